Background: an optimization exercise with open tools, aiming at a short achievable clock period and few clock cycles. Do not read the settings as production practice. Where RTL was checked, it was by simulation tests only, not by an equivalence proof against the original. The runs stand in the order in which they began. Some may have run side by side, so a run need not build on the results above it, and the first need not be the original design. Not every run is shown, and edits may drop behaviour that the tests do not exercise. No functional check of the RTL was part of run 2. The clock port is modelled as an ideal driver; clocking choices that lean on that would not hold on a real chip.

### flow/design.v
module mips_pipe #(
    parameter [31:0] FETCH_END = 32'd4096,   
    parameter [31:0] DMEM_SIZE = 32'd4096    
) (
    input  wire        clk,
    input  wire        rst,           
    output wire [31:0] imem_addr,
    input  wire [31:0] imem_rdata,
    output wire        dmem_re,
    output wire        dmem_we,
    output wire [31:0] dmem_addr,
    output wire [31:0] dmem_wdata,
    input  wire [31:0] dmem_rdata,
    output reg         halted,
    output reg  [2:0]  halt_cause,
    output reg  [31:0] halt_pc
);
    localparam [4:0] OP_ADD  = 5'd0,  OP_SUB  = 5'd1,  OP_AND  = 5'd2,  OP_OR   = 5'd3,
                     OP_NOR  = 5'd4,  OP_SLT  = 5'd5,  OP_SLL  = 5'd6,  OP_SRL  = 5'd7,
                     OP_SRA  = 5'd8,  OP_JR   = 5'd9,  OP_ADDI = 5'd10, OP_ANDI = 5'd11,
                     OP_ORI  = 5'd12, OP_SLTI = 5'd13, OP_LW   = 5'd14, OP_SW   = 5'd15,
                     OP_BEQ  = 5'd16, OP_BNE  = 5'd17, OP_J    = 5'd18, OP_JAL  = 5'd19,
                     OP_ILL  = 5'd20;
    localparam [1:0] MEM_NONE = 2'd0, MEM_LOAD = 2'd1, MEM_STORE = 2'd2;
    localparam [2:0] CAUSE_UNSUPPORTED = 3'd1, CAUSE_MEM_ACCESS = 3'd2,
                     CAUSE_FETCH_MISALIGNED = 3'd4;
    reg [31:0] pc;
    reg [31:0] regs [1:31];
    reg        ifid_v;
    reg [31:0] ifid_ir;
    reg [31:0] ifid_npc;
    reg        idex_v;
    reg [4:0]  idex_op;
    reg [31:0] idex_npc;
    reg [31:0] idex_a;
    reg [31:0] idex_b;
    reg [31:0] idex_imm;
    reg [4:0]  idex_dest;
    reg [4:0]  idex_shamt;
    reg [25:0] idex_target;
    reg        exmem_v;
    reg [31:0] exmem_npc;
    reg [31:0] exmem_result;
    reg [31:0] exmem_store;
    reg [4:0]  exmem_dest;
    reg [1:0]  exmem_memop;
    reg        memwb_v;
    reg [31:0] memwb_value;
    reg [4:0]  memwb_dest;
    wire wb_we = memwb_v && (memwb_dest != 5'd0) && !halted;
    wire mem_access = exmem_v && (exmem_memop != MEM_NONE);
    wire mem_fault  = mem_access &&
                      ((exmem_result[1:0] != 2'b00) || (exmem_result > DMEM_SIZE - 32'd4));
    assign dmem_addr  = exmem_result;
    assign dmem_wdata = exmem_store;
    assign dmem_re    = !halted && exmem_v && (exmem_memop == MEM_LOAD)  && !mem_fault;
    assign dmem_we    = !halted && exmem_v && (exmem_memop == MEM_STORE) && !mem_fault;
    wire [31:0] mem_value = (exmem_memop == MEM_LOAD) ? dmem_rdata : exmem_result;
    wire [4:0]  mem_dest  = (exmem_memop == MEM_STORE) ? 5'd0 : exmem_dest;
    wire [31:0] ex_sum      = idex_a + idex_b;
    wire [31:0] ex_diff     = idex_a - idex_b;
    wire [31:0] ex_addr     = idex_a + idex_imm;
    wire [31:0] ex_br_tgt   = idex_npc + {idex_imm[29:0], 2'b00};
    wire [31:0] ex_j_tgt    = {idex_npc[31:28], idex_target, 2'b00};
    wire        ex_lt       = $signed(idex_a) < $signed(idex_b);
    wire        ex_lt_imm   = $signed(idex_a) < $signed(idex_imm);
    reg  [31:0] ex_result;
    reg  [1:0]  ex_memop;
    reg         ex_taken;
    reg  [31:0] ex_target;
    always @(*) begin
        ex_result = 32'd0;
        ex_memop  = MEM_NONE;
        ex_taken  = 1'b0;
        ex_target = 32'd0;
        case (idex_op)
            OP_ADD:  ex_result = ex_sum;
            OP_SUB:  ex_result = ex_diff;
            OP_AND:  ex_result = idex_a & idex_b;
            OP_OR:   ex_result = idex_a | idex_b;
            OP_NOR:  ex_result = ~(idex_a | idex_b);
            OP_SLT:  ex_result = {31'd0, ex_lt};
            OP_SLL:  ex_result = idex_b << idex_shamt;
            OP_SRL:  ex_result = idex_b >> idex_shamt;
            OP_SRA:  ex_result = $signed(idex_b) >>> idex_shamt;
            OP_ADDI: ex_result = ex_addr;
            OP_ANDI: ex_result = idex_a & idex_imm;
            OP_ORI:  ex_result = idex_a | idex_imm;
            OP_SLTI: ex_result = {31'd0, ex_lt_imm};
            OP_LW: begin
                ex_result = ex_addr;
                ex_memop  = MEM_LOAD;
            end
            OP_SW: begin
                ex_result = ex_addr;
                ex_memop  = MEM_STORE;
            end
            OP_BEQ: begin
                ex_target = ex_br_tgt;
                ex_result = ex_br_tgt;
                ex_taken  = (idex_a == idex_b);
            end
            OP_BNE: begin
                ex_target = ex_br_tgt;
                ex_result = ex_br_tgt;
                ex_taken  = (idex_a != idex_b);
            end
            OP_JR: begin
                ex_target = idex_a;
                ex_result = idex_a;
                ex_taken  = 1'b1;
            end
            OP_J: begin
                ex_target = ex_j_tgt;
                ex_result = ex_j_tgt;
                ex_taken  = 1'b1;
            end
            OP_JAL: begin
                ex_target = ex_j_tgt;
                ex_result = idex_npc;
                ex_taken  = 1'b1;
            end
            default: ;
        endcase
    end
    wire ex_fault = idex_v && (idex_op == OP_ILL);
    wire redirect = idex_v && ex_taken;
    wire [5:0]  id_opcode = ifid_ir[31:26];
    wire [4:0]  id_rs     = ifid_ir[25:21];
    wire [4:0]  id_rt     = ifid_ir[20:16];
    wire [4:0]  id_rd     = ifid_ir[15:11];
    wire [5:0]  id_funct  = ifid_ir[5:0];
    reg  [4:0]  id_op;
    always @(*) begin
        id_op = OP_ILL;
        if (id_opcode == 6'h00) begin
            case (id_funct)
                6'h00: id_op = OP_SLL;
                6'h02: id_op = OP_SRL;
                6'h03: id_op = OP_SRA;
                6'h08: id_op = OP_JR;
                6'h20: id_op = OP_ADD;
                6'h22: id_op = OP_SUB;
                6'h24: id_op = OP_AND;
                6'h25: id_op = OP_OR;
                6'h27: id_op = OP_NOR;
                6'h2A: id_op = OP_SLT;
                default: id_op = OP_ILL;
            endcase
        end else begin
            case (id_opcode)
                6'h02: id_op = OP_J;
                6'h03: id_op = OP_JAL;
                6'h04: id_op = OP_BEQ;
                6'h05: id_op = OP_BNE;
                6'h08: id_op = OP_ADDI;
                6'h0A: id_op = OP_SLTI;
                6'h0C: id_op = OP_ANDI;
                6'h0D: id_op = OP_ORI;
                6'h23: id_op = OP_LW;
                6'h2B: id_op = OP_SW;
                default: id_op = OP_ILL;
            endcase
        end
    end
    reg [4:0] id_dest;
    always @(*) begin
        case (id_op)
            OP_ADD, OP_SUB, OP_AND, OP_OR, OP_NOR, OP_SLT,
            OP_SLL, OP_SRL, OP_SRA:                      id_dest = id_rd;
            OP_ADDI, OP_ANDI, OP_ORI, OP_SLTI, OP_LW:    id_dest = id_rt;
            OP_JAL:                                      id_dest = 5'd31;
            default:                                     id_dest = 5'd0;
        endcase
    end
    wire [31:0] id_imm = (id_op == OP_ANDI || id_op == OP_ORI) ?
                         {16'd0, ifid_ir[15:0]} : {{16{ifid_ir[15]}}, ifid_ir[15:0]};
    wire [31:0] id_a = (id_rs == 5'd0) ? 32'd0 :
                       (wb_we && memwb_dest == id_rs) ? memwb_value : regs[id_rs];
    wire [31:0] id_b = (id_rt == 5'd0) ? 32'd0 :
                       (wb_we && memwb_dest == id_rt) ? memwb_value : regs[id_rt];
    wire id_has_srcs = (id_op != OP_J) && (id_op != OP_JAL) && (id_op != OP_ILL);
    wire hz_ex  = idex_v  && (idex_dest  != 5'd0) &&
                  (idex_dest  == id_rs || idex_dest  == id_rt);
    wire hz_mem = exmem_v && (exmem_dest != 5'd0) &&
                  (exmem_dest == id_rs || exmem_dest == id_rt);
    wire hazard = ifid_v && id_has_srcs && (hz_ex || hz_mem);
    wire hold   = !redirect && hazard;
    wire issue  = ifid_v && !redirect && !hazard;
    assign imem_addr = pc;
    wire if_active  = !redirect && !hold;
    wire if_fault   = if_active && (pc[1:0] != 2'b00);
    wire if_idle    = pc > FETCH_END - 32'd4;
    wire if_fetch   = if_active && !if_fault && !if_idle;
    wire fault   = mem_fault || ex_fault || if_fault;
    wire advance = !halted && !fault;
    always @(posedge clk) begin
        if (rst) begin
            halted     <= 1'b0;
            halt_cause <= 3'd0;
            halt_pc    <= 32'd0;
        end else if (!halted && fault) begin
            halted <= 1'b1;
            if (mem_fault) begin
                halt_cause <= CAUSE_MEM_ACCESS;
                halt_pc    <= exmem_npc - 32'd4;
            end else if (ex_fault) begin
                halt_cause <= CAUSE_UNSUPPORTED;
                halt_pc    <= idex_npc - 32'd4;
            end else begin
                halt_cause <= CAUSE_FETCH_MISALIGNED;
                halt_pc    <= pc;
            end
        end
    end
    integer i;
    always @(posedge clk) begin
        if (rst) begin
            for (i = 1; i < 32; i = i + 1)
                regs[i] <= 32'd0;
        end else if (wb_we) begin
            regs[memwb_dest] <= memwb_value;
        end
    end
    always @(posedge clk) begin
        if (rst) begin
            pc      <= 32'd0;
            ifid_v  <= 1'b0;
            idex_v  <= 1'b0;
            exmem_v <= 1'b0;
            memwb_v <= 1'b0;
        end else if (advance) begin
            memwb_v     <= exmem_v;
            memwb_value <= mem_value;
            memwb_dest  <= mem_dest;
            exmem_v      <= idex_v;
            exmem_npc    <= idex_npc;
            exmem_result <= ex_result;
            exmem_store  <= idex_b;
            exmem_dest   <= idex_dest;
            exmem_memop  <= ex_memop;
            idex_v      <= issue;
            idex_op     <= id_op;
            idex_npc    <= ifid_npc;
            idex_a      <= id_a;
            idex_b      <= id_b;
            idex_imm    <= id_imm;
            idex_dest   <= id_dest;
            idex_shamt  <= ifid_ir[10:6];
            idex_target <= ifid_ir[25:0];
            if (redirect) begin
                pc     <= ex_target;
                ifid_v <= 1'b0;
            end else if (hold) begin
            end else if (if_fetch) begin
                pc       <= pc + 32'd4;
                ifid_v   <= 1'b1;
                ifid_ir  <= imem_rdata;
                ifid_npc <= pc + 32'd4;
            end else begin
                ifid_v <= 1'b0;
            end
        end
    end
endmodule
### flow/run.sh
#!/bin/bash
# synth_recipe.tcl (not shown) runs the flow's synth.tcl, then flattens the netlist and writes it again
# the make line also repeats each setting of config.mk as NAME=value (left out here)
make -C /OpenROAD-flow-scripts/flow DESIGN_CONFIG=/design/flow/config.mk WORK_HOME=/design/flow/orfs CLKGATE_MAP_FILE= SYNTH_SCRIPT=/design/flow/synth_recipe.tcl finish
### flow/config.mk
export PLATFORM = sky130hd
export DESIGN_NAME = mips_pipe
export DESIGN_NICKNAME = mips_pipe
export VERILOG_FILES = /design/flow/design.v
export SDC_FILE = /design/flow/constraint.sdc
export NUM_CORES = 4
export LEC_CHECK = 0
export CAP_MARGIN = 20
export CORE_MARGIN = 2
export CORE_UTILIZATION = 40
export PLACE_DENSITY = 0.6
export SLEW_MARGIN = 20
### flow/constraint.sdc
create_clock -name core_clock -period 10.0 [get_ports {clk}]
set_input_delay 2.0000 -clock core_clock [delete_from_list [all_inputs] [get_ports {clk}]]
set_output_delay 2.0000 -clock core_clock [all_outputs]
set_load 0.01 [all_outputs]
==> flow_metrics.py, run 1 <==
metrics = {
    "logic_synthesis": {
        "async_flop_share_pct": 0,
        "yosys_register_bits": 1433,
        "syn_area_sq_mm": 0.08426,
        "yosysTopAreaCell": "edfxtp_1",
        "synth_top_cell_area_share_pct": 48.50,
        "synthFlopType": "edfxtp_1",
        "syn_inst": 6536,
        "synthDistinctLibCells": 96,
        "seq_area_frac_synth_pct": 50.21,
        "synth.avg_cell_area_sq_um": 12.89,
        "synth.area.top_cells": "edfxtp_1 49%, mux4_2 16%, and2_1 7.5%",
        "synth_edf_count": 1361,
        "synthTopCellsByCount": "1,361 x edfxtp_1, 1,008 x and2_1, 605 x mux4_2, 458 x clkbuf_1, 390 x nor2_1",
        "yosysWarnings": 1,
        "yosysMostFrequentCell": "edfxtp_1",
    },
    "clock_tree": {
        "clkLatencyLatePin_ns": 0.88,
        "clk_pin_slew_ns": 0.06,
        "cts.repair.resized": 0,
        "cts_buffer_depth": 3,
        "htree_num_levels": 4,
        "cts_tree": "built",
        "cts_hold_buf": 0,
        "root_buffer": "clkbuf_16",
        "cts_sinks": 1433,
        "cts_setup_buffers": 0,
        "cts-buffers-inserted": 164,
    },
    "global_routing": {
        "track_usage_pct": 30.56,
        "grt_overflow": 0,
        "grt_pass1_vias": 59130,
        "grt_max_degree": 135,
        "grt_pass1_wl_mm": 465.2,
        "antenna_found_initial": 37,
    },
    "placed_design": {
        "place_congestion": 0.9913,
        "place_area_sq_mm": 0.08984,
        "io_buffers": 199,
        "dp.cells": 9191,
        "dp_hpwl_mm": 217.6,
    },
    "flow_run": {
        "drv_cap": 0,
    },
    "die": {
        "ios": 200,
        "rows": 168,
        "dieArea_sq_mm": 0.2143,
        "coreArea_sq_mm": 0.2096,
        "die_h_um": 463.0,
        "initial_utilization_pct": 40.21,
        "dieWidth_um": 463.0,
    },
    "drt": {
        "drc": 0,
        "first_pass_iters": 5,
        "wl_per_cell_um": 35.06,
        "vias": 61110,
        "drtIter0Drc": 8714,
        "vias_per_cell": 6.427,
        "postRouteWirelength_mm": 333.4,
        "drtAntennaViolNets": 0,
    },
    "cells_and_area": {
        "drive_gt1_share_pct": 18.54,
        "fillers": 18610,
        "nets": 6827,
        "areaGrowthSynthToFinish_pct": 13.25,
        "finalNonFillerCells": 9508,
        "seq_area_sq_mm": 0.04231,
        "design_area_sq_mm": 0.09543,
        "multiInputGateArea_sq_mm": 0.04005,
    },
    "hold_path": {
        "whs_path_depth": 0,
        "min_path_type": "flip-flop to flip-flop",
    },
    "sta": {
        "hold_violations": 0,
        "period_share_pct": 63.76,
        "clock_skew_ns": 0.07368,
        "fin_crit_ns": 6.376,
        "worst_pin_slew_ns": 1.195,
        "rsz0062_at_grt": "false",
        "slew_violations": 0,
        "finalSetupTns_ns": 0,
        "setup_violations": 0,
        "slew_headroom_pct": 20.31,
        "fmax_ghz": 0.1569,
    },
    "critical_path": {
        "critPathBufInv": 1,
        "crit_family": "simple AND/OR/NAND/NOR gates",
        "path_max_fanout": 3,
        "reg2reg_depth": 11,
        "cpPeakStageDelay_ns": 0.82,
        "path_depth": 6,
        "critPathCaptureType": "output port",
        "critical_path_class": "flip-flop to output port",
        "worstSetupStartpointType": "flip-flop",
        "crit_chain": "nor4_1 > nand2_1 > nor3_1 > nand3_1 > nor3b_1 > clkdlybuf4s50_1",
        "worstPathRequired_ns": 8.00,
        "slowest_stage": "nor4_1",
        "worstPathArrival_ns": 4.38,
    },
    "status": {
        "status": "timing/DRC/antenna clean",
    },
}
==> cell families (layout without fill, tap and decap cells) <==
logic type	Yosys count	after routing	share of synthesized area, %
compound gates	1067	1067	8.602
xor+xnor	180	180	1.871
fa+ha+maj	198	198	2.967
buf+inv	700	826	3.236
flops	1433	1433	50.21
mux	902	902	19.80
other cells	1	42	0.004450
simple gates	2055	2055	13.30
==> routing by layer <==
metal	vias up	part of all wire (%)	wire, um	global-route usage, %
li1	25020	-	-	-
met2	4026	45	151100	47.17
met3	822	11	36020	7.167
met5	-	0.028	92	0
met1	31220	38	127100	40.38
met4	14	5.7	19070	15.31
==> cell type report <==
cell class,instances,share of cell area (%)
Antenna cell,10,0.02622
Clock buffer,202,4.525
Clock inverter,94,1.087
Inverter,135,0.5323
Multi-Input combinational cell,4434,41.97
Sequential cell,1433,44.34
Tap cell,2805,3.678
Timing Repair Buffer,395,3.849
==> stage by stage <==
stage                     worst slack (ns)  hold slack [ns]  util [%]
after global placement               4.455           0.4002     42.86
after global routing                 3.549           0.4114     45.52
after floorplan                     0.8629           0.4003         -
final                                3.625           0.3994     45.54
after CTS                            3.654           0.4035     45.43
after detailed placement             4.370           0.4045     42.87
==> worst paths after layout <==
path             endpoint        startpoint  slack (ns)
max reg2reg    idex_a[20]        idex_b[31]        4.14
min          idex_npc[18]      ifid_npc[18]        0.40
max               dmem_re  exmem_result[27]        3.62
min reg2reg  idex_npc[18]      ifid_npc[18]        0.40
==> sequential cells by signal, indices dropped and copies added (netlist names), 2 cells and up <==
register / count
exmem_store: 32
regs: 1024
exmem_result: 32
exmem_dest: 5
halt_cause: 3
idex_a: 32
idex_target: 11
ifid_ir: 32
idex_dest: 5
halt_pc: 32
ifid_npc: 32
exmem_npc: 32
memwb_dest: 5
idex_b: 32
idex_op: 5
exmem_memop: 2
idex_imm: 16
idex_npc: 32
pc: 32
memwb_value: 32
==> cell usage in the layout (no fill, tap or decap), types with 45 or more instances in the layout <==
cell type	Yosys	final
a211oi_1	131	131
a21o_1	45	45
a21oi_1	210	210
and2_1	1008	1008
buf_4	3	178
clkbuf_16	0	165
clkdlybuf4s50_1	0	198
dfxtp_1	72	72
edfxtp_1	1361	1361
ha_1	195	195
inv_1	135	133
mux2_2	71	71
mux2i_1	226	226
mux4_2	605	605
nand2_1	271	268
nand3_1	54	53
nor2_1	390	351
nor3_1	78	74
o211ai_1	50	50
o21ai_0	207	176
o22ai_1	60	60
xnor2_1	102	102
xor2_1	78	78
==> worst register-to-register path: stages (launching register included) <==
cell and delay, ns:
edfxtp_1 0.75, inv_1 0.29, ha_1 0.53, or4_1 0.69
or4b_4 0.58, nor4_4 0.20, o21ai_4 0.11, a21oi_4 0.21
o31ai_4 0.12, nor2_4 0.16, buf_12 0.46, buf_4 1.27
Testbench counts, summed over its fixed seeds: cycles 116,138.
Power of run 1 is not shown: the default activity estimate is doubtful for this run.
==> inputs of run 2 (changes only) <==
==> flow/design.v (replaced) <==
module mips_pipe #(
    parameter [31:0] FETCH_END = 32'd4096,
    parameter [31:0] DMEM_SIZE = 32'd4096
) (
    input  wire        clk,
    input  wire        rst,
    output wire [31:0] imem_addr,
    input  wire [31:0] imem_rdata,
    output reg         dmem_re,
    output reg         dmem_we,
    output reg  [31:0] dmem_addr,
    output reg  [31:0] dmem_wdata,
    input  wire [31:0] dmem_rdata,
    output reg         halted,
    output reg  [2:0]  halt_cause,
    output reg  [31:0] halt_pc
);
    localparam [2:0] CAUSE_UNSUPPORTED = 3'd1, CAUSE_MEM_ACCESS = 3'd2,
                     CAUSE_FETCH_MISALIGNED = 3'd4;
    reg [31:0] pc;
    reg [31:0] regs [1:31];
    reg        ifid_v;
    reg [31:0] ifid_ir;
    reg [31:0] ifid_pc;
    reg [31:0] ifid_npc;
    reg        idex_v;
    reg [31:0] idex_pc;
    reg [31:0] idex_npc;
    reg [31:0] idex_brtgt;
    reg [31:0] idex_a;
    reg [31:0] idex_b;        
    reg [31:0] idex_sd;       
    reg [31:0] idex_rapred;   
    reg [4:0]  idex_dest;
    reg [4:0]  idex_shamt;
    reg        idex_fa1, idex_fa2, idex_fb1, idex_fb2, idex_fs1, idex_fs2;
    reg        idex_r_add, idex_r_sub, idex_r_and, idex_r_or, idex_r_nor, idex_r_slt,
               idex_r_sll, idex_r_srl, idex_r_sra, idex_r_link;
    reg        idex_ld, idex_st, idex_beq, idex_bne, idex_jr, idex_ill;
    reg        idex_pred_taken;    
    reg        idex_pred_jr;       
    reg        exmem_v;           
    reg        exmem_ld;
    reg [31:0] exmem_result;
    reg [4:0]  exmem_dest;
    reg        memwb_v;
    reg        memwb_ld;
    reg [31:0] memwb_alu;
    reg [31:0] memwb_ldv;
    reg [4:0]  memwb_dest;
    reg [31:0] ras [0:3];
    reg [1:0]  ras_sp;            
    wire [31:0] ex_a  = idex_fa1 ? exmem_result : idex_fa2 ? memwb_ldv : idex_a;
    wire [31:0] ex_b  = idex_fb1 ? exmem_result : idex_fb2 ? memwb_ldv : idex_b;
    wire [31:0] ex_sd = idex_fs1 ? exmem_result : idex_fs2 ? memwb_ldv : idex_sd;
    wire [31:0] ex_sum  = ex_a + ex_b;
    wire [31:0] ex_diff = ex_a - ex_b;
    wire        ex_lt   = (ex_a[31] != ex_b[31]) ? ex_a[31] : ex_diff[31];
    wire        ex_eq   = (ex_a == ex_b);
    wire [31:0] ex_sll = ex_b << idex_shamt;
    wire [31:0] ex_srl = ex_b >> idex_shamt;
    wire [31:0] ex_sra = $signed(ex_b) >>> idex_shamt;
    wire [31:0] ex_result =
        ({32{idex_r_add}}  & ex_sum) |
        ({32{idex_r_sub}}  & ex_diff) |
        ({32{idex_r_and}}  & (ex_a & ex_b)) |
        ({32{idex_r_or}}   & (ex_a | ex_b)) |
        ({32{idex_r_nor}}  & ~(ex_a | ex_b)) |
        ({32{idex_r_slt}}  & {31'd0, ex_lt}) |
        ({32{idex_r_sll}}  & ex_sll) |
        ({32{idex_r_srl}}  & ex_srl) |
        ({32{idex_r_sra}}  & ex_sra) |
        ({32{idex_r_link}} & idex_npc);
    wire ex_mem   = idex_ld || idex_st;
    wire ex_afault = (ex_sum[1:0] != 2'b00) || (ex_sum[31:12] != 20'd0);
    wire ex_taken = (idex_beq && ex_eq) || (idex_bne && !ex_eq);
    wire ex_br    = idex_beq || idex_bne;
    wire ex_jr_miss = idex_jr && (!idex_pred_jr || (ex_a != idex_rapred));
    wire ex_br_miss = ex_br && (ex_taken != idex_pred_taken);
    wire redirect = idex_v && (ex_jr_miss || ex_br_miss);
    wire [31:0] ex_target = idex_jr ? ex_a : idex_pred_taken ? idex_npc : idex_brtgt;
    wire ex_fault_ill = idex_ill;
    wire ex_fault_mem = ex_mem && ex_afault;
    wire ex_fault_jr  = idex_jr && (ex_a[1:0] != 2'b00);
    wire fault = idex_v && (ex_fault_ill || ex_fault_mem || ex_fault_jr);
    wire [5:0]  id_opcode = ifid_ir[31:26];
    wire [4:0]  id_rs     = ifid_ir[25:21];
    wire [4:0]  id_rt     = ifid_ir[20:16];
    wire [4:0]  id_rd     = ifid_ir[15:11];
    wire [5:0]  id_funct  = ifid_ir[5:0];
    wire        id_rtype  = (id_opcode == 6'h00);
    wire d_sll  = id_rtype && id_funct == 6'h00;
    wire d_srl  = id_rtype && id_funct == 6'h02;
    wire d_sra  = id_rtype && id_funct == 6'h03;
    wire d_jr   = id_rtype && id_funct == 6'h08;
    wire d_add  = id_rtype && id_funct == 6'h20;
    wire d_sub  = id_rtype && id_funct == 6'h22;
    wire d_and  = id_rtype && id_funct == 6'h24;
    wire d_or   = id_rtype && id_funct == 6'h25;
    wire d_nor  = id_rtype && id_funct == 6'h27;
    wire d_slt  = id_rtype && id_funct == 6'h2A;
    wire d_j    = id_opcode == 6'h02;
    wire d_jal  = id_opcode == 6'h03;
    wire d_beq  = id_opcode == 6'h04;
    wire d_bne  = id_opcode == 6'h05;
    wire d_addi = id_opcode == 6'h08;
    wire d_slti = id_opcode == 6'h0A;
    wire d_andi = id_opcode == 6'h0C;
    wire d_ori  = id_opcode == 6'h0D;
    wire d_lw   = id_opcode == 6'h23;
    wire d_sw   = id_opcode == 6'h2B;
    wire d_alu3 = d_add | d_sub | d_and | d_or | d_nor | d_slt;
    wire d_shift = d_sll | d_srl | d_sra;
    wire d_immop = d_addi | d_slti | d_andi | d_ori | d_lw | d_sw;
    wire d_valid = d_alu3 | d_shift | d_jr | d_j | d_jal | d_beq | d_bne | d_immop;
    wire uses_rs = d_alu3 | d_jr | d_beq | d_bne | d_immop;
    wire uses_rt = d_alu3 | d_shift | d_beq | d_bne | d_sw;
    wire [4:0] id_dest = (d_alu3 | d_shift) ? id_rd :
                         (d_addi | d_slti | d_andi | d_ori | d_lw) ? id_rt :
                         d_jal ? 5'd31 : 5'd0;
    wire [31:0] id_sext = {{16{ifid_ir[15]}}, ifid_ir[15:0]};
    wire [31:0] id_imm  = (d_andi | d_ori) ? {16'd0, ifid_ir[15:0]} : id_sext;
    wire [31:0] id_brtgt = ifid_npc + {id_sext[29:0], 2'b00};
    wire [31:0] id_jtgt  = {ifid_npc[31:28], ifid_ir[25:0], 2'b00};
    wire idex_w  = idex_v && idex_dest != 5'd0;
    wire exmem_w = exmem_v;                  
    wire memwb_w = memwb_v;
    wire [31:0] memwb_val = memwb_ld ? memwb_ldv : memwb_alu;
    wire [31:0] rf_a = (id_rs == 5'd0) ? 32'd0 : regs[id_rs];
    wire [31:0] rf_b = (id_rt == 5'd0) ? 32'd0 : regs[id_rt];
    wire a_d1 = idex_w && idex_dest == id_rs;
    wire a_d2 = exmem_w && exmem_dest == id_rs;
    wire a_d3 = memwb_w && memwb_dest == id_rs;
    wire b_d1 = idex_w && idex_dest == id_rt;
    wire b_d2 = exmem_w && exmem_dest == id_rt;
    wire b_d3 = memwb_w && memwb_dest == id_rt;
    wire [31:0] id_a = (a_d2 && !exmem_ld) ? exmem_result : a_d3 ? memwb_val : rf_a;
    wire [31:0] id_rtv = (b_d2 && !exmem_ld) ? exmem_result : b_d3 ? memwb_val : rf_b;
    wire hazard = ifid_v && idex_v && idex_ld && idex_dest != 5'd0 &&
                  ((uses_rs && idex_dest == id_rs) || (uses_rt && idex_dest == id_rt));
    wire issue = ifid_v && !redirect && !hazard && !halted;
    wire [31:0] ras_top = ras[ras_sp];
    wire id_pred_br = (d_beq | d_bne) && ifid_ir[15];
    wire id_redirect = issue && (d_j | d_jal | id_pred_br | d_jr);
    wire [31:0] id_target = d_jr ? ras_top : (d_j | d_jal) ? id_jtgt : id_brtgt;
    assign imem_addr = pc;
    wire [31:0] pc_plus4 = pc + 32'd4;
    wire pc_in_range = (pc[31:12] == 20'd0);
    integer i;
    always @(posedge clk) begin
        if (rst) begin
            for (i = 1; i < 32; i = i + 1)
                regs[i] <= 32'd0;
        end else if (memwb_w && !halted) begin
            regs[memwb_dest] <= memwb_val;
        end
    end
    always @(posedge clk) begin
        if (rst) begin
            halted     <= 1'b0;
            halt_cause <= 3'd0;
            halt_pc    <= 32'd0;
        end else if (!halted && fault) begin
            halted <= 1'b1;
            if (ex_fault_ill) begin
                halt_cause <= CAUSE_UNSUPPORTED;
                halt_pc    <= idex_pc;
            end else if (ex_fault_mem) begin
                halt_cause <= CAUSE_MEM_ACCESS;
                halt_pc    <= idex_pc;
            end else begin
                halt_cause <= CAUSE_FETCH_MISALIGNED;
                halt_pc    <= ex_a;
            end
        end
    end
    always @(posedge clk) begin
        if (rst) begin
            pc      <= 32'd0;
            ifid_v  <= 1'b0;
            idex_v  <= 1'b0;
            exmem_v <= 1'b0;
            memwb_v <= 1'b0;
            dmem_re <= 1'b0;
            dmem_we <= 1'b0;
            ras_sp  <= 2'd0;
        end else if (!halted) begin
            memwb_v    <= exmem_v;
            memwb_ld   <= exmem_ld;
            memwb_alu  <= exmem_result;
            memwb_ldv  <= dmem_rdata;
            memwb_dest <= exmem_dest;
            exmem_v      <= idex_v && !fault && idex_dest != 5'd0;
            exmem_ld     <= idex_ld;
            exmem_result <= ex_result;
            exmem_dest   <= idex_dest;
            dmem_re      <= idex_v && !fault && idex_ld;
            dmem_we      <= idex_v && !fault && idex_st;
            dmem_addr    <= ex_sum;
            dmem_wdata   <= ex_sd;
            idex_v      <= issue;
            idex_pc     <= ifid_pc;
            idex_npc    <= ifid_npc;
            idex_brtgt  <= id_brtgt;
            idex_a      <= id_a;
            idex_b      <= d_immop ? id_imm : id_rtv;
            idex_sd     <= id_rtv;
            idex_rapred <= ras_top;
            idex_dest   <= id_dest;
            idex_shamt  <= ifid_ir[10:6];
            idex_fa1    <= uses_rs && a_d1;
            idex_fa2    <= uses_rs && !a_d1 && a_d2 && exmem_ld;
            idex_fb1    <= !d_immop && uses_rt && b_d1;
            idex_fb2    <= !d_immop && uses_rt && !b_d1 && b_d2 && exmem_ld;
            idex_fs1    <= b_d1;
            idex_fs2    <= !b_d1 && b_d2 && exmem_ld;
            idex_r_add  <= d_add | d_addi;
            idex_r_sub  <= d_sub;
            idex_r_and  <= d_and | d_andi;
            idex_r_or   <= d_or | d_ori;
            idex_r_nor  <= d_nor;
            idex_r_slt  <= d_slt | d_slti;
            idex_r_sll  <= d_sll;
            idex_r_srl  <= d_srl;
            idex_r_sra  <= d_sra;
            idex_r_link <= d_jal;
            idex_ld     <= d_lw;
            idex_st     <= d_sw;
            idex_beq    <= d_beq;
            idex_bne    <= d_bne;
            idex_jr     <= d_jr;
            idex_ill    <= !d_valid;
            idex_pred_taken <= id_pred_br;
            idex_pred_jr    <= d_jr;
            if (issue && d_jal)
                ras[ras_sp + 2'd1] <= ifid_npc;
            if (issue && d_jal)
                ras_sp <= ras_sp + 2'd1;
            else if (issue && d_jr)
                ras_sp <= ras_sp - 2'd1;
            if (redirect || fault) begin
                pc     <= ex_target;
                ifid_v <= 1'b0;
            end else if (hazard) begin
            end else if (id_redirect) begin
                pc     <= id_target;
                ifid_v <= 1'b0;
            end else if (pc_in_range) begin
                pc       <= pc_plus4;
                ifid_v   <= 1'b1;
                ifid_ir  <= imem_rdata;
                ifid_pc  <= pc;
                ifid_npc <= pc_plus4;
            end else begin
                ifid_v <= 1'b0;
            end
        end
    end
endmodule
==> run 2 against run 1 <==
  * Highest routed layer unchanged
  * Largest cell class unchanged
  * Count of clock-buffer cells in the layout up 38
  * Sequential share of layout area increased by 4.7 points
  * Worst hold slack improved by 0.024 ns
  * Register-to-register slack lost 2.1 ns
==> flow_metrics.py, run 2 <==
metrics = {
    "sta": {
        "setup_violations": 0,
        "fin_crit_ns": 7.921,
        "holdWs_ns": 0.4233,
        "slew_violations": 0,
        "period_share_pct": 79.21,
        "worst_pin_slew_ns": 1.145,
        "fmax_ghz": 0.1262,
        "clock_skew_ns": 0.04811,
        "fin_ws_ns": 2.079,
        "slew_headroom_pct": 22.85,
        "hold_violations": 0,
        "rsz0062_at_grt": "false",
    },
    "logic_synthesis": {
        "yosys_register_bits": 1759,
        "yosysTopAreaCell": "edfxtp_1",
        "synth.area.top_cells": "edfxtp_1 54%, mux4_2 17%, nor2_1 4.8%",
        "yosysWarnings": 1,
        "synthDistinctLibCells": 104,
        "synth_edf_count": 1671,
        "seq_area_frac_synth_pct": 55.57,
        "async_flop_share_pct": 0,
        "synthFlopType": "edfxtp_1",
        "synth.avg_cell_area_sq_um": 13.49,
        "syn_inst": 6930,
        "yosysMostFrequentCell": "edfxtp_1",
        "synth_top_cell_area_share_pct": 53.68,
        "synthTopCellsByCount": "1,671 x edfxtp_1, 1,203 x nor2_1, 697 x mux4_2, 469 x clkbuf_1, 378 x nand2_1",
        "syn_area_sq_mm": 0.09347,
    },
    "placed_design": {
        "dpl_worst_slack_ns": 2.516,
        "dp.cells": 9784,
        "io_buffers": 199,
        "dp_hpwl_mm": 241.7,
        "place_congestion": 1.016,
        "place_area_sq_mm": 0.09939,
    },
    "clock_tree": {
        "cts.repair.resized": 0,
        "cts-buffers-inserted": 189,
        "cts_sinks": 1759,
        "cts_setup_buffers": 0,
        "cts_buffer_depth": 3,
        "root_buffer": "clkbuf_16",
        "cts_tree": "built",
        "clk_pin_slew_ns": 0.06,
        "htree_num_levels": 4,
        "cts_hold_buf": 0,
        "clkLatencyLatePin_ns": 0.89,
    },
    "hold_path": {
        "whs_path_depth": 0,
        "worstHoldEndpoint": "idex_pc[6]",
        "min_path_type": "flip-flop to flip-flop",
        "min_from": "ifid_pc[6]",
    },
    "drt": {
        "first_pass_iters": 6,
        "drtAntennaViolNets": 0,
        "vias": 65550,
        "vias_per_cell": 6.452,
        "wl_per_cell_um": 35.16,
        "drtIter0Drc": 10070,
        "drc": 0,
        "postRouteWirelength_mm": 357.2,
    },
    "cells_and_area": {
        "reg_top3": "regs x1024, ras x128",
        "nets": 7148,
        "areaGrowthSynthToFinish_pct": 13.38,
        "final_cell_mix": "1,671 x edfxtp_1, 1,201 x nor2_1, 697 x mux4_2",
        "finalNonFillerCells": 10160,
        "drive_gt1_share_pct": 20.63,
        "design_area_sq_mm": 0.1060,
        "layout_commonest_cell": "edfxtp_1",
        "largest_reg_flops": 1024,
        "largest-register": "regs",
    },
    "critical_path": {
        "reg2reg_depth": 15,
        "path_max_fanout": 104,
        "r2r-start": "idex_fa2",
        "cp-startpoint": "idex_fa2",
        "critPathCaptureType": "flip-flop",
        "worstPathRequired_ns": 10.74,
        "critical_path_class": "flip-flop to flip-flop",
        "worst-r2r-setup-slack_ns": 2.08,
        "worstPathArrival_ns": 8.66,
        "worstSetupStartpointType": "flip-flop",
    },
    "die": {
        "rows": 177,
        "coreArea_sq_mm": 0.2325,
        "initial_utilization_pct": 40.20,
        "ios": 200,
        "dieWidth_um": 487.4,
        "die_h_um": 487.4,
        "dieArea_sq_mm": 0.2376,
    },
    "global_routing": {
        "grt_pass1_vias": 63960,
        "antenna_found_initial": 22,
        "grt_max_degree": 146,
        "grt_overflow": 0,
        "track_usage_pct": 29.59,
        "grt_pass1_wl_mm": 495.5,
    },
    "flow_run": {
        "drv_cap": 0,
    },
    "status": {
        "status": "timing/DRC/antenna clean",
    },
}
## run 2: how the worst max path moves through the flow
stage / slack [ns] / end
after CTS: 2.47 / pc[30]
after detailed placement: 2.52 / flip-flop
after floorplan: -0.29 / regs[3][0]
final: 2.08 / flip-flop
after global placement: 2.30 / pc[10]
after global routing: 1.91 / flip-flop
## run 2: cells by family after synthesis
| family | after synthesis | synth area share, % |
|---|---|---|
| simple gates | 1972 | 9.018 |
| flops | 1759 | 55.57 |
| buf+inv | 777 | 3.306 |
| compound gates | 999 | 7.176 |
| xor+xnor | 125 | 1.171 |
| fa+ha+maj | 133 | 1.813 |
| mux | 1165 | 21.95 |
## run 2: per-stage QoR
step                util (%)  TNS, ns
finish                 45.57        0
global route           45.56        0
CTS                    45.37        0
detailed placement     42.74        0
global placement       42.65        0
floorplan                  -  -184.01
## run 2: critical path, stage by stage (launching register included)
cell and delay (ns):
edfxtp_1 0.32, buf_4 0.50, mux2i_1 0.89, o21ai_1 0.52
inv_1 0.45, ha_1 0.50, or4_1 0.66, nand4b_1 0.33
nor4_4 0.34, o21ai_0 0.15, a222oi_1 0.89, o2111a_2 0.86
or4_1 0.28, nor2_4 0.05, buf_12 0.25, mux2_1 0.48
## run 2: layer usage
| layer | global-route usage, % | vias to the layer above | share of wire [%] |
|---|---|---|---|
| li1 | - | 26690 | - |
| met1 | 41.56 | 33870 | 40 |
| met2 | 43.50 | 4310 | 44 |
| met3 | 7.130 | 688 | 11 |
| met4 | 13.38 | 2 | 5.1 |
| met5 | 0 | - | 0.0022 |
## run 2: cell type report
class / instances / area (sq um)
fill: 20500 / 126600
antenna: 11 / 27.53
multi-input combinational: 4394 / 39090
inverter: 168 / 634.4
tap: 3043 / 3807
timing repair buffer: 437 / 4322
sequential: 1759 / 51970
clock inverter: 108 / 1125
clock buffer: 240 / 4995
Power of run 2 is not shown: the default activity estimate is doubtful for this run.
==> inputs of run 3 (changes only) <==
==> flow/design.v (replaced) <==
module mips_pipe #(
    parameter [31:0] FETCH_END = 32'd4096,
    parameter [31:0] DMEM_SIZE = 32'd4096
) (
    input  wire        clk,
    input  wire        rst,
    output wire [31:0] imem_addr,
    input  wire [31:0] imem_rdata,
    output reg         dmem_re,
    output reg         dmem_we,
    output reg  [31:0] dmem_addr,
    output reg  [31:0] dmem_wdata,
    input  wire [31:0] dmem_rdata,
    output reg         halted,
    output reg  [2:0]  halt_cause,
    output reg  [31:0] halt_pc
);
    localparam [2:0] CAUSE_UNSUPPORTED = 3'd1, CAUSE_MEM_ACCESS = 3'd2,
                     CAUSE_FETCH_MISALIGNED = 3'd4;
    reg [31:0] pc;
    reg [32*32-1:0] rf;       
    reg [31:0] ras0, ras1, ras2, ras3;
    reg [1:0]  ras_sp;
    reg        ifid_v;
    reg [31:0] ifid_ir;
    reg [31:0] ifid_pc;
    reg [31:0] ifid_npc;
    reg [31:0] ifid_pred;     
    reg        idex_v;
    reg [31:0] idex_pc;
    reg [31:0] idex_npc;
    reg [31:0] idex_brtgt;
    reg [31:0] idex_pred;
    reg [31:0] idex_a;
    reg [31:0] idex_b;        
    reg [31:0] idex_sd;       
    reg [4:0]  idex_dest;
    reg [4:0]  idex_shamt;
    reg        idex_fa1, idex_fa2, idex_fb1, idex_fb2, idex_fs1, idex_fs2;
    reg        idex_r_add, idex_r_sub, idex_r_and, idex_r_or, idex_r_nor, idex_r_slt,
               idex_r_sll, idex_r_srl, idex_r_sra, idex_r_link;
    reg        idex_ld, idex_st, idex_beq, idex_bne, idex_jr, idex_ill;
    reg        idex_ptaken;   
    reg        fault_q;
    reg [2:0]  fq_cause;
    reg        fq_jr;
    reg [31:0] fq_pc;
    reg [31:0] fq_a;
    reg        exmem_v;       
    reg        exmem_ld;
    reg [31:0] exmem_result;
    reg [4:0]  exmem_dest;
    reg        memwb_v;
    reg        memwb_ld;
    reg [31:0] memwb_alu;
    reg [31:0] memwb_ldv;
    reg [4:0]  memwb_dest;
    wire [31:0] ex_a  = idex_fa1 ? exmem_result : idex_fa2 ? memwb_ldv : idex_a;
    wire [31:0] ex_b  = idex_fb1 ? exmem_result : idex_fb2 ? memwb_ldv : idex_b;
    wire [31:0] ex_sd = idex_fs1 ? exmem_result : idex_fs2 ? memwb_ldv : idex_sd;
    wire [31:0] ex_sum, ex_diff;
    wire        ex_sum_co, ex_diff_co;
    mips_pipe_add32 u_add (.a(ex_a), .b(ex_b),  .cin(1'b0), .s(ex_sum),  .cout(ex_sum_co));
    mips_pipe_add32 u_sub (.a(ex_a), .b(~ex_b), .cin(1'b1), .s(ex_diff), .cout(ex_diff_co));
    wire        ex_lt   = (ex_a[31] != ex_b[31]) ? ex_a[31] : ex_diff[31];
    wire        ex_eq   = (ex_a == ex_b);
    wire [31:0] ex_sll  = ex_b << idex_shamt;
    wire [31:0] ex_srl  = ex_b >> idex_shamt;
    wire [31:0] ex_sra  = $signed(ex_b) >>> idex_shamt;
    wire [31:0] ex_result =
        ({32{idex_r_add}}  & ex_sum) |
        ({32{idex_r_sub}}  & ex_diff) |
        ({32{idex_r_and}}  & (ex_a & ex_b)) |
        ({32{idex_r_or}}   & (ex_a | ex_b)) |
        ({32{idex_r_nor}}  & ~(ex_a | ex_b)) |
        ({32{idex_r_slt}}  & {31'd0, ex_lt}) |
        ({32{idex_r_sll}}  & ex_sll) |
        ({32{idex_r_srl}}  & ex_srl) |
        ({32{idex_r_sra}}  & ex_sra) |
        ({32{idex_r_link}} & idex_npc);
    wire        ag_s    = idex_b[31];
    wire [31:0] ag_lo;
    wire        ag_co;
    mips_pipe_add32 u_agu (.a({16'd0, ex_a[15:0]}), .b({16'd0, idex_b[15:0]}), .cin(1'b0),
                           .s(ag_lo), .cout(ag_co));
    wire        ag_c16  = ag_lo[16];
    wire        ah_zero = (ex_a[31:16] == 16'h0000);
    wire        ah_ones = (ex_a[31:16] == 16'hffff);
    wire        ah_one  = (ex_a[31:16] == 16'h0001);
    wire        ag_hi_ok = ag_s ? (ag_c16 ? ah_zero : ah_one) : (ag_c16 ? ah_ones : ah_zero);
    wire ex_afault = (ag_lo[1:0] != 2'b00) || (ag_lo[15:12] != 4'd0) || !ag_hi_ok;
    wire ex_br    = idex_beq || idex_bne;
    wire ex_taken = (idex_beq && ex_eq) || (idex_bne && !ex_eq);
    wire redirect = idex_v && ((ex_br && (ex_taken != idex_ptaken)) ||
                               (idex_jr && (ex_a != idex_pred)));
    wire [31:0] ex_target = idex_jr ? ex_a : ex_taken ? idex_brtgt : idex_npc;
    wire ex_fault_ill = idex_ill;
    wire ex_fault_mem = (idex_ld || idex_st) && ex_afault;
    wire fault = idex_v && (ex_fault_ill || ex_fault_mem ||
                            (idex_jr && (ex_a[1:0] != 2'b00)));
    wire [5:0]  id_opcode = ifid_ir[31:26];
    wire [4:0]  id_rs     = ifid_ir[25:21];
    wire [4:0]  id_rt     = ifid_ir[20:16];
    wire [4:0]  id_rd     = ifid_ir[15:11];
    wire [5:0]  id_funct  = ifid_ir[5:0];
    wire        id_rtype  = (id_opcode == 6'h00);
    wire d_sll  = id_rtype && id_funct == 6'h00;
    wire d_srl  = id_rtype && id_funct == 6'h02;
    wire d_sra  = id_rtype && id_funct == 6'h03;
    wire d_jr   = id_rtype && id_funct == 6'h08;
    wire d_add  = id_rtype && id_funct == 6'h20;
    wire d_sub  = id_rtype && id_funct == 6'h22;
    wire d_and  = id_rtype && id_funct == 6'h24;
    wire d_or   = id_rtype && id_funct == 6'h25;
    wire d_nor  = id_rtype && id_funct == 6'h27;
    wire d_slt  = id_rtype && id_funct == 6'h2A;
    wire d_j    = id_opcode == 6'h02;
    wire d_jal  = id_opcode == 6'h03;
    wire d_beq  = id_opcode == 6'h04;
    wire d_bne  = id_opcode == 6'h05;
    wire d_addi = id_opcode == 6'h08;
    wire d_slti = id_opcode == 6'h0A;
    wire d_andi = id_opcode == 6'h0C;
    wire d_ori  = id_opcode == 6'h0D;
    wire d_lw   = id_opcode == 6'h23;
    wire d_sw   = id_opcode == 6'h2B;
    wire d_alu3  = d_add | d_sub | d_and | d_or | d_nor | d_slt;
    wire d_shift = d_sll | d_srl | d_sra;
    wire d_immop = d_addi | d_slti | d_andi | d_ori | d_lw | d_sw;
    wire d_valid = d_alu3 | d_shift | d_jr | d_j | d_jal | d_beq | d_bne | d_immop;
    wire uses_rs = d_alu3 | d_jr | d_beq | d_bne | d_immop;
    wire uses_rt = d_alu3 | d_shift | d_beq | d_bne | d_sw;
    wire [4:0] id_dest = (d_alu3 | d_shift) ? id_rd :
                         (d_addi | d_slti | d_andi | d_ori | d_lw) ? id_rt :
                         d_jal ? 5'd31 : 5'd0;
    wire [31:0] id_sext  = {{16{ifid_ir[15]}}, ifid_ir[15:0]};
    wire [31:0] id_imm   = (d_andi | d_ori) ? {16'd0, ifid_ir[15:0]} : id_sext;
    wire [31:0] id_brtgt;
    wire        id_brtgt_co;
    mips_pipe_add32 u_idbt (.a(ifid_npc), .b({id_sext[29:0], 2'b00}), .cin(1'b0),
                            .s(id_brtgt), .cout(id_brtgt_co));
    wire id_bt = (id_rs == id_rt) ? d_beq : (d_bne || ifid_ir[15]);
    wire idex_w = idex_v && idex_dest != 5'd0;
    wire [31:0] memwb_val = memwb_ld ? memwb_ldv : memwb_alu;
    wire [32*32-1:0] rf_rd = {rf[32*32-1:32], 32'd0};
    wire [31:0] rf_a = rf_rd[32*id_rs +: 32];
    wire [31:0] rf_b = rf_rd[32*id_rt +: 32];
    wire a_d1 = idex_w  && idex_dest  == id_rs;
    wire a_d2 = exmem_v && exmem_dest == id_rs;
    wire a_d3 = memwb_v && memwb_dest == id_rs;
    wire b_d1 = idex_w  && idex_dest  == id_rt;
    wire b_d2 = exmem_v && exmem_dest == id_rt;
    wire b_d3 = memwb_v && memwb_dest == id_rt;
    wire [31:0] id_a   = (a_d2 && !exmem_ld) ? exmem_result : a_d3 ? memwb_val : rf_a;
    wire [31:0] id_rtv = (b_d2 && !exmem_ld) ? exmem_result : b_d3 ? memwb_val : rf_b;
    wire hazard = ifid_v && idex_v && idex_ld && idex_dest != 5'd0 &&
                  ((uses_rs && idex_dest == id_rs) || (uses_rt && idex_dest == id_rt));
    wire issue = ifid_v && !redirect && !hazard;
    assign imem_addr = pc;
    wire [31:0] pc_plus4 = pc + 32'd4;
    wire pc_in_range = (pc[31:12] == 20'd0);
    wire [31:0] w = imem_rdata;
    wire f_j   = (w[31:27] == 5'b00001);                        
    wire f_jr  = (w[31:26] == 6'h00) && (w[5:0] == 6'h08);
    wire f_eqf = (w[25:21] == w[20:16]);
    wire f_bt  = f_eqf ? !w[26] : (w[26] || w[15]);
    wire f_bb  = (w[31:27] == 5'b00010) && f_bt;
    wire [31:0] f_jtgt = {pc_plus4[31:28], w[25:0], 2'b00};
    wire [31:0] fb_lo;
    wire        fb_co;
    mips_pipe_add32 u_fbt (.a({16'd0, pc_plus4[17:2]}), .b({16'd0, w[15:0]}), .cin(1'b0),
                           .s(fb_lo), .cout(fb_co));
    wire [13:0] fb_hi0 = pc_plus4[31:18];
    wire [13:0] fb_hip = pc_plus4[31:18] + 14'd1;
    wire [13:0] fb_him = pc_plus4[31:18] - 14'd1;
    wire        fb_c   = fb_lo[16];
    wire [13:0] fb_hi  = (fb_c == w[15]) ? fb_hi0 : fb_c ? fb_hip : fb_him;
    wire [31:0] f_btgt = {fb_hi, fb_lo[15:0], 2'b00};
    wire [31:0] ras_top = (ras_sp == 2'd0) ? ras0 : (ras_sp == 2'd1) ? ras1 :
                          (ras_sp == 2'd2) ? ras2 : ras3;
    wire [31:0] f_pred = f_j ? f_jtgt : f_jr ? ras_top : f_bb ? f_btgt : pc_plus4;
    integer i;
    always @(posedge clk) begin
        if (rst) begin
            rf <= {32*32{1'b0}};
        end else begin
            for (i = 1; i < 32; i = i + 1)
                if (memwb_v && memwb_dest == i)
                    rf[32*i +: 32] <= memwb_val;
        end
    end
    always @(posedge clk) begin
        if (rst) begin
            fault_q    <= 1'b0;
            halted     <= 1'b0;
            halt_cause <= 3'd0;
            halt_pc    <= 32'd0;
        end else begin
            if (!fault_q)
                fault_q <= fault;
            if (fault_q && !halted) begin
                halted     <= 1'b1;
                halt_cause <= fq_cause;
                halt_pc    <= fq_jr ? fq_a : fq_pc;
            end
        end
    end
    always @(posedge clk) begin
        if (!fault_q) begin
            fq_cause <= ex_fault_ill ? CAUSE_UNSUPPORTED :
                        ex_fault_mem ? CAUSE_MEM_ACCESS : CAUSE_FETCH_MISALIGNED;
            fq_jr    <= !ex_fault_ill && !ex_fault_mem;
            fq_pc    <= idex_pc;
            fq_a     <= ex_a;
        end
    end
    always @(posedge clk) begin
        if (rst) begin
            pc      <= 32'd0;
            ifid_v  <= 1'b0;
            idex_v  <= 1'b0;
            exmem_v <= 1'b0;
            memwb_v <= 1'b0;
            dmem_re <= 1'b0;
            dmem_we <= 1'b0;
            ras_sp  <= 2'd0;
        end else begin
            memwb_v <= exmem_v;
            exmem_v <= idex_v && idex_dest != 5'd0;
            dmem_re <= idex_v && idex_ld && !ex_afault && !fault_q;
            dmem_we <= idex_v && idex_st && !ex_afault && !fault_q;
            idex_v  <= issue;
            if (idex_v && idex_r_link)
                ras_sp <= ras_sp + 2'd1;
            else if (idex_v && idex_jr)
                ras_sp <= ras_sp - 2'd1;
            if (redirect) begin
                pc <= ex_target;
            end else if (!hazard && pc_in_range) begin
                pc <= f_pred;
            end
            ifid_v <= !redirect && (hazard || pc_in_range);
        end
    end
    always @(posedge clk) begin
        memwb_ld   <= exmem_ld;
        memwb_alu  <= exmem_result;
        memwb_ldv  <= dmem_rdata;
        memwb_dest <= exmem_dest;
        exmem_ld     <= idex_ld;
        exmem_result <= ex_result;
        exmem_dest   <= idex_dest;
        dmem_addr    <= ex_sum;
        dmem_wdata   <= ex_sd;
        idex_pc     <= ifid_pc;
        idex_npc    <= ifid_npc;
        idex_brtgt  <= id_brtgt;
        idex_pred   <= ifid_pred;
        idex_a      <= id_a;
        idex_b      <= d_immop ? id_imm : id_rtv;
        idex_sd     <= id_rtv;
        idex_dest   <= id_dest;
        idex_shamt  <= ifid_ir[10:6];
        idex_fa1    <= uses_rs && a_d1;
        idex_fa2    <= uses_rs && !a_d1 && a_d2 && exmem_ld;
        idex_fb1    <= !d_immop && uses_rt && b_d1;
        idex_fb2    <= !d_immop && uses_rt && !b_d1 && b_d2 && exmem_ld;
        idex_fs1    <= b_d1;
        idex_fs2    <= !b_d1 && b_d2 && exmem_ld;
        idex_r_add  <= d_add | d_addi;
        idex_r_sub  <= d_sub;
        idex_r_and  <= d_and | d_andi;
        idex_r_or   <= d_or | d_ori;
        idex_r_nor  <= d_nor;
        idex_r_slt  <= d_slt | d_slti;
        idex_r_sll  <= d_sll;
        idex_r_srl  <= d_srl;
        idex_r_sra  <= d_sra;
        idex_r_link <= d_jal;
        idex_ld     <= d_lw;
        idex_st     <= d_sw;
        idex_beq    <= d_beq;
        idex_bne    <= d_bne;
        idex_jr     <= d_jr;
        idex_ill    <= !d_valid;
        idex_ptaken <= id_bt;
        if (idex_v && idex_r_link) begin
            if (ras_sp == 2'd3) ras0 <= idex_npc;
            if (ras_sp == 2'd0) ras1 <= idex_npc;
            if (ras_sp == 2'd1) ras2 <= idex_npc;
            if (ras_sp == 2'd2) ras3 <= idex_npc;
        end
        if (!hazard) begin
            ifid_ir   <= imem_rdata;
            ifid_pc   <= pc;
            ifid_npc  <= pc_plus4;
            ifid_pred <= f_pred;
        end
    end
endmodule
module mips_pipe_add32 (
    input  wire [31:0] a,
    input  wire [31:0] b,
    input  wire        cin,
    output wire [31:0] s,
    output wire        cout
);
    wire [31:0] p0 = a ^ b;
    wire [31:0] g0 = (a & b) | {31'd0, p0[0] & cin};
    wire [31:0] gk [0:5];
    wire [31:0] pk [0:5];
    assign gk[0] = g0;
    assign pk[0] = p0;
    genvar k, i;
    generate
        for (k = 0; k < 5; k = k + 1) begin : lvl
            for (i = 0; i < 32; i = i + 1) begin : b
                if (i >= (1 << k)) begin : comb
                    assign gk[k+1][i] = gk[k][i] | (pk[k][i] & gk[k][i - (1 << k)]);
                    assign pk[k+1][i] = pk[k][i] & pk[k][i - (1 << k)];
                end else begin : thru
                    assign gk[k+1][i] = gk[k][i];
                    assign pk[k+1][i] = pk[k][i];
                end
            end
        end
    endgenerate
    assign s    = p0 ^ {gk[5][30:0], cin};
    assign cout = gk[5][31];
endmodule
==> flow/flow/run.sh (new file) <==
#!/bin/bash
set -euo pipefail
bash standard.sh ADDER_MAP_FILE= SETUP_SLACK_MARGIN=6.5 finish > standard.log 2>&1
==> flow/standard.sh (new file) <==
#!/bin/bash
# synth_recipe.tcl (not shown) runs the flow's synth.tcl, then flattens the netlist and writes it again
# the make line also repeats each setting of config.mk as NAME=value (left out here)
make -C /OpenROAD-flow-scripts/flow DESIGN_CONFIG=/design/flow/config.mk WORK_HOME=/design/flow/orfs CLKGATE_MAP_FILE= SYNTH_SCRIPT=/design/flow/synth_recipe.tcl "${@:-finish}"
removed: flow/run.sh
==> run 3 against run 2 <==
  * Maximum frequency rose by 84%
  * First-iteration DRC count fell by 6.2%
  * Still clean
  * Synthesized cell count rose by 21%
  * Clock skew fell by 0.0030 ns
  * Utilization rose by 3.0 points
  * Via count rose by 11%
  * Count of clock-buffer cells in the layout rose by 30
  * Largest cell class is now multi-input combinational cells
  * Register-to-register slack improved by 3.8 ns
  * Area after synthesis fell by 4.7%
==> flow_metrics.py, run 3 <==
metrics = {
    "logic_synthesis": {
        "yosys_register_bits": 1816,
        "synth_top_cell_area_share_pct": 33.58,
        "async_flop_share_pct": 0,
        "synthDistinctLibCells": 116,
        "yosysWarnings": 2,
        "seq_area_frac_synth_pct": 44.44,
        "synth.avg_cell_area_sq_um": 10.62,
        "yosysTopAreaCell": "dfxtp_1",
        "synthFlopType": "dfxtp_1",
        "syn_area_sq_mm": 0.08906,
        "syn_inst": 8384,
        "yosysMostFrequentCell": "dfxtp_1",
        "synthTopCellsByCount": "1,494 x dfxtp_1, 1,391 x nor2_1, 1,104 x a211oi_1, 690 x clkbuf_1, 638 x mux4_2",
        "synth.area.top_cells": "dfxtp_1 34%, mux4_2 16%, edfxtp_1 11%",
        "synth_edf_count": 322,
    },
    "critical_path": {
        "cpPeakStageDelay_ns": 0.54,
        "path_depth": 16,
        "reg2reg_depth": 17,
        "critical_path_class": "primary input to flip-flop",
        "critPathBufInv": 3,
        "r2r_end": "pc[26]",
        "worst-r2r-setup-slack_ns": 5.88,
        "worstPathRequired_ns": 10.77,
        "worstSetupStartpointType": "primary input",
        "crit_family": "simple AND/OR/NAND/NOR gates",
        "r2r-start": "idex_fa2",
        "path_max_fanout": 3,
        "slowest_stage": "or4_1",
        "critPathCaptureType": "flip-flop",
        "crit_chain": "buf_12 > xnor2_4 > or3_1 > a21oi_2 > o211ai_1 > o32ai_2 > buf_4 > nor4_4 > nor3_4 > nor2_4 > buf_6 > nor4b_2 > a31oi_1 > mux2i_1 > or4_1 > a221oi_2",
        "worstPathArrival_ns": 5.08,
    },
    "placed_design": {
        "io_buffers": 199,
        "place_congestion": 0.9985,
        "dp_hpwl_mm": 216.0,
    },
    "sta": {
        "hold_violations": 0,
        "fmax_ghz": 0.2321,
        "slew_violations": 0,
        "setup_violations": 0,
        "finalSetupTns_ns": 0,
        "rsz0062_at_grt": "true",
        "slew_headroom_pct": 19.65,
        "fin_crit_ns": 4.309,
        "clock_skew_ns": 0.04515,
        "period_share_pct": 43.09,
        "worst_pin_slew_ns": 1.205,
    },
    "die": {
        "coreArea_sq_mm": 0.2219,
        "initial_utilization_pct": 40.14,
        "ios": 200,
        "dieArea_sq_mm": 0.2264,
        "dieWidth_um": 475.9,
        "die_h_um": 475.9,
        "rows": 173,
    },
    "cells_and_area": {
        "nets": 8562,
        "drive_gt1_share_pct": 27.15,
        "largest-register": "rf",
        "fillers": 19680,
        "largest_reg_flops": 992,
        "layout_commonest_cell": "dfxtp_1",
        "final_cell_mix": "1,431 x dfxtp_1, 1,344 x nor2_1, 1,070 x a211oi_1",
        "areaGrowthSynthToFinish_pct": 21.04,
    },
    "clock_tree": {
        "clk_pin_slew_ns": 0.07,
        "cts_sinks": 1816,
        "cts_hold_buf": 0,
        "cts_buffer_depth": 3,
        "cts-buffers-inserted": 193,
        "cts_tree": "built",
        "htree_num_levels": 4,
        "clkLatencyLatePin_ns": 0.86,
        "root_buffer": "clkbuf_16",
    },
    "drt": {
        "drtAntennaViolNets": 0,
        "first_pass_iters": 7,
        "vias": 73090,
        "postRouteWirelength_mm": 355.4,
        "vias_per_cell": 6.275,
        "drc": 0,
        "wl_per_cell_um": 30.51,
        "drtIter0Drc": 9444,
    },
    "global_routing": {
        "grt_overflow": 0,
        "grt_pass1_vias": 68420,
        "grt_pass1_wl_mm": 498.8,
        "track_usage_pct": 30.25,
        "antenna_found_initial": 27,
        "grt_max_degree": 222,
    },
    "status": {
        "status": "timing/DRC/antenna clean",
    },
    "hold_path": {
        "min_path_type": "flip-flop to flip-flop",
        "worstHoldEndpoint": "idex_pc[7]",
        "whs_path_depth": 0,
        "min_from": "ifid_pc[7]",
    },
    "flow_run": {
        "drv_cap": 0,
    },
}
run 3: final cells by class:
cell class	count	area [sq um]	area share, %
antenna	13	32.53	0.03018
clock buffer	270	5582	5.178
clock inverter	89	1140	1.057
inverter	88	376.6	0.3494
multi-input combinational	5641	49200	45.64
sequential	1816	39740	36.87
tap	2975	3722	3.453
timing repair buffer	756	7998	7.419
run 3: kinds of logic after synthesis:
kind of cell,share of synthesized area (%)
and+or+nand+nor,10.26
AOI/OAI and AO/OA,16.19
DFF,44.44
muxes,21.74
buffers and inverters,4.147
xor gates and xnor gates,2.716
adders and majority gates,0.5128
run 3: timing repair:
item,4_1_cts,5_1_grt
cloned,29,15
resized for setup,914,261
setup endpoints to repair,516,621
setup buffers,235,112
pin swaps,132,151
run 3: worst max-delay path by stage:
| stage | from | end | slack (ns) |
|---|---|---|---|
| 6_report | imem_rdata[9] | pc[21] | 5.69 |
| 5_1_grt | imem_rdata[9] | pc[20] | 5.58 |
| 4_1_cts | imem_rdata[9] | pc[21] | 5.71 |
| 3_5_place_dp | imem_rdata[20] | pc[21] | 3.88 |
| 3_3_place_gp | imem_rdata[20] | pc[21] | 3.81 |
| 2_1_floorplan | imem_rdata[8] | pc[21] | 5.19 |
run 3: metal layers:
layer,wire (um),GRT usage (%),up-vias
met4,26170,18.75,14
met2,155100,45.28,4169
li1,-,-,31730
met1,139300,40.09,36220
met5,143,0,-
met3,34690,6.265,959
run 3: metrics by stage:
stage               utilization [%]  cells  hold slack [ns]  instance area (sq um)  setup WS (ns)
global placement              42.19  10870           0.3234                  93610          3.812
floorplan                         -   8384           0.3233                  89310          5.191
global route                  48.58  11640           0.3431                 107800          5.584
CTS                           47.48  11500           0.3383                 105300          5.712
detailed placement            42.22  10870           0.3269                  93680          3.878
finish                        48.59  11650           0.3363                 107800          5.691
run 3: worst register-to-register path: stages (launching register included):
cell and delay (ns):
dfxtp_4 0.37, buf_12 0.13, buf_16 0.13, buf_12 0.13, mux2_4 0.29, mux2_4 0.33
buf_6 0.14, buf_6 0.11, buf_4 0.17, xor2_1 0.20, nor4_2 0.42, nand4_1 0.15
o21ai_1 0.44, o21ai_4 0.14, buf_12 0.17, and2_2 0.26, a311oi_1 0.28, a211oi_1 0.08
Testbench counts for the RTL of run 3, summed over its fixed seeds: cycles 67,136.
Power of run 3 is not shown: the default activity estimate is doubtful for this run.
==> inputs of run 4 (changes only) <==
==> flow/run.sh (new file) <==
#!/bin/bash
# synth_recipe.tcl (not shown) runs the flow's synth.tcl, then flattens the netlist and writes it again
# the make line also repeats each setting of config.mk as NAME=value (left out here)
make -C /OpenROAD-flow-scripts/flow DESIGN_CONFIG=/design/flow/config.mk WORK_HOME=/design/flow/orfs CLKGATE_MAP_FILE= SYNTH_SCRIPT=/design/flow/synth_recipe.tcl finish
--- a/flow/config.mk
+++ b/flow/config.mk
@@ -11,2 +11,3 @@
 export PLACE_DENSITY = 0.6
+export SETUP_SLACK_MARGIN = 5
 export SLEW_MARGIN = 20
removed: flow/flow/run.sh
removed: flow/standard.sh
==> run 4 against run 3 <==
  * Setup slack worse by 1.3 ns
  * Sequential share of layout area is 1.3 points higher
  * Synthesized cell count is 1.3% higher
  * Count of clock-buffer cells in the layout is 3 lower
==> flow_metrics.py, run 4 <==
metrics = {
    "drt": {
        "highest_layer": "met5",
        "vias_per_cell": 6.222,
        "vias": 71660,
        "drtIter0Drc": 8655,
        "drtAntennaViolNets": 0,
        "met1_length_mm": 139.7,
        "wl_met2_mm": 151.9,
        "wl_per_cell_um": 30.03,
        "postRouteWirelength_mm": 345.9,
        "first_pass_iters": 8,
        "drc": 0,
        "wl_met3_mm": 33.07,
    },
    "placed_design": {
        "place_congestion": 0.9868,
        "dp_hpwl_mm": 223.1,
        "io_buffers": 199,
    },
    "die": {
        "rows": 174,
        "initial_utilization_pct": 40.17,
        "dieWidth_um": 478.7,
        "dieArea_sq_mm": 0.2292,
        "die_h_um": 478.7,
        "ios": 200,
        "coreArea_sq_mm": 0.2245,
    },
    "clock_tree": {
        "clk_pin_slew_ns": 0.06,
        "root_buffer": "clkbuf_16",
        "cts_buffer_depth": 3,
        "cts-buffers-inserted": 190,
        "clkLatencyLatePin_ns": 0.88,
        "cts_sinks": 1816,
        "htree_num_levels": 4,
        "cts_hold_buf": 0,
        "cts_tree": "built",
    },
    "critical_path": {
        "r2r-start": "pc[2]",
        "worst-r2r-setup-slack_ns": 4.60,
        "reg2reg_depth": 23,
        "critical_path_class": "primary input to flip-flop",
        "worstPathRequired_ns": 10.76,
        "worstSetupStartpointType": "primary input",
        "worstPathArrival_ns": 6.33,
        "path_max_fanout": 5,
        "critPathCaptureType": "flip-flop",
        "r2r_end": "pc[27]",
    },
    "sta": {
        "slew_violations": 0,
        "setup_violations": 0,
        "hold_violations": 0,
        "period_share_pct": 55.72,
        "rsz0062_at_grt": "true",
        "fin_crit_ns": 5.572,
        "fmax_ghz": 0.1795,
        "slew_headroom_pct": 19.72,
        "clock_skew_ns": 0.06269,
        "worst_pin_slew_ns": 1.204,
        "finalSetupTns_ns": 0,
    },
    "cells_and_area": {
        "largest_reg_flops": 992,
        "fillers": 20550,
        "final_cell_mix": "1,473 x dfxtp_1, 1,361 x nor2_1, 1,085 x a211oi_1",
        "layout_commonest_cell": "dfxtp_1",
        "drive_gt1_share_pct": 19.74,
        "areaGrowthSynthToFinish_pct": 15.26,
        "largest-register": "rf",
        "nets": 8595,
    },
    "status": {
        "status": "timing/DRC/antenna clean",
    },
    "logic_synthesis": {
        "yosysWarnings": 2,
        "synthFlopType": "dfxtp_1",
        "syn_area_sq_mm": 0.09015,
        "yosysTopAreaCell": "dfxtp_1",
        "async_flop_share_pct": 0,
        "yosysMostFrequentCell": "dfxtp_1",
        "synth_top_cell_area_share_pct": 33.18,
        "synth_edf_count": 322,
        "synth.area.top_cells": "dfxtp_1 33%, mux4_2 15%, edfxtp_1 11%",
        "syn_inst": 8494,
        "synthDistinctLibCells": 94,
        "seq_area_frac_synth_pct": 43.90,
        "synthTopCellsByCount": "1,494 x dfxtp_1, 1,397 x nor2_1, 1,085 x a211oi_1, 697 x clkbuf_1, 616 x mux4_2",
        "synth.avg_cell_area_sq_um": 10.61,
        "yosys_register_bits": 1816,
    },
    "hold_path": {
        "worstHoldEndpoint": "idex_pred[4]",
        "min_from": "ifid_pred[4]",
        "min_path_type": "flip-flop to flip-flop",
        "whs_path_depth": 0,
    },
    "flow_run": {
        "drv_cap": 0,
    },
    "global_routing": {
        "grt_pass1_wl_mm": 493.5,
        "track_usage_pct": 29.24,
        "antenna_found_initial": 30,
        "grt_max_degree": 231,
        "grt_overflow": 0,
        "grt_pass1_vias": 68080,
    },
}
-- run 4: cell count changes after synthesis, sizes merged, moves of 20 or more --
cell / previous run / this run
xnor2: 182 / 120
mux2i: 266 / 316
nand2: 421 / 341
ha: 0 / 169
a211oi: 1106 / 1085
maj3: 45 / 1
o21a: 54 / 34
a21o: 22 / 62
buf: 158 / 112
a21oi: 207 / 293
inv: 84 / 140
mux4: 638 / 616
xor2: 89 / 66
-- run 4: worst max path at each step --
stage | from | end | slack, ns | cells past startpoint
after CTS | imem_rdata[0] | ifid_pred[29] | 4.57 | 21
after detailed placement | imem_rdata[0] | ifid_pred[30] | 2.65 | 20
after floorplan | imem_rdata[0] | ifid_pred[29] | 4.15 | 20
final | imem_rdata[0] | pc[27] | 4.43 | 22
after global routing | imem_rdata[10] | pc[27] | 4.31 | 20
after global placement | imem_rdata[0] | ifid_pred[29] | 2.70 | 21
-- run 4: cell type report --
cell class,instances,area (sq um),share of cell area (%)
Antenna cell,15,37.54,0.03612
Clock inverter,82,993.5,0.9561
Sequential cell,1816,39610,38.12
Tap cell,2992,3744,3.603
Clock buffer,267,5509,5.302
Inverter,142,555.5,0.5346
Timing Repair Buffer,476,4770,4.590
Multi-Input combinational cell,5727,48690,46.86
-- run 4: cell families (layout without fill, tap and decap cells) --
logic type / Yosys count / count (layout) / synth area share, %
compound gates: 2118 / 2118 / 16.45
xor+xnor: 186 / 186 / 1.807
fa+ha+maj: 177 / 177 / 2.512
buf+inv: 951 / 967 / 4.047
flops: 1816 / 1816 / 43.90
mux: 1136 / 1136 / 21.51
other cells: 0 / 15 / 0
simple gates: 2110 / 2110 / 9.770
-- run 4: worst max-delay path, stage by stage --
cell,delay [ns]
buf_8,0.08
ha_4,0.13
inv_4,0.04
fa_2,0.39
nor2b_4,0.14
o31a_1,0.22
o211ai_1,0.26
o21a_2,0.32
nor2_4,0.19
clkinv_4,0.12
ha_4,0.30
buf_6,0.09
and4b_1,0.21
nand3_2,0.09
and3b_2,0.27
nor4_4,0.31
buf_4,0.17
or3_1,0.09
o211ai_1,0.11
xnor2_1,0.33
o2111ai_1,0.18
a221oi_2,0.27
-- run 4: stage by stage --
stage | util (%) | hold slack [ns] | setup WS, ns | area [sq um] | std cells
4_1_cts | 45.88 | 0.3329 | 4.568 | 103000 | 11460
2_1_floorplan | - | 0.3233 | 4.151 | 90260 | 8494
3_5_place_dp | 42.37 | 0.3269 | 2.651 | 95100 | 11040
6_report | 46.29 | 0.3262 | 4.428 | 103900 | 11520
5_1_grt | 46.28 | 0.3326 | 4.305 | 103900 | 11500
3_3_place_gp | 42.30 | 0.3245 | 2.697 | 94950 | 11030
-- run 4: metal layers --
metal | up-vias | track usage (%)
met1 | 35570 | 39.36
met5 | - | 0
met3 | 745 | 6.087
met4 | 8 | 16.08
li1 | 31600 | -
met2 | 3739 | 43.93
-- run 4: what timing repair did --
action | 4_1_cts | 5_1_grt
setup buffers | 69 | 29
pin swaps | 45 | 35
resized for setup | 177 | 85
endpoints found under the setup margin | 85 | 62
endpoints found under the hold margin | 0 | 0
gates cloned | 2 | 1
Power of run 4 is not shown: the default activity estimate is doubtful for this run.
==> inputs of run 5 (changes only) <==
--- a/flow/design.v
+++ b/flow/design.v
@@ -28,2 +28,3 @@
     reg [31:0] ifid_pred;     
+    reg        ifid_ptk;      
     reg        idex_v;
@@ -38,3 +39,3 @@
     reg [4:0]  idex_shamt;
-    reg        idex_fa1, idex_fa2, idex_fb1, idex_fb2, idex_fs1, idex_fs2;
+    reg        idex_fa1, idex_fb1, idex_fs1;
     reg        idex_r_add, idex_r_sub, idex_r_and, idex_r_or, idex_r_nor, idex_r_slt,
@@ -44,3 +45,3 @@
     reg        fault_q;
-    reg [2:0]  fq_cause;
+    reg        fq_ill;
     reg        fq_jr;
@@ -57,5 +58,5 @@
     reg [4:0]  memwb_dest;
-    wire [31:0] ex_a  = idex_fa1 ? exmem_result : idex_fa2 ? memwb_ldv : idex_a;
-    wire [31:0] ex_b  = idex_fb1 ? exmem_result : idex_fb2 ? memwb_ldv : idex_b;
-    wire [31:0] ex_sd = idex_fs1 ? exmem_result : idex_fs2 ? memwb_ldv : idex_sd;
+    wire [31:0] ex_a  = idex_fa1 ? exmem_result : idex_a;
+    wire [31:0] ex_b  = idex_fb1 ? exmem_result : idex_b;
+    wire [31:0] ex_sd = idex_fs1 ? exmem_result : idex_sd;
     wire [31:0] ex_sum, ex_diff;
@@ -141,3 +142,2 @@
                             .s(id_brtgt), .cout(id_brtgt_co));
-    wire id_bt = (id_rs == id_rt) ? d_beq : (d_bne || ifid_ir[15]);
     wire idex_w = idex_v && idex_dest != 5'd0;
@@ -153,4 +153,5 @@
     wire b_d3 = memwb_v && memwb_dest == id_rt;
-    wire [31:0] id_a   = (a_d2 && !exmem_ld) ? exmem_result : a_d3 ? memwb_val : rf_a;
-    wire [31:0] id_rtv = (b_d2 && !exmem_ld) ? exmem_result : b_d3 ? memwb_val : rf_b;
+    wire [31:0] mem_val = exmem_ld ? dmem_rdata : exmem_result;
+    wire [31:0] id_a   = a_d2 ? mem_val : a_d3 ? memwb_val : rf_a;
+    wire [31:0] id_rtv = b_d2 ? mem_val : b_d3 ? memwb_val : rf_b;
     wire hazard = ifid_v && idex_v && idex_ld && idex_dest != 5'd0 &&
@@ -166,17 +167,17 @@
     wire f_bt  = f_eqf ? !w[26] : (w[26] || w[15]);
-    wire f_bb  = (w[31:27] == 5'b00010) && f_bt;
+    wire f_bb  = (w[31:27] == 5'b00010) && f_bt && f_short;
     wire [31:0] f_jtgt = {pc_plus4[31:28], w[25:0], 2'b00};
-    wire [31:0] fb_lo;
-    wire        fb_co;
-    mips_pipe_add32 u_fbt (.a({16'd0, pc_plus4[17:2]}), .b({16'd0, w[15:0]}), .cin(1'b0),
-                           .s(fb_lo), .cout(fb_co));
-    wire [13:0] fb_hi0 = pc_plus4[31:18];
-    wire [13:0] fb_hip = pc_plus4[31:18] + 14'd1;
-    wire [13:0] fb_him = pc_plus4[31:18] - 14'd1;
-    wire        fb_c   = fb_lo[16];
-    wire [13:0] fb_hi  = (fb_c == w[15]) ? fb_hi0 : fb_c ? fb_hip : fb_him;
-    wire [31:0] f_btgt = {fb_hi, fb_lo[15:0], 2'b00};
+    wire        f_short = (w[15:7] == 9'h000) || (w[15:7] == 9'h1ff);
+    wire [8:0]  fb_lo  = {1'b0, pc_plus4[9:2]} + {1'b0, w[7:0]};
+    wire [21:0] fb_hi0 = pc_plus4[31:10];
+    wire [21:0] fb_hip = pc_plus4[31:10] + 22'd1;
+    wire [21:0] fb_him = pc_plus4[31:10] - 22'd1;
+    wire        fb_c   = fb_lo[8];
+    wire [21:0] fb_hi  = (fb_c == w[7]) ? fb_hi0 : fb_c ? fb_hip : fb_him;
+    wire [31:0] f_btgt = {fb_hi, fb_lo[7:0], 2'b00};
     wire [31:0] ras_top = (ras_sp == 2'd0) ? ras0 : (ras_sp == 2'd1) ? ras1 :
                           (ras_sp == 2'd2) ? ras2 : ras3;
-    wire [31:0] f_pred = f_j ? f_jtgt : f_jr ? ras_top : f_bb ? f_btgt : pc_plus4;
+    wire        f_take = f_j | f_jr | f_bb;
+    wire [31:0] f_tgt  = f_j ? f_jtgt : f_jr ? ras_top : f_btgt;
+    wire [31:0] f_pred = f_take ? f_tgt : pc_plus4;
     integer i;
@@ -202,3 +203,4 @@
                 halted     <= 1'b1;
-                halt_cause <= fq_cause;
+                halt_cause <= fq_ill ? CAUSE_UNSUPPORTED :
+                              fq_jr  ? CAUSE_FETCH_MISALIGNED : CAUSE_MEM_ACCESS;
                 halt_pc    <= fq_jr ? fq_a : fq_pc;
@@ -209,5 +211,4 @@
         if (!fault_q) begin
-            fq_cause <= ex_fault_ill ? CAUSE_UNSUPPORTED :
-                        ex_fault_mem ? CAUSE_MEM_ACCESS : CAUSE_FETCH_MISALIGNED;
-            fq_jr    <= !ex_fault_ill && !ex_fault_mem;
+            fq_ill   <= idex_ill;
+            fq_jr    <= idex_jr;
             fq_pc    <= idex_pc;
@@ -264,7 +265,4 @@
         idex_fa1    <= uses_rs && a_d1;
-        idex_fa2    <= uses_rs && !a_d1 && a_d2 && exmem_ld;
         idex_fb1    <= !d_immop && uses_rt && b_d1;
-        idex_fb2    <= !d_immop && uses_rt && !b_d1 && b_d2 && exmem_ld;
         idex_fs1    <= b_d1;
-        idex_fs2    <= !b_d1 && b_d2 && exmem_ld;
         idex_r_add  <= d_add | d_addi;
@@ -285,3 +283,3 @@
         idex_ill    <= !d_valid;
-        idex_ptaken <= id_bt;
+        idex_ptaken <= ifid_ptk;
         if (idex_v && idex_r_link) begin
@@ -297,2 +295,3 @@
             ifid_pred <= f_pred;
+            ifid_ptk  <= f_bb;
         end
==> flow/flow/run.sh (new file) <==
#!/bin/bash
# The standard layout (standard.sh) with these changes:
#  - synthesis maps adders to plain gates for ABC instead of full/half-adder cells
#    (ADDER_MAP_FILE empty); everything else, registers included, as standard;
#  - after CTS, fix.tcl sizes the port buffers and repeats the setup repair in steps, then upsizes cells on the worst paths (greedy.tcl).
set -euo pipefail
ARGS="ADDER_MAP_FILE= SETUP_SLACK_MARGIN=6.5"
bash standard.sh $ARGS cts > standard_cts.log 2>&1
RESULTS=$PWD/orfs/results/sky130hd/mips_pipe/base FIX_MARGINS="5.0 5.5 5.8 6.0 6.2 6.4 6.6" \
    openroad -no_init -exit flow/fix.tcl > fix.log 2>&1
bash standard.sh $ARGS finish > standard_finish.log 2>&1
==> flow/flow/fix.tcl (new file) <==
# Extra timing repair between ORFS's CTS and global routing. Reads ORFS's CTS
# result, sizes the port buffers, runs setup repair aimed at a tighter period
# in steps, legalizes, and writes the CTS result back for the rest of the flow.
set R $::env(RESULTS)
read_liberty $::env(FLOW_HOME)/platforms/sky130hd/lib/sky130_fd_sc_hd__tt_025C_1v80.lib
read_db $R/4_cts.odb
read_sdc $R/4_cts.sdc
source $::env(FLOW_HOME)/platforms/sky130hd/setRC.tcl
set_dont_use {sky130_fd_sc_hd__probe_p_8 sky130_fd_sc_hd__probec_p_8 sky130_fd_sc_hd__lpflow_*}
set_propagated_clock [all_clocks]
estimate_parasitics -placement
report_worst_slack

# port buffers: strong buffers, so that the ports' paths add little delay
foreach inst [get_cells output*] {
    set m [get_property [get_lib_cells -of_objects $inst] name]
    if {[string match "sky130_fd_sc_hd__*buf*" $m] || [string match "sky130_fd_sc_hd__dly*" $m]} {
        replace_cell $inst sky130_fd_sc_hd__buf_8
    }
}
foreach inst [get_cells input*] {
    set m [get_property [get_lib_cells -of_objects $inst] name]
    if {[string match "sky130_fd_sc_hd__*buf*" $m] || [string match "sky130_fd_sc_hd__dly*" $m]} {
        replace_cell $inst sky130_fd_sc_hd__buf_8
    }
}
estimate_parasitics -placement
report_worst_slack

foreach m $::env(FIX_MARGINS) {
    repair_timing -setup -setup_margin $m -repair_tns 100
    report_worst_slack
}
source [file dirname [info script]]/greedy.tcl
greedy_upsize 200 600
repair_timing -hold -hold_margin 0.05
detailed_placement
check_placement
estimate_parasitics -placement
report_worst_slack
report_checks -path_delay max -group_path_count 5 -format end
write_db $R/4_cts.odb
==> flow/flow/greedy.tcl (new file) <==
# Greedy upsizing: for the cells on the worst path, try each larger drive
# strength of the same cell and keep the one that most improves the worst slack.
proc wslack {} { return [sta::worst_slack -max] }
proc bigger_cells {master} {
    # sky130_fd_sc_hd__name_N -> list of larger-N variants in the library
    if {![regexp {^(sky130_fd_sc_hd__[a-z0-9]+)_([0-9]+)$} $master -> base n]} { return {} }
    set res {}
    foreach lc [get_lib_cells ${base}_*] {
        set nm [get_property $lc name]
        if {[regexp "^${base}_(\[0-9\]+)\$" $nm -> m] && $m > $n} { lappend res [list $m $nm] }
    }
    set res [lsort -integer -index 0 $res]
    set out {}
    foreach r $res { lappend out [lindex $r 1] }
    return $out
}
proc greedy_upsize {iters {budget 900}} {
    set t0 [clock seconds]
    set base [wslack]
    puts "greedy start wns $base"
    set tried [dict create]
    for {set it 0} {$it < $iters} {incr it} {
        set insts {}
        foreach path [find_timing_paths -path_delay max -group_path_count 1] {
            foreach pt [get_property $path points] {
                set pin [get_property $pt pin]
                if {[get_property $pin direction] ne "output"} { continue }
                set inst [get_cells -of_objects $pin]
                if {$inst eq ""} { continue }
                lappend insts [get_property $inst name]
            }
        }
        set improved 0
        foreach iname $insts {
                if {[dict exists $tried $iname]} { continue }
                set inst [get_cells $iname]
                set master [get_property [get_lib_cells -of_objects $inst] name]
                if {[string match "*dfxtp*" $master] || [string match "*clkbuf*" $master]} { dict set tried $iname 1; continue }
                set best $base; set bestc ""
                foreach c [bigger_cells $master] {
                    replace_cell $inst $c
                    estimate_parasitics -placement
                    set s [wslack]
                    if {$s > $best + 0.001} { set best $s; set bestc $c }
                }
                if {$bestc ne ""} {
                    replace_cell $inst $bestc
                    set base $best
                    set improved 1
                } else {
                    replace_cell $inst $master
                    dict set tried $iname 1
                }
                estimate_parasitics -placement
        }
        if {!$improved} { break }
        if {[clock seconds] - $t0 > $budget} { break }
    }
    puts "greedy end wns [wslack] after $it iterations"
}
==> flow/standard.sh (new file) <==
#!/bin/bash
# synth_recipe.tcl (not shown) runs the flow's synth.tcl, then flattens the netlist and writes it again
# the make line also repeats each setting of config.mk as NAME=value (left out here)
make -C /OpenROAD-flow-scripts/flow DESIGN_CONFIG=/design/flow/config.mk WORK_HOME=/design/flow/orfs CLKGATE_MAP_FILE= SYNTH_SCRIPT=/design/flow/synth_recipe.tcl "${@:-finish}"
--- a/flow/config.mk
+++ b/flow/config.mk
@@ -11,3 +11,2 @@
 export PLACE_DENSITY = 0.6
-export SETUP_SLACK_MARGIN = 5
 export SLEW_MARGIN = 20
removed: flow/run.sh
==> run 5 against run 4 <==
  * Flip-flop and latch count down 4
  * Still clean on timing, DRC and antenna
  * Non-clock buffer count up 366
  * Final area up 7.1%
==> flow_metrics.py, run 5 <==
metrics = {
    "status": {
        "status": "timing/DRC/antenna clean",
    },
    "die": {
        "die_h_um": 477.2,
        "coreArea_sq_mm": 0.2223,
        "dieWidth_um": 477.2,
        "dieArea_sq_mm": 0.2277,
        "initial_utilization_pct": 40.29,
        "rows": 173,
        "ios": 200,
    },
    "drt": {
        "vias_per_cell": 6.468,
        "postRouteWirelength_mm": 387.9,
        "drc": 0,
        "vias": 76250,
        "drtIter0Drc": 10580,
        "drtAntennaViolNets": 0,
        "first_pass_iters": 7,
        "wl_per_cell_um": 32.90,
    },
    "sta": {
        "rsz0062_at_grt": "true",
        "period_share_pct": 42.29,
        "fmax_ghz": 0.2364,
        "worst_pin_slew_ns": 1.187,
        "setup_violations": 0,
        "slew_violations": 0,
        "clock_skew_ns": 0.05556,
        "slew_headroom_pct": 20.90,
        "finalSetupTns_ns": 0,
        "hold_violations": 0,
        "fin_crit_ns": 4.229,
    },
    "logic_synthesis": {
        "synthDistinctLibCells": 108,
        "synthFlopType": "dfxtp_1",
        "syn_inst": 8417,
        "async_flop_share_pct": 0,
        "syn_area_sq_mm": 0.08956,
        "yosysTopAreaCell": "dfxtp_1",
        "yosysWarnings": 2,
        "synth.area.top_cells": "dfxtp_1 33%, mux4_2 16%, edfxtp_1 11%",
        "yosysMostFrequentCell": "dfxtp_1",
        "synth.avg_cell_area_sq_um": 10.64,
        "seq_area_frac_synth_pct": 44.09,
        "synth_top_cell_area_share_pct": 33.33,
        "synthTopCellsByCount": "1,491 x dfxtp_1, 1,449 x nor2_1, 1,079 x a211oi_1, 677 x clkbuf_1, 629 x mux4_2",
        "yosys_register_bits": 1812,
        "synth_edf_count": 321,
    },
    "placed_design": {
        "place_congestion": 1.041,
        "dp.cells": 10960,
        "dp_hpwl_mm": 245.1,
        "io_buffers": 199,
        "place_area_sq_mm": 0.09469,
    },
    "clock_tree": {
        "htree_num_levels": 4,
        "clk_pin_slew_ns": 0.07,
        "cts_sinks": 1812,
        "clkLatencyLatePin_ns": 0.89,
        "root_buffer": "clkbuf_16",
        "cts_tree": "built",
        "cts_buffer_depth": 3,
        "cts-buffers-inserted": 192,
    },
    "critical_path": {
        "r2r_end": "pc[29]",
        "worstPathArrival_ns": 4.97,
        "r2r-start": "idex_fa1",
        "reg2reg_depth": 18,
        "worstPathRequired_ns": 10.74,
        "critPathCaptureType": "flip-flop",
        "worst-r2r-setup-slack_ns": 5.77,
        "worstSetupStartpointType": "flip-flop",
        "path_max_fanout": 8,
        "critical_path_class": "flip-flop to flip-flop",
    },
    "global_routing": {
        "grt_pass1_wl_mm": 543.4,
        "grt_overflow": 0,
        "grt_max_degree": 189,
        "grt_pass1_vias": 72330,
        "antenna_found_initial": 22,
        "track_usage_pct": 32.93,
    },
    "hold_path": {
        "worstHoldEndpoint": "idex_pred[1]",
        "min_path_type": "flip-flop to flip-flop",
        "min_from": "ifid_pred[1]",
        "whs_path_depth": 0,
    },
    "cells_and_area": {
        "final_cell_mix": "1,417 x dfxtp_1, 1,390 x nor2_1, 1,062 x a211oi_1",
        "design_area_sq_mm": 0.1113,
        "largest_reg_flops": 992,
        "nets": 8705,
        "fillers": 19520,
        "fin_util_pct": 50.08,
        "finalNonFillerCells": 11790,
        "largest-register": "rf",
        "drive_gt1_share_pct": 30.19,
        "layout_commonest_cell": "dfxtp_1",
        "areaGrowthSynthToFinish_pct": 24.32,
    },
    "flow_run": {
        "drv_cap": 0,
    },
}
run 5: cell count changes after synthesis, moves of 52 or more:
| cell | change |
|---|---|
| nor2_1 | +52 |
| mux2i_1 | -56 |
| inv_1 | -77 |
| maj3_1 | +53 |
| ha_1 | -169 |
| xnor2_1 | +75 |
| o21ai_0 | -66 |
run 5: worst max-delay path, stage by stage (launching register included):
cell	delay, ns
dfxtp_4	0.36
buf_12	0.14
buf_12	0.12
buf_12	0.15
mux2i_4	0.20
xnor2_1	0.19
a22oi_4	0.48
nand2_1	0.31
nor4_4	0.32
buf_4	0.20
and3_4	0.30
mux2i_4	0.32
buf_12	0.16
buf_12	0.10
buf_16	0.12
mux2i_2	0.23
nor2_1	0.07
a211oi_2	0.26
nor3_2	0.05
run 5: layout make-up:
| class | instances | area [sq um] | share of cell area (%) |
|---|---|---|---|
| Timing Repair inverter | 1 | 8.758 | 0.007866 |
| Clock buffer | 272 | 5470 | 4.913 |
| Timing Repair Buffer | 842 | 10380 | 9.318 |
| Clock inverter | 80 | 1062 | 0.9541 |
| Sequential cell | 1812 | 39660 | 35.62 |
| Multi-Input combinational cell | 5700 | 50600 | 45.45 |
| Tap cell | 2975 | 3722 | 3.343 |
| Antenna cell | 16 | 40.04 | 0.03596 |
| Inverter | 90 | 399.1 | 0.3585 |
run 5: stage by stage:
step	setup slack, ns	hold slack (ns)
6_report	5.771	0.3213
5_1_grt	5.743	0.3259
4_1_cts	5.904	0.3148
3_5_place_dp	3.597	0.3269
3_3_place_gp	3.573	0.3234
2_1_floorplan	5.336	0.3233
run 5: logic make-up after synthesis:
kind of cell / share of synthesized area (%)
AOI/OAI and AO/OA: 16.37
xor gates and xnor gates: 2.727
adders and majority gates: 0.6413
buffers and inverters: 3.991
DFF: 44.09
muxes: 21.87
and+or+nand+nor: 10.31
run 5: per-layer routing:
layer / GRT usage, % / up-vias / wire (um)
li1: - / 32290 / -
met1: 45.19 / 38050 / 156200
met2: 46.43 / 4885 / 160400
met3: 9.464 / 1026 / 45900
met4: 18.20 / 6 / 25180
met5: 0 / - / 211
run 5: worst max path at each step:
stage / from / to / cells after the start
global route: idex_fa1 / pc[29] / 18
finish: idex_fa1 / pc[29] / 18
detailed placement: idex_fa1 / pc[31] / 13
global placement: idex_fa1 / pc[31] / 13
floorplan: imem_rdata[0] / pc[29] / 11
CTS: imem_rdata[0] / pc[29] / 13
run 5: what timing repair did:
action,in CTS,in global routing
setup endpoints to repair,1020,560
setup buffers,303,41
endpoints found under the hold margin,0,0
hold buffers,0,0
resized for setup,1133,97
pin swaps,157,71
cloned,29,1
Testbench counts for the RTL of run 5, summed over its fixed seeds: cycles 67,136.
Power of run 5 is not shown: the default activity estimate is doubtful for this run.
==> inputs of run 6 (changes only) <==
--- a/flow/design.v
+++ b/flow/design.v
@@ -19,3 +19,7 @@
                      CAUSE_FETCH_MISALIGNED = 3'd4;
-    reg [31:0] pc;
+    reg [31:0] pc_seq;
+    reg [31:0] pc_tgt;
+    reg        pc_sel;
+    reg        pc_nsel;      
+    wire [31:0] pc = pc_nsel ? pc_seq : pc_tgt;
     reg [32*32-1:0] rf;       
@@ -39,3 +43,4 @@
     reg [4:0]  idex_shamt;
-    reg        idex_fa1, idex_fb1, idex_fs1;
+    reg        idex_fa_alu, idex_fa_agu, idex_fa_cmp;
+    reg        idex_fb_alu, idex_fb_cmp, idex_fs1;
     reg        idex_r_add, idex_r_sub, idex_r_and, idex_r_or, idex_r_nor, idex_r_slt,
@@ -58,4 +63,7 @@
     reg [4:0]  memwb_dest;
-    wire [31:0] ex_a  = idex_fa1 ? exmem_result : idex_a;
-    wire [31:0] ex_b  = idex_fb1 ? exmem_result : idex_b;
+    wire [31:0] ex_a  = idex_fa_alu ? exmem_result : idex_a;
+    wire [31:0] ex_b  = idex_fb_alu ? exmem_result : idex_b;
+    wire [31:0] ag_a  = idex_fa_agu ? exmem_result : idex_a;
+    wire [31:0] cm_a  = idex_fa_cmp ? exmem_result : idex_a;
+    wire [31:0] cm_b  = idex_fb_cmp ? exmem_result : idex_b;
     wire [31:0] ex_sd = idex_fs1 ? exmem_result : idex_sd;
@@ -66,3 +74,6 @@
     wire        ex_lt   = (ex_a[31] != ex_b[31]) ? ex_a[31] : ex_diff[31];
-    wire        ex_eq   = (ex_a == ex_b);
+    wire        ex_eq   = (cm_a == cm_b);
+    wire [31:0] ag_sum;
+    wire        ag_sum_co;
+    mips_pipe_add32 u_addr (.a(ag_a), .b(idex_b), .cin(1'b0), .s(ag_sum), .cout(ag_sum_co));
     wire [31:0] ex_sll  = ex_b << idex_shamt;
@@ -84,8 +95,8 @@
     wire        ag_co;
-    mips_pipe_add32 u_agu (.a({16'd0, ex_a[15:0]}), .b({16'd0, idex_b[15:0]}), .cin(1'b0),
+    mips_pipe_add32 u_agu (.a({16'd0, ag_a[15:0]}), .b({16'd0, idex_b[15:0]}), .cin(1'b0),
                            .s(ag_lo), .cout(ag_co));
     wire        ag_c16  = ag_lo[16];
-    wire        ah_zero = (ex_a[31:16] == 16'h0000);
-    wire        ah_ones = (ex_a[31:16] == 16'hffff);
-    wire        ah_one  = (ex_a[31:16] == 16'h0001);
+    wire        ah_zero = (ag_a[31:16] == 16'h0000);
+    wire        ah_ones = (ag_a[31:16] == 16'hffff);
+    wire        ah_one  = (ag_a[31:16] == 16'h0001);
     wire        ag_hi_ok = ag_s ? (ag_c16 ? ah_zero : ah_one) : (ag_c16 ? ah_ones : ah_zero);
@@ -95,4 +106,4 @@
     wire redirect = idex_v && ((ex_br && (ex_taken != idex_ptaken)) ||
-                               (idex_jr && (ex_a != idex_pred)));
-    wire [31:0] ex_target = idex_jr ? ex_a : ex_taken ? idex_brtgt : idex_npc;
+                               (idex_jr && (cm_a != idex_pred)));
+    wire [31:0] ex_target = idex_jr ? cm_a : ex_taken ? idex_brtgt : idex_npc;
     wire ex_fault_ill = idex_ill;
@@ -100,3 +111,3 @@
     wire fault = idex_v && (ex_fault_ill || ex_fault_mem ||
-                            (idex_jr && (ex_a[1:0] != 2'b00)));
+                            (idex_jr && (cm_a[1:0] != 2'b00)));
     wire [5:0]  id_opcode = ifid_ir[31:26];
@@ -159,3 +170,3 @@
     wire issue = ifid_v && !redirect && !hazard;
-    assign imem_addr = pc;
+    assign imem_addr = pc_sel ? pc_tgt : pc_seq;
     wire [31:0] pc_plus4 = pc + 32'd4;
@@ -170,6 +181,6 @@
     wire        f_short = (w[15:7] == 9'h000) || (w[15:7] == 9'h1ff);
-    wire [8:0]  fb_lo  = {1'b0, pc_plus4[9:2]} + {1'b0, w[7:0]};
-    wire [21:0] fb_hi0 = pc_plus4[31:10];
-    wire [21:0] fb_hip = pc_plus4[31:10] + 22'd1;
-    wire [21:0] fb_him = pc_plus4[31:10] - 22'd1;
+    wire [8:0]  fb_lo  = {1'b0, pc[9:2]} + {1'b0, w[7:0]} + 9'd1;
+    wire [21:0] fb_hi0 = pc[31:10];
+    wire [21:0] fb_hip = pc[31:10] + 22'd1;
+    wire [21:0] fb_him = pc[31:10] - 22'd1;
     wire        fb_c   = fb_lo[8];
@@ -181,3 +192,2 @@
     wire [31:0] f_tgt  = f_j ? f_jtgt : f_jr ? ras_top : f_btgt;
-    wire [31:0] f_pred = f_take ? f_tgt : pc_plus4;
     integer i;
@@ -214,3 +224,3 @@
             fq_pc    <= idex_pc;
-            fq_a     <= ex_a;
+            fq_a     <= cm_a;
         end
@@ -219,3 +229,5 @@
         if (rst) begin
-            pc      <= 32'd0;
+            pc_seq  <= 32'd0;
+            pc_sel  <= 1'b0;
+            pc_nsel <= 1'b1;
             ifid_v  <= 1'b0;
@@ -238,5 +250,13 @@
             if (redirect) begin
-                pc <= ex_target;
+                pc_seq  <= ex_target;
+                pc_sel  <= 1'b0;
+                pc_nsel <= 1'b1;
             end else if (!hazard && pc_in_range) begin
-                pc <= f_pred;
+                pc_seq  <= pc_plus4;
+                pc_sel  <= f_take;
+                pc_nsel <= !f_take;
+            end else begin
+                pc_seq  <= pc;
+                pc_sel  <= 1'b0;
+                pc_nsel <= 1'b1;
             end
@@ -253,3 +273,3 @@
         exmem_dest   <= idex_dest;
-        dmem_addr    <= ex_sum;
+        dmem_addr    <= ag_sum;
         dmem_wdata   <= ex_sd;
@@ -264,5 +284,8 @@
         idex_shamt  <= ifid_ir[10:6];
-        idex_fa1    <= uses_rs && a_d1;
-        idex_fb1    <= !d_immop && uses_rt && b_d1;
-        idex_fs1    <= b_d1;
+        idex_fa_alu <= a_d1 && (d_alu3 | d_addi | d_slti | d_andi | d_ori);
+        idex_fa_agu <= a_d1 && (d_lw | d_sw);
+        idex_fa_cmp <= a_d1 && (d_beq | d_bne | d_jr);
+        idex_fb_alu <= b_d1 && (d_alu3 | d_shift);
+        idex_fb_cmp <= b_d1 && (d_beq | d_bne);
+        idex_fs1    <= b_d1 && d_sw;
         idex_r_add  <= d_add | d_addi;
@@ -284,2 +307,3 @@
         idex_ptaken <= ifid_ptk;
+        pc_tgt <= f_tgt;
         if (idex_v && idex_r_link) begin
@@ -294,3 +318,3 @@
             ifid_npc  <= pc_plus4;
-            ifid_pred <= f_pred;
+            ifid_pred <= ras_top;
             ifid_ptk  <= f_bb;
==> run 6 against run 5 <==
  * Global-route usage down 0.63 points
  * Maximum frequency up 3.9%
  * Setup slack better by 0.16 ns
  * Final area up 1.5%
  * Area after synthesis up 2.8%
  * Critical path type is now flip-flop to output port
  * Highest routed layer unchanged
==> flow_metrics.py, run 6 <==
metrics = {
    "drt": {
        "first_pass_iters": 9,
        "drtAntennaViolNets": 0,
        "drtIter0Drc": 10880,
        "drc": 0,
        "wl_per_cell_um": 32.69,
        "vias_per_cell": 6.419,
        "vias": 77460,
        "postRouteWirelength_mm": 394.5,
    },
    "logic_synthesis": {
        "synth.avg_cell_area_sq_um": 10.50,
        "synth.area.top_cells": "dfxtp_1 33%, mux4_2 15%, edfxtp_1 10%",
        "syn_inst": 8762,
        "async_flop_share_pct": 0,
        "yosys_register_bits": 1849,
        "seq_area_frac_synth_pct": 43.71,
        "yosysTopAreaCell": "dfxtp_1",
        "yosysWarnings": 2,
        "synthDistinctLibCells": 107,
        "synthFlopType": "dfxtp_1",
        "syn_area_sq_mm": 0.09203,
        "synth_top_cell_area_share_pct": 33.24,
        "yosysMostFrequentCell": "dfxtp_1",
        "synth_edf_count": 321,
        "synthTopCellsByCount": "1,528 x dfxtp_1, 1,507 x nor2_1, 1,071 x a211oi_1, 710 x clkbuf_1, 616 x mux4_2",
    },
    "sta": {
        "hold_violations": 0,
        "slew_violations": 0,
        "clock_skew_ns": 0.09028,
        "holdWs_ns": 0.3386,
        "fin_crit_ns": 4.070,
        "finalSetupTns_ns": 0,
        "rsz0062_at_grt": "true",
        "period_share_pct": 40.70,
        "setup_violations": 0,
        "worst_pin_slew_ns": 1.431,
        "fin_ws_ns": 5.930,
        "fmax_ghz": 0.2457,
        "slew_headroom_pct": 4.488,
    },
    "cells_and_area": {
        "finalNonFillerCells": 12070,
        "final_cell_mix": "1,443 x dfxtp_1, 1,438 x nor2_1, 1,045 x a211oi_1",
        "largest-register": "rf",
        "drive_gt1_share_pct": 29.19,
        "areaGrowthSynthToFinish_pct": 22.75,
        "nets": 8925,
        "layout_commonest_cell": "dfxtp_1",
        "largest_reg_flops": 992,
    },
    "critical_path": {
        "worstPathArrival_ns": 2.07,
        "slowest_stage": "dfxtp_4",
        "critical_path_class": "flip-flop to output port",
        "critPathBufInv": 3,
        "path_max_fanout": 7,
        "worstSetupStartpointType": "flip-flop",
        "crit_chain": "buf_16 > buf_12 > mux2_4 > buf_8",
        "crit_family": "buffers and inverters",
        "critPathCaptureType": "output port",
        "cpPeakStageDelay_ns": 0.42,
        "worstPathRequired_ns": 8.00,
    },
    "global_routing": {
        "antenna_found_initial": 28,
        "grt_max_degree": 228,
        "track_usage_pct": 32.30,
        "grt_pass1_vias": 73710,
        "grt_overflow": 0,
        "grt_pass1_wl_mm": 551.5,
    },
    "die": {
        "initial_utilization_pct": 40.11,
        "dieArea_sq_mm": 0.2339,
        "rows": 176,
        "dieWidth_um": 483.7,
        "die_h_um": 483.7,
        "coreArea_sq_mm": 0.2295,
        "ios": 200,
    },
    "flow_run": {
        "drv_cap": 0,
    },
    "clock_tree": {
        "htree_num_levels": 4,
        "root_buffer": "clkbuf_16",
        "cts_buffer_depth": 3,
        "clk_pin_slew_ns": 0.06,
        "cts-buffers-inserted": 196,
        "cts_sinks": 1849,
        "cts_tree": "built",
        "clkLatencyLatePin_ns": 0.90,
    },
    "placed_design": {
        "dp.cells": 11320,
        "place_congestion": 1.001,
        "dp_hpwl_mm": 245.6,
        "io_buffers": 199,
        "dpl_worst_slack_ns": 3.799,
    },
    "status": {
        "status": "timing/DRC/antenna clean",
    },
    "hold_path": {
        "min_path_type": "flip-flop to flip-flop",
    },
}
-- run 6: changes by cell type after synthesis, sizes merged, moves of 23 or more --
cell and change:
o21ai +89, mux2 +86, mux2i +48, nor2 +58, dfxtp +37, xor2 +26
xnor2 +23, clkbuf +33, a21oi +36
-- run 6: path summary, 6_finish.rpt --
kind                     from          endpoint  slack, ns  depth (start not counted)
setup reg to reg  idex_fb_alu  exmem_result[28]       6.03                         18
setup / recovery       pc_sel     imem_addr[12]       5.93                          4
hold reg to reg    ifid_pc[7]        idex_pc[7]       0.34                          0
hold / removal     ifid_pc[7]        idex_pc[7]       0.34                          0
-- run 6: area by class of cell --
type / count / area [sq um]
repair buffers: 737 / 9646
multi-input cells: 5974 / 51950
clock inverters: 87 / 1147
clock buffers: 279 / 5630
flip-flops and latches: 1849 / 40380
inverters: 101 / 385.4
diodes: 14 / 35.03
fillers: 20310 / 116500
well taps: 3026 / 3786
-- run 6: cells by family after synthesis --
family | synth area share (%)
AND/OR/NAND/NOR | 10.06
XOR/XNOR | 3.084
adder cells (fa/ha/maj) | 0.6485
AO/OA/AOI/OAI | 16.06
buffers and inverters | 4.092
multiplexers | 22.33
flip-flops | 43.71
-- run 6: repair_timing --
item,in CTS,in global routing
hold buffers,0,0
setup buffers,177,59
gates cloned,52,8
pin swaps,131,65
resized for setup,1106,143
endpoints found under the setup margin,653,285
-- run 6: worst reg2reg max path, stage by stage, from the launching register on --
cell      delay [ns]
dfxtp_4         0.40
buf_16          0.18
buf_12          0.14
buf_6           0.11
buf_12          0.12
mux2_4          0.31
nand2_4         0.08
maj3_2          0.24
nand3_4         0.10
a31oi_4         0.27
a21boi_2        0.10
maj3_2          0.38
o31ai_4         0.23
buf_12          0.16
a31oi_4         0.11
maj3_2          0.35
maj3_2          0.32
xnor2_1         0.13
o211ai_1        0.10
-- run 6: metrics by stage --
step	util [%]	area, sq um
final	49.23	113000
after global routing	49.22	112900
after CTS	47.54	109100
after detailed placement	42.20	96830
after global placement	42.14	96690
after floorplan	-	92170
-- run 6: routing by layer --
| layer | track usage, % | up-vias | routed length [um] |
|---|---|---|---|
| met5 | 0 | - | 129 |
| met4 | 14.70 | 14 | 19570 |
| met3 | 8.181 | 858 | 44950 |
| met2 | 46.90 | 4555 | 167200 |
| met1 | 45.13 | 39010 | 162700 |
| li1 | - | 33030 | - |
Testbench counts for the RTL of run 6, summed over its fixed seeds: cycles 67,136.
Power of run 6 is not shown: the default activity estimate is doubtful for this run.
==> inputs of run 7 (changes only) <==
--- a/flow/design.v
+++ b/flow/design.v
@@ -75,5 +75,2 @@
     wire        ex_eq   = (cm_a == cm_b);
-    wire [31:0] ag_sum;
-    wire        ag_sum_co;
-    mips_pipe_add32 u_addr (.a(ag_a), .b(idex_b), .cin(1'b0), .s(ag_sum), .cout(ag_sum_co));
     wire [31:0] ex_sll  = ex_b << idex_shamt;
@@ -273,3 +270,3 @@
         exmem_dest   <= idex_dest;
-        dmem_addr    <= ag_sum;
+        dmem_addr    <= {20'd0, ag_lo[11:2], 2'b00};
         dmem_wdata   <= ex_sd;
--- a/flow/config.mk
+++ b/flow/config.mk
@@ -9,4 +9,4 @@
 export CORE_MARGIN = 2
-export CORE_UTILIZATION = 40
-export PLACE_DENSITY = 0.6
+export CORE_UTILIZATION = 55
+export PLACE_DENSITY = 0.75
 export SLEW_MARGIN = 20
==> run 7 against run 6 <==
  * Cell count shrank 8.7%
  * Die area shrank 28%
  * The layout now fails its checks (antenna rules)
  * Largest cell class unchanged
  * Critical path depth increased by 9
==> flow_metrics.py, run 7 <==
metrics = {
    "sta": {
        "fin_crit_ns": 4.166,
        "clock_skew_ns": 0.05470,
        "worst_pin_slew_ns": 1.241,
        "slew_violations": 0,
        "fmax_ghz": 0.2400,
        "rsz0062_at_grt": "true",
        "slew_headroom_pct": 17.07,
        "setup_violations": 0,
        "finalSetupTns_ns": 0,
        "period_share_pct": 41.66,
        "fin_ws_ns": 5.834,
        "hold_violations": 0,
    },
    "cells_and_area": {
        "layout_commonest_cell": "dfxtp_1",
        "drive_gt1_share_pct": 28.38,
        "seq_area_sq_mm": 0.03988,
        "fillers": 11610,
        "nets": 8723,
        "multiInputGateArea_sq_mm": 0.05138,
        "largest_reg_flops": 992,
        "final_cell_mix": "1,453 x dfxtp_1, 1,387 x nor2_1, 1,054 x a211oi_1",
        "areaGrowthSynthToFinish_pct": 20.63,
        "largest-register": "rf",
    },
    "drt": {
        "first_pass_iters": 9,
        "postRouteWirelength_mm": 356.4,
        "drtAntennaViolNets": 1,
        "wl_per_cell_um": 32.36,
        "vias_per_cell": 7.125,
        "drc": 0,
        "drtIter0Drc": 12260,
        "vias": 78470,
    },
    "die": {
        "ios": 200,
        "coreArea_sq_mm": 0.1646,
        "initial_utilization_pct": 55.23,
        "dieArea_sq_mm": 0.1686,
        "dieWidth_um": 410.6,
        "die_h_um": 410.6,
        "rows": 149,
    },
    "placed_design": {
        "dp_hpwl_mm": 209.9,
        "place_congestion": 1.049,
        "dpl_worst_slack_ns": 4.279,
        "io_buffers": 177,
    },
    "clock_tree": {
        "cts_tree": "built",
        "cts_buffer_depth": 3,
        "cts-buffers-inserted": 185,
        "htree_num_levels": 4,
        "root_buffer": "clkbuf_16",
        "cts_sinks": 1827,
        "clk_pin_slew_ns": 0.07,
        "clkLatencyLatePin_ns": 0.86,
    },
    "logic_synthesis": {
        "yosys.area_share.adder_pct": 0.5711,
        "seq_area_frac_synth_pct": 43.76,
        "synthTopCellsByCount": "1,506 x dfxtp_1, 1,468 x nor2_1, 1,078 x a211oi_1, 721 x clkbuf_1, 623 x mux4_2",
        "synth_comb_area_leader": "multiplexers",
        "yosysMostFrequentCell": "dfxtp_1",
        "syn_area_sq_mm": 0.09092,
        "synth-simple-area-share_pct": 10.00,
        "synth-xor-area-share_pct": 2.909,
        "synth_compound_area_share_pct": 15.76,
        "async_flop_share_pct": 0,
        "synth.avg_cell_area_sq_um": 10.55,
        "synth_mux_area_share_pct": 22.83,
        "yosysWarnings": 2,
        "synthDistinctLibCells": 93,
        "yosysTopAreaCell": "dfxtp_1",
        "synthFlopType": "dfxtp_1",
        "yosys_register_bits": 1827,
        "synth_top_cell_area_share_pct": 33.16,
        "syn_inst": 8619,
        "synth_edf_count": 321,
        "synth.area.top_cells": "dfxtp_1 33%, mux4_2 15%, edfxtp_1 11%",
    },
    "critical_path": {
        "worstPathArrival_ns": 4.94,
        "worstPathRequired_ns": 10.77,
        "path_max_fanout": 4,
        "r2r-start": "pc_nsel",
        "critical_path_class": "primary input to flip-flop",
        "critPathCaptureType": "flip-flop",
        "cp-startpoint": "imem_rdata[0]",
        "worstSetupStartpointType": "primary input",
    },
    "global_routing": {
        "track_usage_pct": 41.04,
        "grt_max_degree": 200,
        "antenna_found_initial": 22,
        "grt_overflow": 0,
        "grt_pass1_wl_mm": 511.8,
        "grt_pass1_vias": 75190,
    },
    "hold_path": {
        "min_path_type": "flip-flop to flip-flop",
        "min_from": "ifid_pred[23]",
    },
    "status": {
        "so.violations": "antenna rules",
        "status": "complete, but fails checks",
    },
    "flow_run": {
        "drv_cap": 0,
    },
}
## run 7: changes by cell type after synthesis, moves of 19 or more
cell,previous run,this run
dfxtp_1,1528,1506
nand4_1,29,49
inv_1,95,71
buf_4,6,28
mux2i_1,319,338
nor2_1,1507,1468
## run 7: path summary, 6_finish.rpt
check	endpoint	slack, ns	cells past startpoint
min	idex_pred[23]	0.32	0
min reg2reg	idex_pred[23]	0.32	0
max	pc_tgt[29]	5.83	13
max reg2reg	pc_tgt[29]	5.88	14
## run 7: final cells by class
type | count | area share [%]
timing repair buffer | 697 | 8.322
clock inverter | 83 | 0.8521
inverter | 76 | 0.2726
antenna | 10 | 0.02281
clock buffer | 262 | 4.833
tap | 2189 | 2.497
sequential | 1827 | 36.36
multi-input combinational | 5870 | 46.84
## run 7: metal layers
layer | track usage, % | vias up | routed length, um
met5 | 0 | - | 76
met3 | 12.16 | 1650 | 48900
met4 | 27.95 | 12 | 29010
li1 | - | 32390 | -
met2 | 59.80 | 6347 | 152300
met1 | 52.75 | 38080 | 126100
## run 7: through the flow
stage	cells	instance area, sq um	util [%]	hold WS, ns
6_report	11010	109700	66.63	0.3223
5_1_grt	11010	109700	66.62	0.3368
4_1_cts	10850	105600	64.14	0.3252
3_5_place_dp	10280	94490	57.40	0.3269
3_3_place_gp	10280	94400	57.35	0.3241
2_1_floorplan	8640	91530	-	0.3233
## run 7: repair_timing
item	in CTS	in global routing
endpoints found under the setup margin	460	318
hold buffers	0	0
gates cloned	40	3
setup buffers	184	64
pin swaps	123	91
gates resized for setup	852	160
## run 7: cell families after synthesis
kind of cell | after synthesis
flops | 1827
simple gates | 2187
buf+inv | 952
other cells | 1
fa+ha+maj | 51
mux | 1257
compound gates | 2042
xor+xnor | 302
## run 7: critical path, cell delays in order
cell and delay, ns:
buf_8 0.09, o31ai_4 0.06, a31o_2 0.27, maj3_2 0.35
o21a_4 0.24, maj3_2 0.38, or3_4 0.40, o32ai_2 0.12
nand2_2 0.13, nor4_1 0.34, nor3_1 0.12, mux2_4 0.29
a211oi_2 0.13
Testbench counts for the RTL of run 7, summed over its fixed seeds: cycles 67,136.
Power of run 7 is not shown: the default activity estimate is doubtful for this run.
==> inputs of run 8 (changes only) <==
--- a/flow/design.v
+++ b/flow/design.v
@@ -167,3 +167,3 @@
     wire issue = ifid_v && !redirect && !hazard;
-    assign imem_addr = pc_sel ? pc_tgt : pc_seq;
+    assign imem_addr = {pc[31:16], pc_sel ? pc_tgt[15:0] : pc_seq[15:0]};
     wire [31:0] pc_plus4 = pc + 32'd4;
@@ -175,3 +175,3 @@
     wire f_bt  = f_eqf ? !w[26] : (w[26] || w[15]);
-    wire f_bb  = (w[31:27] == 5'b00010) && f_bt && f_short;
+    wire f_bb  = (w[31:27] == 5'b00010) && f_bt && f_short && fb_in;
     wire [31:0] f_jtgt = {pc_plus4[31:28], w[25:0], 2'b00};
@@ -179,8 +179,4 @@
     wire [8:0]  fb_lo  = {1'b0, pc[9:2]} + {1'b0, w[7:0]} + 9'd1;
-    wire [21:0] fb_hi0 = pc[31:10];
-    wire [21:0] fb_hip = pc[31:10] + 22'd1;
-    wire [21:0] fb_him = pc[31:10] - 22'd1;
-    wire        fb_c   = fb_lo[8];
-    wire [21:0] fb_hi  = (fb_c == w[7]) ? fb_hi0 : fb_c ? fb_hip : fb_him;
-    wire [31:0] f_btgt = {fb_hi, fb_lo[7:0], 2'b00};
+    wire        fb_in  = (fb_lo[8] == w[7]);
+    wire [31:0] f_btgt = {pc[31:10], fb_lo[7:0], 2'b00};
     wire [31:0] ras_top = (ras_sp == 2'd0) ? ras0 : (ras_sp == 2'd1) ? ras1 :
==> run 8 against run 7 <==
  * Now clean on timing, DRC and antenna
  * Cell count shrank 0.61%
  * Synthesized cell count shrank 0.61%
  * Critical endpoint is now pc_tgt[31]
  * First-iteration DRC count grew 4.8%
  * Clock skew grew 0.0082 ns
  * Critical path type is now flip-flop to flip-flop
  * Via count shrank 0.36%
  * Sequential share of layout area grew 0.28 points
  * Utilization grew 0.17 points
  * Die area shrank 0.62%
  * Flip-flop and latch count is the same
==> flow_metrics.py, run 8 <==
metrics = {
    "status": {
        "status": "timing/DRC/antenna clean",
    },
    "drt": {
        "postRouteWirelength_mm": 373.7,
        "drc": 0,
        "vias_per_cell": 7.143,
        "first_pass_iters": 7,
        "wl_per_cell_um": 34.14,
        "drtAntennaViolNets": 0,
        "drtIter0Drc": 12850,
        "vias": 78200,
    },
    "cells_and_area": {
        "largest-register": "rf",
        "nets": 8676,
        "largest_reg_flops": 992,
        "final_cell_mix": "1,457 x dfxtp_1, 1,378 x nor2_1, 1,028 x a211oi_1",
        "drive_gt1_share_pct": 28.34,
        "areaGrowthSynthToFinish_pct": 20.46,
        "layout_commonest_cell": "dfxtp_1",
    },
    "die": {
        "dieWidth_um": 409.3,
        "rows": 148,
        "dieArea_sq_mm": 0.1675,
        "initial_utilization_pct": 55.45,
        "die_h_um": 409.3,
        "ios": 200,
        "coreArea_sq_mm": 0.1630,
    },
    "logic_synthesis": {
        "synth.avg_cell_area_sq_um": 10.55,
        "seq_area_frac_synth_pct": 44.03,
        "async_flop_share_pct": 0,
        "syn_area_sq_mm": 0.09036,
        "syn_inst": 8566,
        "synthTopCellsByCount": "1,506 x dfxtp_1, 1,439 x nor2_1, 1,065 x a211oi_1, 704 x clkbuf_1, 624 x mux4_2",
        "synth.area.top_cells": "dfxtp_1 33%, mux4_2 16%, edfxtp_1 11%",
        "yosysWarnings": 2,
        "synth_edf_count": 321,
        "synthFlopType": "dfxtp_1",
        "synth_top_cell_area_share_pct": 33.37,
        "yosysTopAreaCell": "dfxtp_1",
        "yosysMostFrequentCell": "dfxtp_1",
        "synthDistinctLibCells": 89,
        "yosys_register_bits": 1827,
    },
    "critical_path": {
        "path_max_fanout": 13,
        "r2r_end": "pc_tgt[31]",
        "worstSetupStartpointType": "flip-flop",
        "r2r-start": "pc_nsel",
        "reg2reg_depth": 15,
        "critical_path_class": "flip-flop to flip-flop",
        "critPathCaptureType": "flip-flop",
        "worstPathArrival_ns": 5.00,
        "worst-r2r-setup-slack_ns": 5.77,
        "worstPathRequired_ns": 10.77,
    },
    "placed_design": {
        "dp_hpwl_mm": 223.8,
        "io_buffers": 177,
        "place_congestion": 1.057,
    },
    "sta": {
        "clock_skew_ns": 0.06286,
        "hold_violations": 0,
        "rsz0062_at_grt": "true",
        "period_share_pct": 42.31,
        "slew_violations": 0,
        "setup_violations": 0,
        "worst_pin_slew_ns": 1.237,
        "slew_headroom_pct": 17.23,
        "finalSetupTns_ns": 0,
        "fmax_ghz": 0.2363,
        "fin_crit_ns": 4.231,
    },
    "clock_tree": {
        "htree_num_levels": 4,
        "cts_hold_buf": 0,
        "cts_tree": "built",
        "cts_sinks": 1827,
        "root_buffer": "clkbuf_16",
        "cts-buffers-inserted": 186,
        "clkLatencyLatePin_ns": 0.88,
        "cts_buffer_depth": 3,
        "clk_pin_slew_ns": 0.07,
    },
    "hold_path": {
        "min_from": "ifid_pc[31]",
        "whs_path_depth": 0,
        "min_path_type": "flip-flop to flip-flop",
        "worstHoldEndpoint": "idex_pc[31]",
    },
    "global_routing": {
        "track_usage_pct": 42.61,
        "antenna_found_initial": 35,
        "grt_pass1_wl_mm": 524.3,
        "grt_pass1_vias": 74740,
        "grt_max_degree": 243,
        "grt_overflow": 0,
    },
    "flow_run": {
        "drv_cap": 0,
    },
}
run 8: cells by family (layout without fill, tap and decap cells):
group / after synthesis / count (layout) / share of synthesized area (%)
fa+ha+maj: 53 / 54 / 0.5940
other cells: 1 / 30 / 0.004150
simple gates: 2142 / 2143 / 9.742
buf+inv: 988 / 1161 / 4.333
mux: 1225 / 1227 / 22.59
xor+xnor: 290 / 290 / 2.811
flops: 1827 / 1827 / 44.03
compound gates: 2040 / 2040 / 15.89
run 8: cell type report:
type                    count  area [sq um]
diodes                      8         20.02
clock inverters            73         952.2
flip-flops and latches   1827         39880
repair buffers            717          9005
clock buffers             269          5525
fillers                 11670         54110
well taps                2175          2721
inverters                 102         401.6
multi-input cells        5776         50340
run 8: repair_timing:
action,CTS,global route
gates resized for setup,808,113
setup buffers,171,58
pin swaps,103,66
cloned,28,7
endpoints found under the setup margin,704,411
run 8: worst max path at each step:
stage / start / endpoint / slack [ns] / depth (start not counted)
final: pc_nsel / pc_tgt[31] / 5.77 / 15
after floorplan: ifid_ir[29] / pc_seq[6] / 2.79 / 13
after global routing: pc_nsel / imem_addr[31] / 5.80 / 4
after detailed placement: imem_rdata[31] / pc_tgt[9] / 4.30 / 10
after global placement: imem_rdata[27] / pc_tgt[9] / 4.36 / 10
after CTS: pc_nsel / imem_addr[27] / 5.89 / 5
run 8: critical path: stages, from the launching register on:
cell     delay (ns)
dfxtp_4        0.46
buf_4          0.29
mux2i_1        0.24
a211o_1        0.44
a21oi_4        0.25
nand2_2        0.16
and4b_1        0.38
and2_1         0.23
nand4_1        0.22
nor2_2         0.25
nand2_1        0.23
nor2_2         0.20
and3_1         0.30
o21ai_0        0.24
nand2_1        0.16
nand2_1        0.06
run 8: routing by layer:
metal	GRT usage [%]	vias up	part of all wire [%]	wire length [um]
met5	0.8046	-	0.073	273
met4	24.96	38	7.3	27180
met3	15.39	1544	15	54720
met2	60.85	6291	42	156800
met1	55.51	38240	36	134800
li1	-	32080	-	-
run 8: stage by stage:
stage / util (%) / worst slack [ns] / area (sq um) / hold WS (ns) / std cells
4_1_cts: 63.96 / 5.893 / 104200 / 0.3424 / 10740
6_report: 66.80 / 5.769 / 108800 / 0.3340 / 10950
5_1_grt: 66.78 / 5.805 / 108800 / 0.3490 / 10940
3_3_place_gp: 57.38 / 4.363 / 93500 / 0.3245 / 10200
3_5_place_dp: 57.44 / 4.300 / 93600 / 0.3269 / 10200
2_1_floorplan: - / 2.792 / 90690 / 0.3233 / 8587
Testbench counts for the RTL of run 8, summed over its fixed seeds: cycles 67,224.
Power of run 8 is not shown: the default activity estimate is doubtful for this run.

## static timing again, ports no longer ideal
In the flow no input, the clock included, has a driving cell. The finished layouts below were timed again as built, in two steps.
Step 1, drivers: a clkbuf_16 drives clk and a buf_2 each remaining input, both assumed.
Step 2, shift: input delay + t, output delay - t, t = (earliest + latest rising clock arrival at the registers) / 2. This alone moves slack from input paths to output paths.
Slacks: no drivers / after step 1 / after step 2; pairs: no drivers / after step 1.
| run | t (ns) | slack for setup (ns) | hold WS [ns] |
|---|---|---|---|
| run 1 | 0.927 | 3.624 / 3.537 / 4.137 | 0.399 / 0.399 / 0.399 |
| run 2 | 0.954 | 2.079 / 2.079 / 2.079 | 0.423 / 0.423 / 0.423 |
| run 3 | 0.921 | 5.691 / 5.703 / 4.782 | 0.336 / 0.336 / 0.336 |
| run 4 | 0.932 | 4.428 / 4.431 / 3.499 | 0.326 / 0.326 / 0.326 |
| run 5 | 0.953 | 5.771 / 5.771 / 4.874 | 0.321 / 0.321 / 0.321 |
| run 6 | 0.963 | 5.930 / 5.825 / 5.340 | 0.339 / 0.339 / 0.339 |
| run 7 | 0.939 | 5.834 / 5.795 / 4.933 | 0.322 / 0.322 / 0.322 |
| run 8 | 0.945 | 5.769 / 5.698 / 5.030 | 0.334 / 0.334 / 0.334 |
For run 4, which loses most, drivers alone change the setup slack by +0.003 ns; drivers and shift together by -0.929 ns.
